What follows belongs to an exercise in optimizing a design on an open flow for small area; a production flow would make more cautious choices.
At most, simulation tests tie the RTL to the original design; equivalence was not proved.
The runs stand in the order in which they began. Some may have run side by side, so a run need not build on the results above it, and the first need not be the original design.
Some runs may be left out. An edit can pass the tests and still lose a function that they never use.
Function not checked in run 2: the RTL went through the layout flow alone.
The flow treats the clock pin as an ideal source, which a real chip does not have.
No activity file was given, so power comes from the tool's default toggle rates.

===== flow/design.v =====
module wt440_line_decoder #(
    parameter [31:0] BIT_LEN = 32'd2000,
    parameter [31:0] TOL     = 32'd200
) (
    input  wire        clk,
    input  wire        rst,
    input  wire        edge_valid,
    input  wire [31:0] edge_ts,
    output wire        bit_valid,
    output wire        bit_value
);
    localparam [31:0] BIT_LOW      = BIT_LEN - TOL;
    localparam [31:0] BIT_HIGH     = BIT_LEN + TOL;
    localparam [31:0] HALFBIT_LOW  = (BIT_LEN >> 1) - (TOL >> 1);
    localparam [31:0] HALFBIT_HIGH = (BIT_LEN >> 1) + (TOL >> 1);
    localparam [1:0] S_FIRST = 2'd0;   
    localparam [1:0] S_START = 2'd1;   
    localparam [1:0] S_HALF  = 2'd2;   
    reg [1:0]  state;
    reg [31:0] last_ts;
    wire [31:0] d       = edge_ts - last_ts;
    wire        in_full = (d >= BIT_LOW) && (d <= BIT_HIGH);
    wire        in_half = (d >= HALFBIT_LOW) && (d <= HALFBIT_HIGH);
    reg [1:0] state_next;
    reg       emit;
    reg       value;
    always @(*) begin
        state_next = state;
        emit       = 1'b0;
        value      = 1'b0;
        case (state)
            S_START: begin
                if (in_full) begin
                    emit       = 1'b1;
                    value      = 1'b0;
                    state_next = S_START;
                end else if (in_half) begin
                    state_next = S_HALF;
                end else begin
                    state_next = S_START;
                end
            end
            S_HALF: begin
                if (in_half) begin
                    emit  = 1'b1;
                    value = 1'b1;
                end
                state_next = S_START;
            end
            default: begin
                state_next = S_START;
            end
        endcase
    end
    assign bit_valid = edge_valid && !rst && emit;
    assign bit_value = value;
    always @(posedge clk) begin
        if (rst) begin
            state <= S_FIRST;
        end else if (edge_valid) begin
            state   <= state_next;
        end
    end
    always @(posedge clk) begin
        if (!rst && edge_valid)
            last_ts <= edge_ts;
    end
endmodule
module wt440_frame_assembler #(
    parameter [31:0] BIT_LEN = 32'd2000,
    parameter [31:0] TOL     = 32'd200,
    parameter        LAYOUT  = 0           
) (
    input  wire        clk,
    input  wire        rst,
    input  wire        bit_valid,
    input  wire        bit_value,
    input  wire [31:0] bit_ts,
    output wire        fr_valid,
    output wire [3:0]  fr_house,
    output wire [1:0]  fr_channel,
    output wire [1:0]  fr_status,
    output wire        fr_batt,
    output wire [7:0]  fr_hum,
    output wire [7:0]  fr_tint,
    output wire [3:0]  fr_tfrac,
    output wire [1:0]  fr_seq
);
    localparam [31:0] BIT_LOW  = BIT_LEN - TOL;
    localparam [31:0] BIT_HIGH = BIT_LEN + TOL;
    reg [5:0]  idx;
    reg [1:0]  csum;
    reg [31:0] prev_ts;
    reg [3:0]  house;
    reg [1:0]  channel;
    reg [1:0]  status;
    reg        batt;
    reg [7:0]  hum;
    reg [7:0]  tint;
    reg [3:0]  tfrac;
    reg [1:0]  seq;
    wire [31:0] g          = bit_ts - prev_ts;
    wire        spacing_ok = (idx == 6'd0) || ((g >= BIT_LOW) && (g <= BIT_HIGH));
    wire        pre_idx    = (idx <= 6'd3);
    wire        pre_expect = (idx == 6'd0) || (idx == 6'd1);
    wire        pre_ok     = !pre_idx || (bit_value == pre_expect);
    wire        accept     = spacing_ok && pre_ok;
    wire [1:0]  csum_next  = idx[0] ? (csum ^ {bit_value, 1'b0})
                                    : (csum ^ {1'b0, bit_value});
    wire        last_bit   = (idx == 6'd35);
    wire sel_house = (idx >= 6'd4)  && (idx <= 6'd7);
    wire sel_chan  = (idx >= 6'd8)  && (idx <= 6'd9);
    wire sel_stat  = (idx >= 6'd10) && (idx <= 6'd11);
    wire sel_batt  = (LAYOUT == 0) && (idx == 6'd12);
    wire sel_hum   = (LAYOUT == 0) ? ((idx >= 6'd13) && (idx <= 6'd19))
                                   : ((idx >= 6'd12) && (idx <= 6'd19));
    wire sel_tint  = (idx >= 6'd20) && (idx <= 6'd27);
    wire sel_tfrac = (idx >= 6'd28) && (idx <= 6'd31);
    wire sel_seq   = (idx >= 6'd32) && (idx <= 6'd33);
    assign fr_valid   = bit_valid && accept && last_bit && (csum_next == 2'b00);
    assign fr_house   = house;
    assign fr_channel = channel;
    assign fr_status  = status;
    assign fr_batt    = batt;
    assign fr_hum     = hum;
    assign fr_tint    = tint;
    assign fr_tfrac   = tfrac;
    assign fr_seq     = seq;
    always @(posedge clk) begin
        if (rst) begin
            idx     <= 6'd0;
            csum    <= 2'b00;
            house   <= 4'd0;
            channel <= 2'd0;
            status  <= 2'd0;
            batt    <= 1'b0;
            hum     <= 8'd0;
            tint    <= 8'd0;
            tfrac   <= 4'd0;
            seq     <= 2'd0;
        end else if (bit_valid) begin
            if (!accept || last_bit) begin
                idx     <= 6'd0;
                csum    <= 2'b00;
                house   <= 4'd0;
                channel <= 2'd0;
                status  <= 2'd0;
                batt    <= 1'b0;
                hum     <= 8'd0;
                tint    <= 8'd0;
                tfrac   <= 4'd0;
                seq     <= 2'd0;
            end else begin
                idx  <= idx + 6'd1;
                csum <= csum_next;
                if (sel_house) house   <= {house[2:0], bit_value};
                if (sel_chan)  channel <= {channel[0], bit_value};
                if (sel_stat)  status  <= {status[0], bit_value};
                if (sel_batt)  batt    <= bit_value;
                if (sel_hum)   hum     <= {hum[6:0], bit_value};
                if (sel_tint)  tint    <= {tint[6:0], bit_value};
                if (sel_tfrac) tfrac   <= {tfrac[2:0], bit_value};
                if (sel_seq)   seq     <= {seq[0], bit_value};
            end
        end
    end
    always @(posedge clk) begin
        if (!rst && bit_valid)
            prev_ts <= bit_ts;
    end
endmodule
module wt440_deduplicator #(
    parameter [31:0] DEDUP_WINDOW = 32'd1000000
) (
    input  wire        clk,
    input  wire        rst,
    input  wire        fr_valid,
    input  wire [3:0]  fr_house,
    input  wire [1:0]  fr_channel,
    input  wire [1:0]  fr_status,
    input  wire        fr_batt,
    input  wire [7:0]  fr_hum,
    input  wire [7:0]  fr_tint,
    input  wire [3:0]  fr_tfrac,
    input  wire [1:0]  fr_seq,
    input  wire [31:0] fr_ts,
    output wire        fr_dup
);
    reg        dd_valid;
    reg [3:0]  dd_house;
    reg [1:0]  dd_channel;
    reg [1:0]  dd_status;
    reg        dd_batt;
    reg [7:0]  dd_hum;
    reg [7:0]  dd_tint;
    reg [3:0]  dd_tfrac;
    reg [1:0]  dd_seq;
    reg [31:0] dd_ts;
    wire        same = (fr_house   == dd_house)   &&
                       (fr_channel == dd_channel) &&
                       (fr_status  == dd_status)  &&
                       (fr_batt    == dd_batt)    &&
                       (fr_hum     == dd_hum)     &&
                       (fr_tint    == dd_tint)    &&
                       (fr_tfrac   == dd_tfrac);
    wire [31:0] age  = fr_ts - dd_ts;
    assign fr_dup = dd_valid && same && (age < DEDUP_WINDOW);
    always @(posedge clk) begin
        if (rst) begin
            dd_valid <= 1'b0;
        end else if (fr_valid && !fr_dup) begin
            dd_valid <= 1'b1;
        end
    end
    always @(posedge clk) begin
        if (!rst && fr_valid && !fr_dup) begin
            dd_house   <= fr_house;
            dd_channel <= fr_channel;
            dd_status  <= fr_status;
            dd_batt    <= fr_batt;
            dd_hum     <= fr_hum;
            dd_tint    <= fr_tint;
            dd_tfrac   <= fr_tfrac;
            dd_seq     <= fr_seq;
            dd_ts      <= fr_ts;
        end
    end
endmodule
module wt440hrx_core #(
    parameter [31:0] BIT_LEN      = 32'd2000,
    parameter [31:0] TOL          = 32'd200,
    parameter [31:0] DEDUP_WINDOW = 32'd1000000,
    parameter        LAYOUT       = 0
) (
    input  wire               clk,
    input  wire               rst,
    input  wire               edge_valid,
    input  wire [31:0]        edge_ts,
    output wire               bit_valid,
    output wire               bit_value,
    output wire [31:0]        bit_ts,
    output wire               fr_valid,
    output wire               fr_dup,
    output wire               rd_valid,
    output wire [3:0]         rd_house,
    output wire [1:0]         rd_channel,
    output wire [1:0]         rd_status,
    output wire               rd_batt,
    output wire [7:0]         rd_hum,
    output wire [7:0]         rd_tint,
    output wire [3:0]         rd_tfrac,
    output wire [1:0]         rd_seq,
    output wire [31:0]        rd_ts,
    output wire [2:0]         rd_channel_rep,
    output wire signed [12:0] rd_temp_x16
);
    wire fa_valid;
    wt440_line_decoder #(
        .BIT_LEN (BIT_LEN),
        .TOL     (TOL)
    ) u_ld (
        .clk        (clk),
        .rst        (rst),
        .edge_valid (edge_valid),
        .edge_ts    (edge_ts),
        .bit_valid  (bit_valid),
        .bit_value  (bit_value)
    );
    assign bit_ts = edge_ts;
    wt440_frame_assembler #(
        .BIT_LEN (BIT_LEN),
        .TOL     (TOL),
        .LAYOUT  (LAYOUT)
    ) u_fa (
        .clk        (clk),
        .rst        (rst),
        .bit_valid  (bit_valid),
        .bit_value  (bit_value),
        .bit_ts     (bit_ts),
        .fr_valid   (fa_valid),
        .fr_house   (rd_house),
        .fr_channel (rd_channel),
        .fr_status  (rd_status),
        .fr_batt    (rd_batt),
        .fr_hum     (rd_hum),
        .fr_tint    (rd_tint),
        .fr_tfrac   (rd_tfrac),
        .fr_seq     (rd_seq)
    );
    assign rd_ts = bit_ts;
    wt440_deduplicator #(
        .DEDUP_WINDOW (DEDUP_WINDOW)
    ) u_dd (
        .clk        (clk),
        .rst        (rst),
        .fr_valid   (fa_valid),
        .fr_house   (rd_house),
        .fr_channel (rd_channel),
        .fr_status  (rd_status),
        .fr_batt    (rd_batt),
        .fr_hum     (rd_hum),
        .fr_tint    (rd_tint),
        .fr_tfrac   (rd_tfrac),
        .fr_seq     (rd_seq),
        .fr_ts      (rd_ts),
        .fr_dup     (fr_dup)
    );
    assign fr_valid = fa_valid;
    assign rd_valid = fa_valid && !fr_dup;
    assign rd_channel_rep = {1'b0, rd_channel} + 3'd1;
    assign rd_temp_x16    = ($signed({5'b0, rd_tint}) - 13'sd50) * 13'sd16
                          + $signed({9'b0, rd_tfrac});
endmodule

===== flow/run.sh =====
#!/bin/bash
# synth_recipe.tcl (not shown) runs the flow's synth.tcl, then flattens the netlist and writes it again
# the make line also repeats each setting of config.mk as NAME=value (left out here)
make -C /OpenROAD-flow-scripts/flow DESIGN_CONFIG=/design/flow/config.mk WORK_HOME=/design/flow/orfs CLKGATE_MAP_FILE= SYNTH_SCRIPT=/design/flow/synth_recipe.tcl finish

===== flow/config.mk =====
export PLATFORM = sky130hd
export DESIGN_NAME = wt440hrx_core
export DESIGN_NICKNAME = wt440hrx_core
export VERILOG_FILES = /design/flow/design.v
export SDC_FILE = /design/flow/constraint.sdc
export NUM_CORES = 4
export LEC_CHECK = 0
export CAP_MARGIN = 20
export CORE_MARGIN = 2
export CORE_UTILIZATION = 40
export SLEW_MARGIN = 20

===== flow/constraint.sdc =====
create_clock -name core_clock -period 14.0 [get_ports {clk}]
set_input_delay 2.8000 -clock core_clock [delete_from_list [all_inputs] [get_ports {clk}]]
set_output_delay 2.8000 -clock core_clock [all_outputs]
set_load 0.01 [all_outputs]

==> metrics.csv, run 1 <==
stage;metric;value;unit
outcome;status;timing/DRC/antenna clean;
timing;hold_slack;0.456;ns
clock_network;cts_made_buffers;17;
routing;drt_iter0_markers;997;
worst_setup_path;path_delay_family;compound AO/OA/AOI/OAI gates;
worst_hold_path;worst_hold_path.endpoint;u_dd.dd_valid;
clock_network;clk_latency;0.46;ns
logic_synthesis;synth_area_leaders;edfxtp_1 (27%), ha_1 (9.1%), dfxtp_1 (6.1%);
routing;drtPass1Iterations;5;
die;dieArea;35800;µm²
timing;rsz0062_at_grt;no;
clock_network;ctsResizeCount;0;
logic_synthesis;yosys_most_used_dff;edfxtp_1;
routing;drc;0;
grt;grt_pass1_wl;62.4;mm
worst_setup_path;worstReg2RegStart;u_ld.last_ts[4];
logic_synthesis;synth_nets;1737;
logic_synthesis;synth_area;13700;µm²
routing;detail_route.vias_per_cell;5.77;
layout;drive_gt1_share;5.52;%
logic_synthesis;synth_area_per_cell;8.57;µm²
grt;grt_max_degree;46;
routing;wl_per_cell;18.5;µm
worst_setup_path;reg2reg_slack;7.86;ns
die;ios;151;
worst_setup_path;reg2regPathDepth;13;
logic_synthesis;synthTopCellsByCount;inv_1 (152), edfxtp_1 (125), a21oi_1 (120);
clock_network;clkSinkCount;167;
place;dpl.hpwl;29.7;mm
worst_hold_path;min_path_cells;2;
place;gp_congestion;0.940;
logic_synthesis;synth_warnings;3;
timing;finalSetupViolations;0;
worst_setup_path;cp_max_fo;11;
clock_network;clk_pin_slew_worst_paths;0.08;ns
die;rows;67;
die;start_util;40.8;%
routing;dr_total_vias;12207;
worst_hold_path;min_from;u_dd.dd_valid;
worst_setup_path;timing.critical_path.cells;clkdlybuf4s50_1 > ha_1 > o2111ai_1 > a2111oi_2 > nor2_1 > xnor2_1 > nor4_2 > o211ai_1 > a2111oi_2 > o2111ai_2 > a31oi_1 > clkdlybuf4s50_1;
logic_synthesis;synthCells;1600;
timing;drv_slew;0;
timing;fin_crit_sh;80.3;%
timing;setup_tns;0;ns
clock_network;clk_path_buf_depth;2;
clock_network;root_buffer;clkbuf_16;
worst_setup_path;slowest_stage;a2111oi_2;
clock_network;hold_buffers;0;
worst_setup_path;r2r-end;u_dd.dd_ts[5];
timing;slew_headroom;28.9;%
timing;fmax;88.9;MHz
grt;grt.total_usage;21.9;%
die;fp.coreArea;33600;µm²
power;p_leak;6.15;nW
power;vdd_ir_drop_max;0.0000894;V
layout;area_growth;15.1;%
routing;drt-total-wl;39.1;mm
worst_setup_path;end_kind;output pin;
layout;nFillCells;3238;
logic_synthesis;ys_ff_latch;167;
clock_network;cts_setup_buffers;0;
timing;min_period;11.25;ns
worst_setup_path;path_class;input pin to output pin;
logic_synthesis;yosysTopAreaCell;edfxtp_1;
logic_synthesis;yosysSeqAreaShare;33.5;%
power;p_per_area;84.1;nW/µm²
worst_hold_path;hold_class;register to register;
timing;hold_violations;0;
logic_synthesis;synth.distinct_cells;90;
grt;grt_pass1_vias;11505;
worst_setup_path;crit_path_start_kind;input pin;
timing;tightest_slew;1.06;ns
grt;gr-total-overflow;0;
routing;ant_nets;0;
place;io_buffers;150;
worst_setup_path;arrival;8.45;ns
worst_setup_path;required;11.20;ns
logic_synthesis;yosysTopAreaCellShare;27.4;%
die;die-height;189;µm
flow_run;maxCapViolations;0;
grt;antenna_found_initial;0;
logic_synthesis;synth-async-reset-ratio;0;%
clock_network;cts_tree;done;
layout;fin_nets;1790;
worst_setup_path;worst-path-buf-inv;2;
logic_synthesis;synth-edff-count;125;
clock_network;cts_htree_levels;4;
logic_synthesis;post-synth-top-count-cell;inv_1;
layout;diodes;0;
worst_setup_path;worst_path_largest_cell_delay;0.90;ns
die;die_w;189;µm
timing;clock_skew;0.0184;ns
==> power by group <==
group | switching (mW) | total [mW] | internal, mW
clock | 0.242 | 0.494 | 0.252
sequential | 0.00196 | 0.538 | 0.537
combinational | 0.181 | 0.295 | 0.114
==> kinds of logic (layout without fill, tap and decap cells) <==
group / after synthesis / count (layout) / share of synthesized area, %
buffers and inverters: 283 / 349 / 9.88
AOI/OAI and AO/OA: 455 / 455 / 22.5
xor gates and xnor gates: 75 / 75 / 4.79
muxes: 12 / 12 / 0.912
adders and majority gates: 102 / 102 / 9.41
DFF: 167 / 167 / 33.5
and+or+nand+nor: 506 / 506 / 19.1
==> layout make-up <==
type	instances	area (µm²)	area share (%)
Sequential cell	167	4590	29.1
Multi-Input combinational cell	1150	7800	49.5
Inverter	154	578	3.66
Clock buffer	18	450	2.85
Tap cell	448	561	3.55
Timing Repair Buffer	163	1620	10.3
Clock inverter	14	175	1.11
==> metal layers <==
metal / vias up / GRT usage, % / wire [µm]
met5: - / 0 / 0
met4: 0 / 7.12 / 935
met3: 36 / 3.63 / 1790
met2: 300 / 35.3 / 17900
met1: 5902 / 30.0 / 18500
li1: 5969 / - / -
==> per-stage QoR <==
| step | std cells | worst slack [ns] | power [mW] | instance area (µm²) | util, % |
|---|---|---|---|---|---|
| 3_5_place_dp | 2082 | 2.88 | 0.841 | 15200 | 45.1 |
| 3_3_place_gp | 2081 | 2.87 | 0.840 | 15100 | 45.0 |
| 5_1_grt | 2114 | 2.44 | 1.39 | 15800 | 46.9 |
| 4_1_cts | 2114 | 2.85 | 1.34 | 15800 | 46.9 |
| 2_1_floorplan | 1600 | 3.20 | 0.757 | 13700 | - |
| 6_report | 2114 | 2.75 | 1.33 | 15800 | 46.9 |
==> registers in the layout (all words and copies together), names as in the netlist, 2 cells and up <==
| name | cells |
|---|---|
| u_dd.dd_ts | 32 |
| u_dd.dd_tint | 8 |
| u_fa.house | 4 |
| u_fa.csum | 2 |
| u_fa.hum | 8 |
| u_fa.channel | 2 |
| u_dd.dd_house | 4 |
| u_fa.seq | 2 |
| u_dd.dd_tfrac | 4 |
| u_fa.status | 2 |
| u_fa.tint | 8 |
| u_fa.prev_ts | 32 |
| u_ld.state | 2 |
| u_dd.dd_channel | 2 |
| u_fa.tfrac | 4 |
| u_fa.idx | 6 |
| u_dd.dd_hum | 8 |
| u_dd.dd_status | 2 |
| u_ld.last_ts | 32 |
==> cell usage in the layout, fill, tap and decap left out, types with 16 or more instances in the layout <==
master	synthesis	layout
or3_1	17	17
nand2_1	108	108
nand4_1	46	46
nor3_1	41	41
edfxtp_1	125	125
clkdlybuf4s50_1	0	150
a31oi_1	17	16
nor4_1	18	18
nand3_1	62	62
o211ai_1	20	20
nor2_1	99	99
a21o_1	23	23
and3_1	27	27
ha_1	100	100
a21oi_1	120	120
o21ai_0	102	102
inv_1	152	152
clkbuf_16	0	18
nor2b_1	20	19
dfxtp_1	42	42
xnor2_1	42	42
xor2_1	33	33
==> worst reg2reg max path, cell delays in order, from the launching register on <==
cell and delay [ns]:
edfxtp_1 0.34, inv_1 0.05, ha_1 0.48, o2111ai_1 0.29
a2111oi_2 0.90, nor2_1 0.12, xnor2_1 0.17, nor4_2 0.54
o211ai_1 0.32, a2111oi_2 0.79, o2111ai_2 0.45, a31oi_4 0.62
buf_16 0.24, buf_4 0.43
==> worst max-delay path by stage <==
stage                           from         endpoint  cells past startpoint
after floorplan           edge_ts[0]  u_fa.prev_ts[0]                     12
after global placement    edge_ts[4]         rd_valid                     13
after detailed placement  edge_ts[4]         rd_valid                     12
after CTS                 edge_ts[4]         rd_valid                     12
after global routing      edge_ts[4]         rd_valid                     12
final                     edge_ts[4]         rd_valid                     12
==> run 2: changes to the inputs <==
==> flow/design.v (replaced) <==
module wt440hrx_core #(
    parameter [31:0] BIT_LEN      = 32'd2000,
    parameter [31:0] TOL          = 32'd200,
    parameter [31:0] DEDUP_WINDOW = 32'd1000000,
    parameter        LAYOUT       = 0
) (
    input  wire               clk,
    input  wire               rst,
    input  wire               edge_valid,
    input  wire [31:0]        edge_ts,
    output wire               bit_valid,
    output wire               bit_value,
    output wire [31:0]        bit_ts,
    output wire               fr_valid,
    output wire               fr_dup,
    output wire               rd_valid,
    output wire [3:0]         rd_house,
    output wire [1:0]         rd_channel,
    output wire [1:0]         rd_status,
    output wire               rd_batt,
    output wire [7:0]         rd_hum,
    output wire [7:0]         rd_tint,
    output wire [3:0]         rd_tfrac,
    output wire [1:0]         rd_seq,
    output wire [31:0]        rd_ts,
    output wire [2:0]         rd_channel_rep,
    output wire signed [12:0] rd_temp_x16
);
    localparam [31:0] BIT_LOW      = BIT_LEN - TOL;
    localparam [31:0] BIT_HIGH     = BIT_LEN + TOL;
    localparam [31:0] HALFBIT_LOW  = (BIT_LEN >> 1) - (TOL >> 1);
    localparam [31:0] HALFBIT_HIGH = (BIT_LEN >> 1) + (TOL >> 1);
    wire [31:0] nts = ~edge_ts;
    reg        ld_first;    
    reg        ld_half;     
    reg [31:0] n_last;      
    reg [31:0] n_prev;      
    reg [5:0]  idx;         
    reg [1:0]  csum;        
    reg [29:0] sr;          
    reg        dd_valid;
    reg [27:0] dd_f;        
    reg [31:0] n_dd;        
    wire [31:0] d, g, age;
    wt440_add32p1 u_d (.x(edge_ts), .y(n_last), .s(d));
    wt440_add32p1 u_g (.x(edge_ts), .y(n_prev), .s(g));
    wt440_add32p1 u_a (.x(edge_ts), .y(n_dd),   .s(age));
    wire in_full = (d >= BIT_LOW) && (d <= BIT_HIGH);
    wire in_half = (d >= HALFBIT_LOW) && (d <= HALFBIT_HIGH);
    wire emit    = !ld_first && (ld_half ? in_half : in_full);
    assign bit_valid = edge_valid && !rst && emit;
    assign bit_value = ld_half;
    assign bit_ts    = edge_ts;
    always @(posedge clk) begin
        if (rst)
            ld_first <= 1'b1;
        else if (edge_valid)
            ld_first <= 1'b0;
    end
    always @(posedge clk) begin
        if (edge_valid) begin
            ld_half <= !ld_first && !ld_half && in_half;
            n_last  <= nts;
        end
    end
    wire idx0       = (idx == 6'd0);
    wire pre_idx    = (idx[5:2] == 4'd0);
    wire last_bit   = (idx == 6'd35);
    wire spacing_ok = idx0 || ((g >= BIT_LOW) && (g <= BIT_HIGH));
    wire pre_ok     = !pre_idx || (bit_value == !idx[1]);
    wire accept     = spacing_ok && pre_ok;
    wire parity_ok  = !csum[0] && (csum[1] == bit_value);
    assign fr_valid = bit_valid && accept && last_bit && parity_ok;
    always @(posedge clk) begin
        if (rst)
            idx <= 6'd0;
        else if (bit_valid)
            idx <= (!accept || last_bit) ? 6'd0 : idx + 6'd1;
    end
    always @(posedge clk) begin
        if (bit_valid) begin
            if (pre_idx)
                csum <= 2'b11;
            else if (idx[0])
                csum[1] <= csum[1] ^ bit_value;
            else
                csum[0] <= csum[0] ^ bit_value;
        end
    end
    always @(posedge clk) begin
        if (bit_valid && idx != 6'd34)
            sr <= {sr[28:0], bit_value};
    end
    always @(posedge clk) begin
        if (bit_valid)
            n_prev <= nts;
    end
    assign rd_house   = sr[29:26];
    assign rd_channel = sr[25:24];
    assign rd_status  = sr[23:22];
    assign rd_batt    = sr[21];
    assign rd_hum     = {1'b0, sr[20:14]};
    assign rd_tint    = sr[13:6];
    assign rd_tfrac   = sr[5:2];
    assign rd_seq     = sr[1:0];
    assign rd_ts      = edge_ts;
    wire same = (sr[29:2] == dd_f);
    assign fr_dup   = dd_valid && same && (age < DEDUP_WINDOW);
    assign rd_valid = fr_valid && !fr_dup;
    always @(posedge clk) begin
        if (rst)
            dd_valid <= 1'b0;
        else if (rd_valid)
            dd_valid <= 1'b1;
    end
    always @(posedge clk) begin
        if (rd_valid) begin
            dd_f <= sr[29:2];
            n_dd <= nts;
        end
    end
    assign rd_channel_rep = {1'b0, rd_channel} + 3'd1;
    assign rd_temp_x16    = {{1'b0, rd_tint} - 9'd50, rd_tfrac};
endmodule
module wt440_add32p1 (
    input  wire [31:0] x,
    input  wire [31:0] y,
    output wire [31:0] s
);
    wire [32:0] c;
    assign c[0] = 1'b1;
    genvar i;
    generate
        for (i = 0; i < 32; i = i + 1) begin : g_fa
            assign s[i]   = x[i] ^ y[i] ^ c[i];
            assign c[i+1] = (x[i] & y[i]) | (x[i] & c[i]) | (y[i] & c[i]);
        end
    endgenerate
endmodule
--- a/flow/config.mk
+++ b/flow/config.mk
@@ -11 +11,2 @@
 export SLEW_MARGIN = 20
+export SYNTH_HIERARCHICAL = 1
==> metrics.csv, run 2 <==
stage;metric;value;unit
die;rows;53;
routing;drc;0;
power;switching_power;272;µW
power;seqPwrFrac;47.8;%
die;fp.coreArea;21100;µm²
grt;antenna_found_initial;0;
logic_synthesis;synth_warnings;7;
worst_setup_path;required;11.20;ns
place;place_ws;-6.09;ns
grt;gr-total-overflow;0;
outcome;status;failed layout checks;
outcome;so_faults;setup timing;
grt;grt_pass1_vias;5199;
die;die-height;151;µm
power;switching_share;23.6;%
worst_setup_path;cp_max_fo;3;
timing;fmax;53.5;MHz
routing;top_layer;met4;
grt;grt_max_degree;36;
place;gp_congestion;0.796;
layout;layout_commonest_cell;edfxtp_1;
flow_run;maxCapViolations;0;
routing;wl_met3;789;µm
timing;hold_violations;0;
worst_setup_path;critPathMostFrequentCell;fa_2;
routing;wl_per_cell;19.7;µm
worst_setup_path;reg2regPathDepth;44;
layout;area_growth;36.3;%
worst_setup_path;slowest_stage;or4_4;
timing;min_period;18.68;ns
clock_network;clk_pin_slew_worst_paths;0.06;ns
power;p_per_area;97.9;nW/µm²
logic_synthesis;synth_area_per_cell;15.8;µm²
logic_synthesis;synth_nets;679;
logic_synthesis;synthCells;546;
timing;drv_slew;0;
power;clockPowerShare;40.1;%
layout;diodes;0;
timing;tightest_slew;0.693;ns
routing;drt_iter0_markers;270;
worst_hold_path;hold_class;register to register;
layout;largestRegisters;n_dd (32), n_last (32), n_prev (32);
routing;wl_met2;9.95;mm
worst_setup_path;arrival;15.88;ns
grt;grt_pass1_wl;30.4;mm
layout;utilization;55.9;%
clock_network;clk_latency;0.43;ns
timing;slew_headroom;53.4;%
place;dpl.hpwl;13.4;mm
clock_network;clkSinkCount;165;
routing;drt-total-wl;19.6;mm
power;intPower;882;µW
clock_network;cts_made_buffers;17;
worst_setup_path;worst_path_largest_cell_delay;0.54;ns
routing;drt-met1-wl;8.60;mm
routing;drtPass1Iterations;5;
layout;final_cell_mix;edfxtp_1 (157), clkdlybuf4s50_1 (143), fa_2 (78);
place;io_buffers;149;
timing;finalSetupViolations;136;
worst_hold_path;min_path_cells;0;
timing;fin_crit_sh;133;%
die;start_util;41.0;%
timing;clock_skew;0.0129;ns
power;p_leak;4.11;nW
power;total_power;1.15;mW
worst_setup_path;end_kind;output pin;
power;p_comb_share;12.2;%
clock_network;hold_buffers;0;
timing;rsz0062_at_grt;yes;
clock_network;clk_path_buf_depth;2;
grt;grt.total_usage;18.4;%
timing;hold_slack;0.461;ns
routing;dr_total_vias;4860;
die;die_w;151;µm
routing;detail_route.vias_per_cell;4.90;
layout;drive_gt1_share;28.2;%
worst_setup_path;crit_path_start_kind;input pin;
power;vdd_ir_drop_max;0.0000757;V
clock_network;cts_tree;done;
die;dieArea;22800;µm²
layout;fin_nets;837;
timing;setup_tns;-281.28;ns
logic_synthesis;synth_area;8640;µm²
routing;ant_nets;0;
worst_setup_path;path_class;input pin to output pin;
clock_network;root_buffer;clkbuf_16;
die;ios;151;
timing;fin_ws;-4.68;ns
clock_network;cts_htree_levels;4;
-- run 2: critical path: cells and delay by family --
family / cells / cell delay, ns
AOI/OAI and AO/OA: 1 / 0.33
buffers and inverters: 6 / 0.63
xor gates and xnor gates: 1 / 0.37
adders and majority gates: 31 / 10.50
and+or+nand+nor: 3 / 1.20
-- run 2: path summary, 6_finish.rpt --
| check | startpoint | end | slack, ns |
|---|---|---|---|
| setup / recovery | edge_ts[0] | fr_valid | -4.68 |
| hold / removal | sr[0] | sr[1] | 0.46 |
| setup reg to reg | n_last[0] | n_dd[11] | -0.10 |
| hold reg to reg | sr[0] | sr[1] | 0.46 |
-- run 2: cell type report --
| class | count | area (µm²) |
|---|---|---|
| sequential | 165 | 4870 |
| inverter | 55 | 235 |
| clock inverter | 14 | 153 |
| timing repair buffer | 213 | 2390 |
| fill | 1635 | 9310 |
| tap | 275 | 344 |
| clock buffer | 17 | 425 |
| multi-input combinational | 252 | 3350 |
-- run 2: routing by layer --
metal / up-vias / track usage (%)
met2: 149 / 30.5
li1: 2170 / -
met1: 2528 / 25.2
met4: 0 / 4.95
met5: - / 0
met3: 13 / 3.58
-- run 2: timing repair --
action / CTS / global route
gates cloned: 13 / 0
setup buffers: 15 / 7
pin swaps: 8 / 3
setup endpoints to repair: 136 / 136
resized for setup: 80 / 15
endpoints found under the hold margin: 0 / 0
-- run 2: power by group through the flow --
stage | clock (mW) | combinational (mW) | sequential, mW
6_report | 0.462 | 0.140 | 0.551
5_1_grt | 0.492 | 0.157 | 0.552
4_1_cts | 0.471 | 0.141 | 0.551
3_5_place_dp | 0 | 0.136 | 0.562
3_3_place_gp | 0 | 0.135 | 0.562
2_1_floorplan | 0 | 0.0783 | 0.561
-- run 2: stage by stage --
step	instance area, µm²	std cells
floorplan	8930	546
global placement	10500	930
detailed placement	10500	930
CTS	11800	989
global route	11800	991
finish	11800	991
==> run 3: changes to the inputs <==
--- a/flow/design.v
+++ b/flow/design.v
@@ -32,2 +32,6 @@
     localparam [31:0] HALFBIT_HIGH = (BIT_LEN >> 1) + (TOL >> 1);
+    localparam [31:0] AGE_K        = 32'd0 - DEDUP_WINDOW;
+    localparam [13:0] AGE_KM       = AGE_K[19:6];
+    localparam [6:0]  AGE_KU       = AGE_KM[13:7];
+    localparam [6:0]  AGE_KL       = AGE_KM[6:0];
     wire [31:0] nts = ~edge_ts;
@@ -35,4 +39,4 @@
     reg        ld_half;     
-    reg [31:0] n_last;      
-    reg [31:0] n_prev;      
+    reg [31:0] last_ts;     
+    reg [31:0] prev_ts;     
     reg [5:0]  idx;         
@@ -42,9 +46,59 @@
     reg [27:0] dd_f;        
-    reg [31:0] n_dd;        
-    wire [31:0] d, g, age;
-    wt440_add32p1 u_d (.x(edge_ts), .y(n_last), .s(d));
-    wt440_add32p1 u_g (.x(edge_ts), .y(n_prev), .s(g));
-    wt440_add32p1 u_a (.x(edge_ts), .y(n_dd),   .s(age));
-    wire in_full = (d >= BIT_LOW) && (d <= BIT_HIGH);
-    wire in_half = (d >= HALFBIT_LOW) && (d <= HALFBIT_HIGH);
+    reg [31:0] dd_ts;       
+    wire [11:0] nd, ng;
+    wire [12:1] cd, cg;
+    wire [31:12] pd, gd, pg, gg;
+    wt440_ha u_d0 (.x(nts[0]), .y(last_ts[0]), .s(nd[0]), .co(cd[1]));
+    wt440_ha u_g0 (.x(nts[0]), .y(prev_ts[0]), .s(ng[0]), .co(cg[1]));
+    genvar i;
+    generate
+        for (i = 1; i < 12; i = i + 1) begin : g_lo
+            wt440_fa u_d (.x(nts[i]), .y(last_ts[i]), .c(cd[i]), .s(nd[i]), .co(cd[i+1]));
+            wt440_fa u_g (.x(nts[i]), .y(prev_ts[i]), .c(cg[i]), .s(ng[i]), .co(cg[i+1]));
+        end
+        for (i = 12; i < 32; i = i + 1) begin : g_hi
+            wt440_ha u_d (.x(nts[i]), .y(last_ts[i]), .s(pd[i]), .co(gd[i]));
+            wt440_ha u_g (.x(nts[i]), .y(prev_ts[i]), .s(pg[i]), .co(gg[i]));
+        end
+    endgenerate
+    wire d_hz = ((pd[12] ^ cd[12]) && ((pd[31:13] ^ gd[30:12]) == 19'h7FFFF));
+    wire g_hz = ((pg[12] ^ cg[12]) && ((pg[31:13] ^ gg[30:12]) == 19'h7FFFF));
+    wire [11:0] d = ~nd;
+    wire [11:0] g = ~ng;
+    wire [5:0]  a_g = nts[5:0] & dd_ts[5:0];
+    wire [5:0]  a_t = nts[5:0] | dd_ts[5:0];
+    wire a_g10 = a_g[1] | (a_t[1] & a_g[0]);
+    wire a_g32 = a_g[3] | (a_t[3] & a_g[2]);
+    wire a_t32 = a_t[3] & a_t[2];
+    wire a_g54 = a_g[5] | (a_t[5] & a_g[4]);
+    wire a_t54 = a_t[5] & a_t[4];
+    wire a_c6  = a_g54 | (a_t54 & (a_g32 | (a_t32 & a_g10)));
+    wire [12:6]  nal;
+    wire [13:7]  cal;
+    wire [6:0]   u0;
+    wire [20:14] cau;
+    wire [31:20] pa, ga;
+    wt440_fa u_al6 (.x(nts[6]), .y(dd_ts[6]), .c(a_c6), .s(nal[6]), .co(cal[7]));
+    wt440_ha u_au0 (.x(nts[13]), .y(dd_ts[13]), .s(u0[0]), .co(cau[14]));
+    generate
+        for (i = 7; i < 13; i = i + 1) begin : g_al
+            wt440_fa u_a (.x(nts[i]), .y(dd_ts[i]), .c(cal[i]), .s(nal[i]), .co(cal[i+1]));
+        end
+        for (i = 14; i < 20; i = i + 1) begin : g_au
+            wt440_fa u_a (.x(nts[i]), .y(dd_ts[i]), .c(cau[i]), .s(u0[i-13]), .co(cau[i+1]));
+        end
+        for (i = 20; i < 32; i = i + 1) begin : g_ah
+            wt440_ha u_a (.x(nts[i]), .y(dd_ts[i]), .s(pa[i]), .co(ga[i]));
+        end
+    endgenerate
+    wire a_c13  = cal[13];
+    wire u_max  = (u0 == 7'h7F);
+    wire a_c20  = cau[20] || (a_c13 && u_max);
+    wire l_ge   = (nal >= AGE_KL);
+    wire u_gt   = a_c13 ? (u0 >= AGE_KU && !u_max) : (u0 > AGE_KU);
+    wire u_eq   = a_c13 ? (u0 == AGE_KU - 7'd1) : (u0 == AGE_KU);
+    wire a_hz   = ((pa[20] ^ a_c20) && ((pa[31:21] ^ ga[30:20]) == 11'h7FF));
+    wire age_lt = a_hz && (u_gt || (u_eq && l_ge));
+    wire in_full = d_hz && (d >= BIT_LOW[11:0]) && (d <= BIT_HIGH[11:0]);
+    wire in_half = d_hz && (d >= HALFBIT_LOW[11:0]) && (d <= HALFBIT_HIGH[11:0]);
     wire emit    = !ld_first && (ld_half ? in_half : in_full);
@@ -62,3 +116,3 @@
             ld_half <= !ld_first && !ld_half && in_half;
-            n_last  <= nts;
+            last_ts <= edge_ts;
         end
@@ -68,3 +122,3 @@
     wire last_bit   = (idx == 6'd35);
-    wire spacing_ok = idx0 || ((g >= BIT_LOW) && (g <= BIT_HIGH));
+    wire spacing_ok = idx0 || (g_hz && (g >= BIT_LOW[11:0]) && (g <= BIT_HIGH[11:0]));
     wire pre_ok     = !pre_idx || (bit_value == !idx[1]);
@@ -95,3 +149,3 @@
         if (bit_valid)
-            n_prev <= nts;
+            prev_ts <= edge_ts;
     end
@@ -107,3 +161,3 @@
     wire same = (sr[29:2] == dd_f);
-    assign fr_dup   = dd_valid && same && (age < DEDUP_WINDOW);
+    assign fr_dup   = dd_valid && same && age_lt;
     assign rd_valid = fr_valid && !fr_dup;
@@ -117,4 +171,4 @@
         if (rd_valid) begin
-            dd_f <= sr[29:2];
-            n_dd <= nts;
+            dd_f  <= sr[29:2];
+            dd_ts <= edge_ts;
         end
@@ -124,16 +178,20 @@
 endmodule
-module wt440_add32p1 (
-    input  wire [31:0] x,
-    input  wire [31:0] y,
-    output wire [31:0] s
+module wt440_fa (
+    input  wire x,
+    input  wire y,
+    input  wire c,
+    output wire s,
+    output wire co
 );
-    wire [32:0] c;
-    assign c[0] = 1'b1;
-    genvar i;
-    generate
-        for (i = 0; i < 32; i = i + 1) begin : g_fa
-            assign s[i]   = x[i] ^ y[i] ^ c[i];
-            assign c[i+1] = (x[i] & y[i]) | (x[i] & c[i]) | (y[i] & c[i]);
-        end
-    endgenerate
+    assign s  = x ^ y ^ c;
+    assign co = (x & y) | (x & c) | (y & c);
 endmodule
+module wt440_ha (
+    input  wire x,
+    input  wire y,
+    output wire s,
+    output wire co
+);
+    assign s  = x ^ y;
+    assign co = x & y;
+endmodule
==> metrics.csv, run 3 <==
stage;metric;value;unit
logic_synthesis;synth_warnings;7;
layout;diodes;0;
die;start_util;40.9;%
timing;setup_tns;0;ns
logic_synthesis;synthTopCellsByCount;edfxtp_1 (157), buf_4 (70), xnor2_1 (66);
timing;tightest_slew;1.04;ns
clock_network;cts_tree;done;
worst_setup_path;worst_path_largest_cell_delay;0.54;ns
routing;detail_route.vias_per_cell;4.96;
flow_run;maxCapViolations;0;
die;rows;53;
layout;area_growth;22.6;%
routing;drc;0;
logic_synthesis;yosysSeqAreaShare;56.5;%
worst_setup_path;arrival;10.80;ns
routing;dr_total_vias;4909;
logic_synthesis;synthCells;601;
die;dieArea;22800;µm²
clock_network;clk_latency;0.43;ns
clock_network;hold_buffers;0;
routing;wl_per_cell;17.7;µm
worst_setup_path;worst-path-buf-inv;5;
worst_setup_path;end_kind;output pin;
die;die-height;151;µm
logic_synthesis;synth-edff-count;157;
grt;gr-total-overflow;0;
place;io_buffers;149;
logic_synthesis;synth.distinct_cells;38;
grt;grt_pass1_wl;27.4;mm
worst_hold_path;hold_class;register to register;
die;ios;151;
logic_synthesis;ys_ff_latch;165;
timing;slew_headroom;30.5;%
power;total_power;1.13;mW
timing;clock_skew;0.00990;ns
timing;fin_crit_sh;97.1;%
die;die_w;151;µm
clock_network;clkSinkCount;165;
timing;finalSetupViolations;0;
layout;drive_gt1_share;7.14;%
routing;ant_nets;0;
timing;rsz0062_at_grt;no;
routing;drt-total-wl;17.5;mm
logic_synthesis;synth_nets;731;
logic_synthesis;yosysTopAreaCell;edfxtp_1;
logic_synthesis;yosys_most_used_dff;edfxtp_1;
logic_synthesis;synth_area;8630;µm²
layout;fin_nets;831;
place;gp_congestion;0.781;
clock_network;cts_htree_levels;4;
routing;drtPass1Iterations;4;
logic_synthesis;post-synth-top-count-cell;edfxtp_1;
timing;drv_slew;0;
worst_setup_path;cp_max_fo;4;
layout;nFillCells;1820;
clock_network;clk_pin_slew_worst_paths;0.06;ns
timing;hold_violations;0;
grt;grt.total_usage;16.2;%
layout;final_cell_mix;edfxtp_1 (157), clkdlybuf4s50_1 (149), xnor2_1 (66);
logic_synthesis;synth_area_per_cell;14.4;µm²
clock_network;root_buffer;clkbuf_16;
worst_setup_path;timing.critical_path.cells;clkdlybuf4s50_1 > inv_1 > ha_1 > fa_1 > fa_1 > fa_1 > fa_1 > fa_1 > fa_1 > fa_1 > fa_1 > fa_1 > fa_1 > fa_1 > nand4b_1 > a211o_1 > a211o_1 > or4_1 > inv_2 > o2111ai_2 > inv_2 > clkdlybuf4s50_1;
clock_network;cts_made_buffers;17;
grt;grt_max_degree;61;
grt;grt_pass1_vias;5090;
routing;drt_iter0_markers;297;
layout;largestRegisters;dd_ts (32), last_ts (32), prev_ts (32);
power;p_per_area;107;nW/µm²
timing;min_period;13.60;ns
worst_setup_path;path_delay_family;adder cells;
logic_synthesis;yosysTopAreaCellShare;54.6;%
die;fp.coreArea;21100;µm²
outcome;status;timing/DRC/antenna clean;
worst_setup_path;path_class;input pin to output pin;
layout;layout_commonest_cell;edfxtp_1;
worst_setup_path;required;11.20;ns
worst_setup_path;critPathMostFrequentCell;fa_1;
worst_setup_path;crit_path_start_kind;input pin;
worst_setup_path;slowest_stage;fa_1;
power;vdd_ir_drop_max;0.0000970;V
logic_synthesis;synth_area_leaders;edfxtp_1 (55%), ha_1 (8.7%), fa_1 (8.1%);
place;dpl.hpwl;13.0;mm
power;p_leak;3.79;nW
grt;antenna_found_initial;0;
timing;fmax;73.5;MHz
clock_network;clk_path_buf_depth;2;
logic_synthesis;synth-async-reset-ratio;0;%
-- run 3: cell types whose count changed in the layout (fill, tap and decap cells not counted), sizes merged, moves of 7 or more --
cell / delta
buf: -63
xnor2: +32
o2111ai: +8
nor3: -11
xor2: +21
nor2: +7
fa: -55
ha: +52
nand4: +12
-- run 3: layout make-up --
class	count	area, µm²	share of cell area [%]
well taps	275	344	3.25
clock inverters	15	155	1.47
flip-flops and latches	165	4870	46.1
clock buffers	17	425	4.02
inverters	47	176	1.67
repair buffers	155	1540	14.5
multi-input cells	315	3070	29.0
-- run 3: routing by layer --
layer / up-vias / track usage (%) / share of wire (%)
met5: - / 0 / 0
met4: 0 / 5.37 / 1.3
met3: 15 / 2.77 / 4.1
met2: 124 / 26.3 / 49
met1: 2475 / 22.1 / 46
li1: 2295 / - / -
-- run 3: report_power, final --
| group | switching (mW) | total (mW) | internal (mW) |
|---|---|---|---|
| registers | 0.00378 | 0.549 | 0.545 |
| clock network | 0.215 | 0.454 | 0.238 |
| logic | 0.0645 | 0.128 | 0.0639 |
-- run 3: worst paths after layout --
check	start	slack (ns)	depth (start not counted)	to
max reg2reg	last_ts[0]	5.58	20	dd_f[24]
min	sr[1]	0.47	0	sr[2]
min reg2reg	sr[1]	0.47	0	sr[2]
max	edge_ts[0]	0.40	22	rd_valid
-- run 3: metrics by stage --
step           hold WS (ns)  cells  worst slack [ns]  instance area [µm²]  util [%]
2_1_floorplan         0.420    601            0.0427                 8630         -
3_3_place_gp          0.448    957             0.396                 9980      47.3
3_5_place_dp          0.463    957             0.262                 9980      47.3
4_1_cts               0.478    989             0.235                10600      50.1
5_1_grt               0.489    989            0.0416                10600      50.2
6_report              0.468    989             0.400                10600      50.2
-- run 3: cell families after synthesis --
| logic type | after synthesis | share of synthesized area (%) |
|---|---|---|
| AOI/OAI and AO/OA | 40 | 3.25 |
| xor gates and xnor gates | 89 | 9.03 |
| adders and majority gates | 100 | 17.5 |
| buffers and inverters | 121 | 8.33 |
| DFF | 165 | 56.5 |
| other | 1 | 0.0434 |
| and+or+nand+nor | 85 | 5.41 |
-- run 3: worst reg2reg max path: stages, from the launching register on --
cell and delay (ns):
edfxtp_1 0.38, ha_1 0.24, fa_1 0.46, fa_1 0.46
fa_1 0.46, fa_1 0.46, fa_1 0.46, fa_1 0.46
fa_1 0.47, fa_1 0.48, fa_1 0.46, fa_1 0.46
fa_1 0.54, nand4b_1 0.20, a211o_1 0.28, a211o_1 0.25
or4_1 0.45, inv_2 0.10, o2111ai_2 0.17, inv_2 0.11
buf_4 0.64
-- run 3: repair_timing --
action,CTS,global route
setup buffers,0,0
resized for setup,0,3
setup endpoints to repair,0,1
-- run 3: Yosys stat by module, one instance, submodules excluded --
module / flip-flops and latches / copies in the design / cells
wt440_fa: 0 / 35 / 1
wt440hrx_core: 165 / 1 / 511
wt440_ha: 0 / 55 / 1
==> run 4: changes to the inputs <==
--- a/flow/config.mk
+++ b/flow/config.mk
@@ -10,2 +10,3 @@
 export CORE_UTILIZATION = 40
+export CTS_BUF_LIST = sky130_fd_sc_hd__clkbuf_8
 export SLEW_MARGIN = 20
==> metrics.csv, run 4 <==
stage;metric;value;unit
timing;min_period;13.60;ns
logic_synthesis;synth_warnings;7;
routing;drc;0;
worst_setup_path;crit_cells;22;
clock_network;cts_setup_buffers;0;
layout;final_cell_mix;edfxtp_1 (157), clkdlybuf4s50_1 (149), xnor2_1 (66);
timing;hold_violations;0;
die;dieArea;22800;µm²
worst_setup_path;reg2regPathDepth;20;
worst_hold_path;hold_class;register to register;
routing;dr_total_vias;4928;
clock_network;clk_pin_slew_worst_paths;0.08;ns
logic_synthesis;synthCells;601;
layout;final_cell_area;10400;µm²
logic_synthesis;yosys_most_used_dff;edfxtp_1;
clock_network;clk_latency;0.46;ns
routing;ant_nets;0;
power;total_power;1.01;mW
timing;fin_crit_sh;97.1;%
logic_synthesis;synth_area;8630;µm²
clock_network;clkSinkCount;165;
worst_setup_path;worst-path-buf-inv;5;
outcome;status;timing/DRC/antenna clean;
worst_setup_path;end_kind;output pin;
logic_synthesis;yosysTopAreaCell;edfxtp_1;
clock_network;ctsResizeCount;0;
clock_network;cts_tree;done;
timing;drv_slew;0;
logic_synthesis;synth_area_leaders;edfxtp_1 (55%), ha_1 (8.7%), fa_1 (8.1%);
grt;gr-total-overflow;0;
timing;clock_skew;0.0149;ns
grt;grt_use_met2;26.3;%
routing;wl_per_cell;17.6;µm
timing;slew_headroom;31.0;%
logic_synthesis;synth_nets;731;
timing;tightest_slew;1.03;ns
timing;fmax;73.5;MHz
layout;area_growth;20.4;%
clock_network;cts_htree_levels;4;
logic_synthesis;post-synth-top-count-cell;edfxtp_1;
logic_synthesis;synth-async-reset-ratio;0;%
routing;drt-total-wl;17.5;mm
grt;antenna_found_initial;0;
clock_network;root_buffer;clkbuf_8;
logic_synthesis;yosysTopAreaCellShare;54.6;%
clock_network;cts_made_buffers;17;
power;p_per_area;97.3;nW/µm²
routing;drtPass1Iterations;4;
layout;fin_nets;831;
power;vdd_ir_drop_max;0.0000624;V
die;die_w;151;µm
worst_setup_path;reg2reg_slack;5.58;ns
logic_synthesis;synth.distinct_cells;38;
layout;finalNonFillerCells;989;
grt;met3_usage;2.68;%
die;fp.coreArea;21100;µm²
place;io_buffers;149;
worst_setup_path;required;11.20;ns
worst_hold_path;min_path_cells;0;
timing;finalSetupViolations;0;
die;start_util;40.9;%
place;place_area;9980;µm²
grt;grtUsageMet1;21.9;%
routing;detail_route.vias_per_cell;4.98;
logic_synthesis;synth_area_per_cell;14.4;µm²
place;place.detailed.instances;957;
layout;diodes;0;
clock_network;clk_path_buf_depth;2;
worst_setup_path;critPathMostFrequentCell;fa_1;
grt;grt_pass1_wl;27.3;mm
worst_setup_path;path_delay_family;adder cells;
worst_setup_path;cp_max_fo;4;
logic_synthesis;synthTopCellsByCount;edfxtp_1 (157), buf_4 (70), xnor2_1 (66);
layout;layout_commonest_cell;edfxtp_1;
timing;rsz0062_at_grt;no;
logic_synthesis;synth-edff-count;157;
logic_synthesis;ys_ff_latch;165;
clock_network;hold_buffers;0;
grt;grt_pass1_vias;5095;
worst_setup_path;timing.critical_path.cells;clkdlybuf4s50_1 > inv_1 > ha_1 > fa_1 > fa_1 > fa_1 > fa_1 > fa_1 > fa_1 > fa_1 > fa_1 > fa_1 > fa_1 > fa_1 > nand4b_1 > a211o_1 > a211o_1 > or4_1 > inv_2 > o2111ai_2 > inv_2 > clkdlybuf4s50_1;
flow_run;maxCapViolations;0;
logic_synthesis;yosysSeqAreaShare;56.5;%
routing;drt_iter0_markers;370;
die;ios;151;
place;gp_congestion;0.781;
grt;grt.total_usage;16.1;%
layout;nFillCells;1844;
place;dpl.hpwl;13.0;mm
layout;largestRegisters;dd_ts (32), last_ts (32), prev_ts (32);
die;die-height;151;µm
die;rows;53;
timing;setup_tns;0;ns
grt;grt_max_degree;61;
grt;top_usage_layer;met2;
power;p_leak;3.70;nW
worst_setup_path;slowest_stage;fa_1;
worst_setup_path;crit_path_start_kind;input pin;
worst_setup_path;path_class;input pin to output pin;
layout;drive_gt1_share;7.14;%
worst_setup_path;worst_path_largest_cell_delay;0.54;ns
worst_setup_path;arrival;10.80;ns
==> run 4: cell families (layout without fill, tap and decap cells) <==
group	after synthesis	count (layout)	share of synthesized area, %
DFF	165	165	56.5
other	1	1	0.0434
adders and majority gates	100	100	17.5
xor gates and xnor gates	89	89	9.03
and+or+nand+nor	85	85	5.41
AOI/OAI and AO/OA	40	40	3.25
buffers and inverters	121	234	8.33
==> run 4: final cells by class <==
class	count	area, µm²	share of cell area, %
Sequential cell	165	4870	46.9
Multi-Input combinational cell	315	3070	29.6
Timing Repair Buffer	155	1540	14.8
Tap cell	275	344	3.31
Clock buffer	17	234	2.25
Inverter	47	176	1.70
Clock inverter	15	155	1.49
==> run 4: final timing paths <==
check / startpoint / to
setup / recovery: edge_ts[0] / rd_valid
hold / removal: sr[1] / sr[2]
setup reg to reg: last_ts[0] / dd_f[0]
hold reg to reg: sr[1] / sr[2]
==> run 4: per-layer routing <==
| layer | wire [µm] | part of all wire (%) |
|---|---|---|
| met5 | 0 | 0 |
| met4 | 178 | 1.0 |
| met3 | 600 | 3.4 |
| met2 | 8600 | 49 |
| met1 | 8070 | 46 |
==> run 4: stage by stage <==
stage | setup slack [ns] | util, % | hold WS, ns
finish | 0.399 | 49.3 | 0.474
floorplan | 0.0427 | - | 0.420
CTS | 0.228 | 49.2 | 0.484
global placement | 0.396 | 47.3 | 0.448
detailed placement | 0.262 | 47.3 | 0.463
global route | 0.0301 | 49.3 | 0.496
==> run 4: where the power goes <==
| part | leakage, nW | internal, mW | total [mW] | switching (mW) |
|---|---|---|---|---|
| Combinational | 2.01 | 0.0639 | 0.129 | 0.0647 |
| Clock | 0.194 | 0.134 | 0.334 | 0.200 |
| Sequential | 1.50 | 0.545 | 0.549 | 0.00378 |
==> run 4: Yosys stat by module (local to each module, per instance) <==
module,flops+latches,copies in the design
wt440hrx_core,165,1
wt440_ha,0,55
wt440_fa,0,35
==> run 5: changes to the inputs <==
==> flow/flow/run.sh (new file) <==
#!/bin/bash
# The standard layout, with the smallest buffer (buf_1) as each port's
# buffer instead of the one buffer_ports picks by itself.
set -euo pipefail
export BUFFER_PORTS_ARGS="-buffer_cell sky130_fd_sc_hd__buf_1"
bash standard.sh > standard_flow.log 2>&1
==> flow/standard.sh (new file) <==
#!/bin/bash
# synth_recipe.tcl (not shown) runs the flow's synth.tcl, then flattens the netlist and writes it again
# the make line also repeats each setting of config.mk as NAME=value (left out here)
make -C /OpenROAD-flow-scripts/flow DESIGN_CONFIG=/design/flow/config.mk WORK_HOME=/design/flow/orfs CLKGATE_MAP_FILE= SYNTH_SCRIPT=/design/flow/synth_recipe.tcl "${@:-finish}"
removed: flow/run.sh
==> metrics.csv, run 5 <==
stage;metric;value;unit
outcome;status;timing/DRC/antenna clean;
routing;wl_per_cell;16.8;µm
logic_synthesis;ys_ff_latch;165;
grt;grt_pass1_vias;4824;
layout;seq_area;4870;µm²
logic_synthesis;synth_area_per_cell;14.4;µm²
logic_synthesis;synthTopCellsByCount;edfxtp_1 (157), buf_4 (70), xnor2_1 (66);
logic_synthesis;post-synth-top-count-cell;edfxtp_1;
clock_network;cts_tree;done;
layout;area_growth;9.70;%
die;die_w;151;µm
clock_network;clkSinkCount;165;
power;p_per_area;108;nW/µm²
routing;detail_route.vias_per_cell;4.87;
worst_hold_path;hold_class;register to register;
layout;drive_gt1_share;6.33;%
clock_network;ctsResizeCount;0;
worst_setup_path;required;11.20;ns
power;switching_share;24.8;%
layout;fin_nets;829;
grt;grt.total_usage;15.2;%
clock_network;cts_setup_buffers;0;
timing;fin_crit_sh;95.0;%
power;switching_power;255;µW
clock_network;root_buffer;clkbuf_8;
die;dieArea;22800;µm²
logic_synthesis;yosysTopAreaCell;edfxtp_1;
layout;largestRegisters;dd_ts (32), last_ts (32), prev_ts (32);
place;place_area;9040;µm²
logic_synthesis;synth.distinct_cells;38;
routing;ant_nets;0;
grt;grt_max_degree;61;
logic_synthesis;yosysTopAreaCellShare;54.6;%
clock_network;cts_made_buffers;17;
worst_setup_path;end_kind;output pin;
power;p_leak;3.31;nW
timing;finalSetupViolations;0;
logic_synthesis;synth_area_leaders;edfxtp_1 (55%), ha_1 (8.7%), fa_1 (8.1%);
power;intPower;771;µW
logic_synthesis;synthCells;601;
clock_network;clk_pin_slew_worst_paths;0.09;ns
grt;gr-total-overflow;0;
routing;drt-total-wl;16.6;mm
logic_synthesis;synth_nets;731;
clock_network;cts_htree_levels;4;
worst_setup_path;arrival;10.51;ns
place;place.detailed.instances;955;
layout;layout_commonest_cell;edfxtp_1;
logic_synthesis;yosys_most_used_dff;edfxtp_1;
timing;clock_skew;0.0121;ns
place;gp_congestion;0.850;
routing;dr_total_vias;4803;
logic_synthesis;synth-edff-count;157;
routing;drt_iter0_markers;263;
logic_synthesis;yosysSeqAreaShare;56.5;%
timing;setup_tns;0;ns
clock_network;clk_latency;0.46;ns
layout;final_cell_area;9470;µm²
routing;drtPass1Iterations;4;
timing;hold_violations;0;
routing;drc;0;
place;io_buffers;149;
timing;drv_slew;0;
timing;min_period;13.31;ns
layout;finalNonFillerCells;987;
die;die-height;151;µm
logic_synthesis;synth-async-reset-ratio;0;%
power;vdd_ir_drop_max;0.0000590;V
place;dpl.hpwl;12.3;mm
grt;grt_pass1_wl;25.8;mm
power;seqPwrFrac;53.5;%
layout;multi_input_area;3050;µm²
die;ios;151;
timing;fmax;75.2;MHz
worst_setup_path;path_class;input pin to output pin;
clock_network;hold_buffers;0;
worst_setup_path;crit_path_start_kind;input pin;
layout;final_cell_mix;edfxtp_1 (157), buf_1 (148), xnor2_1 (66);
die;start_util;40.9;%
grt;antenna_found_initial;1;
die;fp.coreArea;21100;µm²
worst_setup_path;cp_max_fo;11;
power;p_comb_share;10.4;%
layout;nFillCells;1928;
power;clockPowerShare;36.1;%
flow_run;maxCapViolations;0;
clock_network;clk_path_buf_depth;2;
timing;slew_headroom;31.7;%
die;rows;53;
timing;tightest_slew;1.02;ns
timing;rsz0062_at_grt;no;
logic_synthesis;synth_area;8630;µm²
logic_synthesis;synth_warnings;7;
[run 5: final cells by class]
class | instances | share of cell area [%]
timing repair buffer | 153 | 6.24
antenna | 1 | 0.0264
clock buffer | 17 | 2.47
clock inverter | 14 | 2.05
multi-input combinational | 315 | 32.2
tap | 275 | 3.63
inverter | 47 | 1.86
sequential | 165 | 51.5
[run 5: metal layers]
| metal | track usage [%] | wire length (µm) | vias up |
|---|---|---|---|
| met4 | 4.72 | 215 | 0 |
| met5 | 0 | 0 | - |
| met3 | 3.16 | 778 | 13 |
| met1 | 20.1 | 7520 | 2356 |
| met2 | 25.3 | 8050 | 148 |
| li1 | - | - | 2286 |
[run 5: logic make-up after synthesis]
kind of cell / Yosys count / synth area share, %
simple gates: 85 / 5.41
flops: 165 / 56.5
compound gates: 40 / 3.25
fa+ha+maj: 100 / 17.5
buf+inv: 121 / 8.33
other cells: 1 / 0.0434
xor+xnor: 89 / 9.03
[run 5: power by group through the flow]
stage | clock network (mW) | logic [mW] | registers (mW)
6_report | 0.371 | 0.107 | 0.548
5_1_grt | 0.401 | 0.121 | 0.549
4_1_cts | 0.380 | 0.109 | 0.549
3_5_place_dp | 0 | 0.108 | 0.560
3_3_place_gp | 0 | 0.107 | 0.560
2_1_floorplan | 0 | 0.0846 | 0.559
[run 5: final timing paths]
kind / start / endpoint / slack (ns) / cells after the start
worst max register to register: last_ts[0] / dd_ts[31] / 5.31 / 20
worst min register to register: ld_first / ld_first / 0.47 / 1
worst max-delay path: edge_ts[0] / rd_valid / 0.69 / 22
worst min-delay path: ld_first / ld_first / 0.47 / 1
[run 5: worst max-delay path, stage by stage]
cell,delay [ns]
buf_1,0.22
inv_1,0.10
ha_1,0.21
fa_1,0.46
fa_1,0.46
fa_1,0.45
fa_1,0.46
fa_1,0.46
fa_1,0.46
fa_1,0.46
fa_1,0.46
fa_1,0.46
fa_1,0.46
fa_1,0.59
nor4b_1,0.28
o22ai_1,0.12
a211o_1,0.30
or4_1,0.66
inv_2,0.17
o2111ai_1,0.16
inv_2,0.12
buf_1,0.16
[run 5: per-module statistics from Yosys (local to each module, per instance)]
| module | cell area (µm²) | copies in the design | cells |
|---|---|---|---|
| wt440_fa | 20.0 | 35 | 1 |
| wt440_ha | 12.5 | 55 | 1 |
| wt440hrx_core | 7240 | 1 | 511 |
[run 5: stage by stage]
step                      power, mW  hold slack (ns)  utilization, %  worst slack [ns]
after CTS                      1.04            0.481            44.9             0.659
after floorplan               0.643            0.420               -            0.0427
after global placement        0.666            0.445            42.9             0.837
after detailed placement      0.668            0.459            42.9             0.656
after global routing           1.07            0.499            44.9             0.342
final                          1.03            0.470            44.9             0.694
==> run 6: changes to the inputs <==
==> flow/flow/run.sh (replaced) <==
#!/bin/bash
# The standard layout, with the smallest buffer (buf_1) as each port's
# buffer, and a clock tree of clkbuf_8 without dummy balancing loads.
set -euo pipefail
export BUFFER_PORTS_ARGS="-buffer_cell sky130_fd_sc_hd__buf_1"
export CTS_ARGS="-sink_clustering_enable -repair_clock_nets -buf_list sky130_fd_sc_hd__clkbuf_8 -dont_use_dummy_load"
bash standard.sh > standard_flow.log 2>&1
==> metrics.csv, run 6 <==
stage;metric;value;unit
grt;grtUsageMet1;19.9;%
grt;grt_pass1_wl;25.6;mm
routing;drc;0;
power;vdd_ir_drop_max;0.0000590;V
grt;grt_max_degree;61;
timing;clock_skew;0.0370;ns
logic_synthesis;ys_ff_latch;165;
layout;layout_commonest_cell;edfxtp_1;
worst_setup_path;cp_max_fo;11;
grt;grt_pass1_vias;4787;
clock_network;hold_buffers;0;
worst_setup_path;critPathMostFrequentCell;fa_1;
die;fp.coreArea;21100;µm²
power;p_per_area;98.2;nW/µm²
die;start_util;40.9;%
clock_network;cts_htree_levels;4;
flow_run;maxCapViolations;0;
worst_setup_path;reg2reg_slack;5.30;ns
die;die_w;151;µm
routing;drtPass1Iterations;4;
logic_synthesis;yosysTopAreaCell;edfxtp_1;
outcome;status;timing/DRC/antenna clean;
clock_network;clk_pin_slew_worst_paths;0.06;ns
logic_synthesis;yosys_most_used_dff;edfxtp_1;
timing;min_period;13.30;ns
grt;met3_usage;3.16;%
logic_synthesis;synthCells;601;
timing;fin_crit_sh;95.0;%
place;dpl.hpwl;12.3;mm
worst_setup_path;slowest_stage;or4_1;
worst_setup_path;arrival;10.50;ns
timing;tightest_slew;1.03;ns
layout;area_growth;7.45;%
timing;hold_slack;0.466;ns
layout;drive_gt1_share;4.59;%
worst_setup_path;required;11.20;ns
routing;ant_nets;0;
place;gp_congestion;0.850;
timing;slew_headroom;31.5;%
worst_setup_path;crit_path_start_kind;input pin;
routing;dr_total_vias;4771;
logic_synthesis;synth_nets;731;
grt;grt_use_met2;25.0;%
die;rows;53;
grt;grt.total_usage;15.1;%
routing;drt_iter0_markers;281;
clock_network;clk_path_buf_depth;2;
die;die-height;151;µm
logic_synthesis;synth.distinct_cells;38;
worst_setup_path;worst_path_largest_cell_delay;0.65;ns
clock_network;root_buffer;clkbuf_8;
logic_synthesis;yosysTopAreaCellShare;54.6;%
logic_synthesis;synth-edff-count;157;
worst_setup_path;worst-path-buf-inv;5;
die;ios;151;
place;place_ws;0.656;ns
grt;gr-total-overflow;0;
layout;fin_nets;829;
routing;detail_route.vias_per_cell;4.90;
logic_synthesis;synth-async-reset-ratio;0;%
layout;finalNonFillerCells;973;
timing;drv_slew;0;
logic_synthesis;synthTopCellsByCount;edfxtp_1 (157), buf_4 (70), xnor2_1 (66);
worst_setup_path;path_class;input pin to output pin;
clock_network;clkSinkCount;165;
clock_network;ctsResizeCount;0;
logic_synthesis;synth_area;8630;µm²
timing;setup_tns;0;ns
layout;largestRegisters;dd_ts (32), last_ts (32), prev_ts (32);
timing;fin_ws;0.702;ns
logic_synthesis;post-synth-top-count-cell;edfxtp_1;
place;io_buffers;149;
clock_network;cts_setup_buffers;0;
die;dieArea;22800;µm²
timing;finalSetupViolations;0;
logic_synthesis;synth_area_leaders;edfxtp_1 (55%), ha_1 (8.7%), fa_1 (8.1%);
timing;hold_violations;0;
clock_network;cts_tree;done;
routing;drt-total-wl;16.5;mm
place;place.detailed.instances;955;
worst_setup_path;path_delay_family;adder cells;
clock_network;clk_latency;0.46;ns
power;p_leak;3.22;nW
timing;rsz0062_at_grt;no;
layout;final_cell_mix;edfxtp_1 (157), buf_1 (148), xnor2_1 (66);
logic_synthesis;synth_area_per_cell;14.4;µm²
layout;nFillCells;1945;
timing;fmax;75.2;MHz
logic_synthesis;synth_warnings;7;
worst_hold_path;hold_class;register to register;
worst_setup_path;end_kind;output pin;
worst_setup_path;timing.critical_path.cells;buf_1 > inv_1 > ha_1 > fa_1 > fa_1 > fa_1 > fa_1 > fa_1 > fa_1 > fa_1 > fa_1 > fa_1 > fa_1 > fa_1 > nor4b_1 > o22ai_1 > a211o_1 > or4_1 > inv_2 > o2111ai_1 > inv_2 > buf_1;
grt;antenna_found_initial;1;
logic_synthesis;yosysSeqAreaShare;56.5;%
grt;top_usage_layer;met2;
routing;wl_per_cell;17.0;µm
clock_network;cts_made_buffers;17;
[run 6: cell types whose count changed in the layout (fill, tap and decap cells not counted), sizes merged]
cell,before,now
bufinv,3,0
inv,53,47
clkinv,5,0
[run 6: path summary, 6_finish.rpt]
kind | endpoint | startpoint | depth (start not counted)
setup / recovery | rd_valid | edge_ts[0] | 22
hold / removal | ld_first | ld_first | 1
setup reg to reg | dd_ts[31] | last_ts[0] | 20
hold reg to reg | ld_first | ld_first | 1
[run 6: per-module statistics from Yosys (local to each module, per instance)]
module	flops+latches	cell area, µm²
wt440_fa	0	20.0
wt440_ha	0	12.5
wt440hrx_core	165	7240
[run 6: metrics by stage]
step / total power [mW] / util (%) / cell area [µm²]
finish: 0.911 / 44.0 / 9280
global route: 0.954 / 44.0 / 9280
CTS: 0.923 / 44.0 / 9270
detailed placement: 0.668 / 42.9 / 9040
global placement: 0.666 / 42.9 / 9040
floorplan: 0.643 / - / 8630
[run 6: cell families after synthesis]
family | after synthesis | share of synthesized area [%]
adders and majority gates | 100 | 17.5
DFF | 165 | 56.5
other | 1 | 0.0434
buffers and inverters | 121 | 8.33
xor gates and xnor gates | 89 | 9.03
AOI/OAI and AO/OA | 40 | 3.25
and+or+nand+nor | 85 | 5.41
[run 6: final cells by class]
type	count	area (µm²)	area share, %
repair buffers	153	591	6.37
diodes	1	2.50	0.0270
inverters	47	176	1.90
multi-input cells	315	3050	32.9
flip-flops and latches	165	4870	52.6
well taps	275	344	3.71
clock buffers	17	234	2.52
[run 6: power by group]
group	total [mW]	switching, mW	internal [mW]	leakage (nW)
Combinational	0.107	0.0623	0.0446	1.60
Clock	0.255	0.148	0.107	0.122
Sequential	0.549	0.00363	0.545	1.50
Total	0.911	0.214	0.697	3.22
[run 6: routing by layer]
layer	vias up	routed length, µm
li1	2270	-
met1	2356	7530
met2	127	8060
met3	18	677
met4	0	247
met5	-	0
==> run 7: changes to the inputs <==
--- a/flow/design.v
+++ b/flow/design.v
@@ -49,3 +49,4 @@
     wire [12:1] cd, cg;
-    wire [31:12] pd, gd, pg, gg;
+    wire [31:12] pd, pg;
+    wire [30:12] gd, gg;
     wt440_ha u_d0 (.x(nts[0]), .y(last_ts[0]), .s(nd[0]), .co(cd[1]));
@@ -58,3 +59,3 @@
         end
-        for (i = 12; i < 32; i = i + 1) begin : g_hi
+        for (i = 12; i < 31; i = i + 1) begin : g_hi
             wt440_ha u_d (.x(nts[i]), .y(last_ts[i]), .s(pd[i]), .co(gd[i]));
@@ -63,2 +64,4 @@
     endgenerate
+    assign pd[31] = nts[31] ^ last_ts[31];
+    assign pg[31] = nts[31] ^ prev_ts[31];
     wire d_hz = ((pd[12] ^ cd[12]) && ((pd[31:13] ^ gd[30:12]) == 19'h7FFFF));
@@ -79,3 +82,4 @@
     wire [20:14] cau;
-    wire [31:20] pa, ga;
+    wire [31:20] pa;
+    wire [30:20] ga;
     wt440_fa u_al6 (.x(nts[6]), .y(dd_ts[6]), .c(a_c6), .s(nal[6]), .co(cal[7]));
@@ -89,3 +93,3 @@
         end
-        for (i = 20; i < 32; i = i + 1) begin : g_ah
+        for (i = 20; i < 31; i = i + 1) begin : g_ah
             wt440_ha u_a (.x(nts[i]), .y(dd_ts[i]), .s(pa[i]), .co(ga[i]));
@@ -93,2 +97,3 @@
     endgenerate
+    assign pa[31] = nts[31] ^ dd_ts[31];
     wire a_c13  = cal[13];
==> flow/flow/run.sh (replaced) <==
#!/bin/bash
# The standard layout, with the smallest buffer (buf_1) as each port's
# buffer, and a clock tree of clkbuf_4/clkbuf_8 without dummy loads.
set -euo pipefail
export BUFFER_PORTS_ARGS="-buffer_cell sky130_fd_sc_hd__buf_1"
export CTS_ARGS="-sink_clustering_enable -repair_clock_nets -buf_list {sky130_fd_sc_hd__clkbuf_4 sky130_fd_sc_hd__clkbuf_8} -dont_use_dummy_load"
bash standard.sh > standard_flow.log 2>&1
==> metrics.csv, run 7 <==
stage;metric;value;unit
logic_synthesis;synth-async-reset-ratio;0;%
logic_synthesis;ys_ff_latch;165;
logic_synthesis;synth_warnings;7;
routing;dr_total_vias;4733;
worst_setup_path;crit_path_start_kind;input pin;
grt;grt_pass1_wl;25.8;mm
routing;drc;0;
timing;clock_skew;0.0260;ns
die;rows;53;
layout;fin_nets;816;
timing;tightest_slew;1.02;ns
clock_network;root_buffer;clkbuf_8;
logic_synthesis;synth_area_per_cell;14.6;µm²
timing;min_period;12.78;ns
worst_setup_path;timing.critical_path.cells;buf_1 > inv_1 > ha_1 > fa_1 > fa_1 > fa_1 > fa_1 > fa_1 > fa_1 > fa_1 > fa_1 > fa_1 > fa_1 > fa_1 > or4b_4 > a2111oi_4 > a2bb2oi_2 > nor4_4 > buf_1;
logic_synthesis;synth_nets;718;
timing;finalSetupViolations;0;
place;place.detailed.instances;945;
power;total_power;909;µW
logic_synthesis;synth-edff-count;157;
layout;final_cell_mix;edfxtp_1 (157), buf_1 (148), ha_1 (57);
clock_network;cts_setup_buffers;0;
logic_synthesis;synth.distinct_cells;49;
layout;drive_gt1_share;5.09;%
die;fp.coreArea;21100;µm²
grt;antenna_found_initial;0;
worst_setup_path;critPathMostFrequentCell;fa_1;
die;die-height;151;µm
worst_setup_path;worst_path_largest_cell_delay;0.55;ns
timing;setup_tns;0;ns
logic_synthesis;yosys_most_used_dff;edfxtp_1;
place;place_area;9040;µm²
grt;grt_max_degree;62;
layout;area_growth;7.49;%
routing;drtPass1Iterations;6;
layout;multi_input_area;3080;µm²
clock_network;cts_tree;done;
logic_synthesis;synthCells;591;
routing;ant_nets;0;
logic_synthesis;yosysTopAreaCell;edfxtp_1;
routing;detail_route.vias_per_cell;4.92;
clock_network;clk_path_buf_depth;2;
logic_synthesis;yosysSeqAreaShare;56.5;%
logic_synthesis;synth_area;8630;µm²
place;gp_congestion;0.836;
die;ios;151;
worst_setup_path;r2r-end;dd_f[7];
layout;layout_commonest_cell;edfxtp_1;
worst_setup_path;path_class;input pin to output pin;
clock_network;hold_buffers;0;
layout;final_cell_area;9280;µm²
worst_setup_path;reg2regPathDepth;17;
worst_setup_path;reg2reg_slack;5.75;ns
flow_run;maxCapViolations;0;
outcome;status;timing/DRC/antenna clean;
timing;slew_headroom;32.0;%
worst_setup_path;arrival;9.98;ns
clock_network;cts_made_buffers;17;
worst_setup_path;end_kind;output pin;
clock_network;clkSinkCount;165;
place;io_buffers;149;
place;dpl.hpwl;12.4;mm
power;vdd_ir_drop_max;0.0000572;V
die;die_w;151;µm
timing;hold_violations;0;
clock_network;clk_latency;0.46;ns
routing;drt_iter0_markers;217;
routing;wl_per_cell;17.4;µm
clock_network;cts_htree_levels;4;
timing;hold_slack;0.444;ns
worst_setup_path;required;11.20;ns
logic_synthesis;post-synth-top-count-cell;edfxtp_1;
worst_setup_path;worstSetupStartpoint;edge_ts[0];
layout;seq_area;4870;µm²
clock_network;clk_pin_slew_worst_paths;0.08;ns
logic_synthesis;synth_area_leaders;edfxtp_1 (55%), ha_1 (8.3%), fa_1 (8.1%);
worst_setup_path;slowest_stage;fa_1;
timing;fin_crit_sh;91.3;%
power;p_per_area;98.0;nW/µm²
logic_synthesis;synthTopCellsByCount;edfxtp_1 (157), buf_4 (70), ha_1 (57);
clock_network;ctsResizeCount;0;
worst_setup_path;critPathCapture;rd_valid;
worst_hold_path;hold_class;register to register;
grt;gr-total-overflow;0;
layout;finalNonFillerCells;962;
worst_setup_path;worstReg2RegStart;prev_ts[0];
grt;grt.total_usage;15.4;%
timing;rsz0062_at_grt;no;
die;start_util;40.9;%
logic_synthesis;yosysTopAreaCellShare;54.6;%
layout;diodes;0;
timing;fmax;78.3;MHz
worst_setup_path;cp_max_fo;10;
power;p_leak;3.23;nW
layout;nFillCells;1932;
layout;largestRegisters;dd_ts (32), last_ts (32), prev_ts (32);
routing;drt-total-wl;16.8;mm
timing;drv_slew;0;
die;dieArea;22800;µm²
grt;grt_pass1_vias;4716;
==> run 7: cell types whose count changed after synthesis, moves of 4 or more <==
cell / change
inv_1: -6
o2111ai_1: -8
nand4_1: -5
xnor2_1: -18
nand2b_1: +4
xor2_1: +20
nor2_1: -4
==> run 7: per-module statistics from Yosys, one instance, submodules excluded <==
module	copies in the design	cells inside
wt440hrx_core	1	504
wt440_fa	35	1
wt440_ha	52	1
==> run 7: report_power, final <==
group,internal [mW],switching (mW),total [mW]
sequential,0.545,0.00348,0.549
clock,0.107,0.146,0.253
combinational,0.0435,0.0639,0.107
==> run 7: critical path, delay by kind of cell <==
| family | cells | cell delay, ns |
|---|---|---|
| buffers and inverters | 3 | 0.48 |
| AND/OR/NAND/NOR | 2 | 0.82 |
| adder cells (fa/ha/maj) | 12 | 5.36 |
| AO/OA/AOI/OAI | 2 | 0.52 |
==> run 7: cell type report <==
class | instances | share of cell area, %
inverters | 40 | 1.62
flip-flops and latches | 165 | 52.5
well taps | 275 | 3.71
clock buffers | 17 | 2.52
multi-input cells | 312 | 33.2
repair buffers | 153 | 6.37
==> run 7: kinds of logic (layout without fill, tap and decap cells) <==
family / Yosys count / after routing / share of synthesized area, %
DFF: 165 / 165 / 56.5
buffers and inverters: 114 / 210 / 8.02
adders and majority gates: 97 / 97 / 17.0
xor gates and xnor gates: 91 / 91 / 9.23
and+or+nand+nor: 90 / 90 / 6.20
AOI/OAI and AO/OA: 33 / 33 / 2.99
other: 1 / 1 / 0.0434
==> run 7: worst min path at each step <==
stage / startpoint / end / slack (ns) / depth (start not counted)
floorplan: ld_first / ld_first / 0.42 / 1
global placement: sr[0] / sr[1] / 0.43 / 0
detailed placement: sr[0] / sr[1] / 0.44 / 0
CTS: sr[0] / sr[1] / 0.44 / 0
global route: sr[0] / sr[1] / 0.44 / 0
finish: sr[0] / sr[1] / 0.44 / 0
==> run 7: per-layer routing <==
layer	global-route usage, %	wire length, µm
met5	0	0
met4	5.33	255
met3	2.77	818
met2	24.8	7880
met1	21.0	7800
==> run 7: through the flow <==
step	setup slack (ns)	util [%]
after CTS	1.15	44.0
final	1.22	44.0
after detailed placement	1.11	42.9
after floorplan	0.0410	-
after global placement	1.21	42.9
after global routing	0.858	44.0
==> run 8: changes to the inputs <==
==> flow/flow/run.sh (replaced) <==
#!/bin/bash
# The standard layout, with the smallest buffer (buf_1) as each port's
# buffer, and a clock tree of clkbuf_4 without dummy loads in which the
# leaves that drive too much are upsized to clkbuf_8 (flow/post_cts.tcl).
set -euo pipefail
export BUFFER_PORTS_ARGS="-buffer_cell sky130_fd_sc_hd__buf_1"
export CTS_ARGS="-sink_clustering_enable -repair_clock_nets -buf_list sky130_fd_sc_hd__clkbuf_4 -dont_use_dummy_load"
export POST_CTS_TCL="$PWD/flow/post_cts.tcl"
bash standard.sh > standard_flow.log 2>&1
==> flow/flow/post_cts.tcl (new file) <==
# Sourced by ORFS at the end of its CTS step (POST_CTS_TCL). The tree is
# built from clkbuf_4; a leaf buffer whose flip-flops would see a clock slew
# above 100 ps (placement estimate) is upsized to clkbuf_8, then the
# placement is legalized again.
estimate_parasitics -placement
set my_upsized 0
foreach inst [get_cells clkbuf_*] {
  set out [get_pins -of_objects $inst -filter "direction==output"]
  set worst 0.0
  foreach p [get_pins -of_objects [get_nets -of_objects $out] -filter "direction==input"] {
    set w [expr {max([get_property $p slew_max_rise], [get_property $p slew_max_fall])}]
    if {$w > $worst} { set worst $w }
  }
  if {$worst > 0.100 && [get_property [get_lib_cells -of_objects $inst] name] eq "sky130_fd_sc_hd__clkbuf_4"} {
    replace_cell $inst sky130_fd_sc_hd__clkbuf_8
    incr my_upsized
  }
}
puts "post_cts: upsized $my_upsized clock buffers"
detailed_placement
check_placement -verbose
estimate_parasitics -placement
--- a/flow/config.mk
+++ b/flow/config.mk
@@ -10,3 +10,2 @@
 export CORE_UTILIZATION = 40
-export CTS_BUF_LIST = sky130_fd_sc_hd__clkbuf_8
 export SLEW_MARGIN = 20
==> metrics.csv, run 8 <==
stage;metric;value;unit
worst_setup_path;timing.critical_path.cells;buf_1 > inv_1 > ha_1 > fa_1 > fa_1 > fa_1 > fa_1 > fa_1 > fa_1 > fa_1 > fa_1 > fa_1 > fa_1 > fa_1 > or4b_4 > a2111oi_4 > a2bb2oi_2 > nor4_4 > buf_1;
place;gp_congestion;0.836;
timing;slew_headroom;32.5;%
power;p_leak;3.22;nW
logic_synthesis;post-synth-top-count-cell;edfxtp_1;
die;ios;151;
timing;hold_violations;0;
logic_synthesis;synth_warnings;7;
timing;finalSetupViolations;0;
routing;drtPass1Iterations;7;
layout;multi_input_area;3080;µm²
worst_setup_path;worst-path-buf-inv;3;
layout;final_cell_mix;edfxtp_1 (157), buf_1 (148), ha_1 (57);
clock_network;clkSinkCount;165;
logic_synthesis;yosysTopAreaCellShare;54.6;%
layout;utilization;43.8;%
layout;diodes;0;
worst_setup_path;path_class;input pin to output pin;
die;rows;53;
timing;fmax;78.1;MHz
logic_synthesis;ys_ff_latch;165;
die;die-height;151;µm
timing;clock_skew;0.0304;ns
layout;drive_gt1_share;5.09;%
worst_setup_path;crit_path_start_kind;input pin;
grt;antenna_found_initial;0;
layout;layout_commonest_cell;edfxtp_1;
logic_synthesis;synth_area;8630;µm²
worst_setup_path;worst_path_largest_cell_delay;0.55;ns
place;dpl.hpwl;12.4;mm
power;vdd_ir_drop_max;0.0000535;V
layout;largestRegisters;dd_ts (32), last_ts (32), prev_ts (32);
layout;seq_area;4870;µm²
routing;drt_iter0_markers;236;
routing;drt-total-wl;16.7;mm
flow_run;maxCapViolations;0;
die;start_util;40.9;%
worst_setup_path;critPathMostFrequentCell;fa_1;
worst_setup_path;end_kind;output pin;
layout;nFillCells;1936;
grt;gr-total-overflow;0;
die;dieArea;22800;µm²
die;fp.coreArea;21100;µm²
worst_setup_path;path_delay_family;adder cells;
timing;tightest_slew;1.01;ns
routing;dr_total_vias;4733;
clock_network;clk_pin_slew_worst_paths;0.09;ns
timing;rsz0062_at_grt;no;
layout;finalNonFillerCells;962;
clock_network;cts_tree;done;
grt;grt_pass1_wl;25.8;mm
timing;drv_slew;0;
logic_synthesis;yosysTopAreaCell;edfxtp_1;
worst_setup_path;slowest_stage;fa_1;
timing;min_period;12.80;ns
worst_setup_path;reg2reg_slack;5.70;ns
logic_synthesis;synth-edff-count;157;
logic_synthesis;synth_area_leaders;edfxtp_1 (55%), ha_1 (8.3%), fa_1 (8.1%);
place;io_buffers;149;
worst_hold_path;hold_class;register to register;
worst_setup_path;cp_max_fo;10;
grt;grt_max_degree;62;
worst_setup_path;arrival;10.00;ns
logic_synthesis;yosysSeqAreaShare;56.5;%
power;p_per_area;96.5;nW/µm²
logic_synthesis;synth-async-reset-ratio;0;%
routing;drc;0;
timing;setup_tns;0;ns
routing;wl_per_cell;17.3;µm
timing;fin_crit_sh;91.4;%
die;die_w;151;µm
logic_synthesis;synthTopCellsByCount;edfxtp_1 (157), buf_4 (70), ha_1 (57);
routing;ant_nets;0;
grt;grt_pass1_vias;4738;
logic_synthesis;synth_area_per_cell;14.6;µm²
layout;area_growth;7.13;%
clock_network;clk_latency;0.45;ns
logic_synthesis;synth.distinct_cells;49;
logic_synthesis;yosys_most_used_dff;edfxtp_1;
layout;fin_nets;816;
worst_setup_path;required;11.20;ns
routing;detail_route.vias_per_cell;4.92;
logic_synthesis;synthCells;591;
grt;grt.total_usage;15.3;%
place;place.detailed.instances;945;
logic_synthesis;synth_nets;718;
outcome;status;timing/DRC/antenna clean;
-- run 8: cell counts after synthesis --
Identical to the previous run, type by type.
-- run 8: kinds of logic after synthesis --
kind of cell / after synthesis / synth area share (%)
flip-flops: 165 / 56.5
other: 1 / 0.0434
XOR/XNOR: 91 / 9.23
adder cells (fa/ha/maj): 97 / 17.0
AND/OR/NAND/NOR: 90 / 6.20
AO/OA/AOI/OAI: 33 / 2.99
buffers and inverters: 114 / 8.02
-- run 8: path summary, 6_finish.rpt --
path / from / endpoint / cells past startpoint
hold reg to reg: sr[0] / sr[1] / 0
hold / removal: sr[0] / sr[1] / 0
setup / recovery: edge_ts[0] / rd_valid / 19
setup reg to reg: prev_ts[0] / dd_f[10] / 17
-- run 8: layout make-up --
type	count	area share, %
flip-flops and latches	165	52.7
repair buffers	153	6.39
well taps	275	3.72
inverters	40	1.62
multi-input cells	312	33.4
clock buffers	17	2.19
-- run 8: modules after synthesis (local to each module, per instance) --
module / flops+latches / cells / copies in the design / cell area (µm²)
wt440_fa: 0 / 1 / 35 / 20.0
wt440_ha: 0 / 1 / 52 / 12.5
wt440hrx_core: 165 / 504 / 1 / 7280
-- run 8: where the power goes --
part / internal (mW) / total (mW) / leakage [nW] / switching [mW]
clock network: 0.0925 / 0.236 / 0.109 / 0.144
logic: 0.0435 / 0.107 / 1.61 / 0.0638
registers: 0.545 / 0.548 / 1.50 / 0.00348
-- run 8: worst register-to-register path: stages (launching register included) --
cell and delay [ns]:
edfxtp_1 0.39, ha_1 0.23, fa_1 0.45, fa_1 0.46
fa_1 0.46, fa_1 0.46, fa_1 0.46, fa_1 0.46
fa_1 0.46, fa_1 0.46, fa_1 0.46, fa_1 0.46
fa_1 0.55, or4b_4 0.47, a2111oi_4 0.32, a2bb2oi_2 0.21
nor4_4 0.37, buf_4 0.73
-- run 8: layer usage --
metal / GRT usage [%] / wire (µm) / vias up
li1: - / - / 2238
met4: 5.37 / 248 / 0
met2: 24.6 / 7830 / 170
met5: 0 / 0 / -
met1: 21.0 / 7710 / 2302
met3: 2.95 / 894 / 23
-- run 8: stage by stage --
stage | area, µm² | total power [mW] | hold slack, ns | setup WS [ns]
floorplan | 8640 | 0.642 | 0.418 | 0.0410
global placement | 9040 | 0.666 | 0.429 | 1.21
detailed placement | 9040 | 0.668 | 0.442 | 1.11
global route | 9250 | 0.935 | 0.445 | 0.854
finish | 9250 | 0.892 | 0.440 | 1.20
==> run 9: changes to the inputs <==
--- a/flow/flow/post_cts.tcl
+++ b/flow/flow/post_cts.tcl
@@ -2,3 +2,3 @@
 # built from clkbuf_4; a leaf buffer whose flip-flops would see a clock slew
-# above 100 ps (placement estimate) is upsized to clkbuf_8, then the
+# above 112 ps (placement estimate) is upsized to clkbuf_8, then the
 # placement is legalized again.
@@ -13,3 +13,3 @@
   }
-  if {$worst > 0.100 && [get_property [get_lib_cells -of_objects $inst] name] eq "sky130_fd_sc_hd__clkbuf_4"} {
+  if {$worst > 0.112 && [get_property [get_lib_cells -of_objects $inst] name] eq "sky130_fd_sc_hd__clkbuf_4"} {
     replace_cell $inst sky130_fd_sc_hd__clkbuf_8
==> metrics.csv, run 9 <==
stage;metric;value;unit
timing;finalSetupViolations;0;
power;p_leak;3.21;nW
worst_setup_path;reg2regPathDepth;17;
worst_setup_path;path_class;input pin to output pin;
layout;largestRegisters;dd_ts (32), last_ts (32), prev_ts (32);
logic_synthesis;synth-edff-count;157;
routing;drt-total-wl;16.6;mm
outcome;status;timing/DRC/antenna clean;
die;fp.coreArea;21100;µm²
grt;grt_max_degree;62;
die;die_w;151;µm
worst_setup_path;cp_max_fo;10;
worst_setup_path;crit_path_start_kind;input pin;
worst_hold_path;hold_class;register to register;
logic_synthesis;synthTopCellsByCount;edfxtp_1 (157), buf_4 (70), ha_1 (57);
routing;drc;0;
worst_hold_path;min_from;sr[1];
grt;grt_pass1_vias;4727;
worst_hold_path;min_path_cells;0;
layout;drive_gt1_share;5.09;%
place;place_ws;1.11;ns
timing;rsz0062_at_grt;no;
die;start_util;40.9;%
clock_network;clk_pin_slew_worst_paths;0.09;ns
die;dieArea;22800;µm²
die;die-height;151;µm
logic_synthesis;synth.distinct_cells;49;
routing;wl_per_cell;17.3;µm
power;vdd_ir_drop_max;0.0000502;V
timing;drv_slew;0;
timing;fin_crit_sh;91.2;%
logic_synthesis;synth_area;8630;µm²
place;io_buffers;149;
timing;hold_violations;0;
worst_setup_path;arrival;9.97;ns
worst_setup_path;worstReg2RegStart;prev_ts[0];
logic_synthesis;synth_nets;718;
grt;grt.total_usage;15.3;%
logic_synthesis;yosys_most_used_dff;edfxtp_1;
logic_synthesis;synth_area_leaders;edfxtp_1 (55%), ha_1 (8.3%), fa_1 (8.1%);
place;dpl.hpwl;12.4;mm
routing;drtPass1Iterations;5;
layout;diodes;0;
place;gp_congestion;0.836;
routing;drt_iter0_markers;209;
clock_network;cts_tree;done;
timing;tightest_slew;1.01;ns
worst_setup_path;reg2reg_slack;5.74;ns
worst_hold_path;worst_hold_path.endpoint;sr[2];
logic_synthesis;post-synth-top-count-cell;edfxtp_1;
logic_synthesis;synth-async-reset-ratio;0;%
layout;finalNonFillerCells;962;
timing;slew_headroom;32.3;%
grt;gr-total-overflow;0;
grt;grt_pass1_wl;25.7;mm
clock_network;clk_latency;0.44;ns
flow_run;maxCapViolations;0;
timing;min_period;12.77;ns
grt;antenna_found_initial;0;
layout;final_cell_mix;edfxtp_1 (157), buf_1 (148), ha_1 (57);
worst_setup_path;end_kind;output pin;
layout;layout_commonest_cell;edfxtp_1;
logic_synthesis;synth_warnings;7;
logic_synthesis;ys_ff_latch;165;
die;rows;53;
layout;area_growth;6.92;%
logic_synthesis;synthCells;591;
routing;ant_nets;0;
clock_network;clkSinkCount;165;
worst_setup_path;r2r-end;dd_f[2];
logic_synthesis;yosysTopAreaCell;edfxtp_1;
worst_setup_path;required;11.20;ns
die;ios;151;
routing;dr_total_vias;4718;
logic_synthesis;synth_area_per_cell;14.6;µm²
timing;setup_tns;0;ns
logic_synthesis;yosysTopAreaCellShare;54.6;%
routing;detail_route.vias_per_cell;4.90;
timing;fin_ws;1.23;ns
timing;clock_skew;0.0309;ns
place;place.detailed.instances;945;
timing;fmax;78.3;MHz
power;p_per_area;95.5;nW/µm²
logic_synthesis;yosysSeqAreaShare;56.5;%
layout;fin_nets;816;
==> run 9: cell families (layout without fill, tap and decap cells) <==
logic type,Yosys count,after routing,synth area share (%)
AO/OA/AOI/OAI,33,33,2.99
XOR/XNOR,91,91,9.23
adder cells (fa/ha/maj),97,97,17.0
buffers and inverters,114,210,8.02
flip-flops,165,165,56.5
other,1,1,0.0434
AND/OR/NAND/NOR,90,90,6.20
==> run 9: final cells by class <==
class                           instances  area [µm²]
Clock buffer                           17         184
Timing Repair Buffer                  153         591
Inverter                               40         150
Fill cell                            1943       11900
Tap cell                              275         344
Sequential cell                       165        4870
Multi-Input combinational cell        312        3080
==> run 9: per-module statistics from Yosys, one instance, submodules excluded <==
module | cells | flops+latches | copies in the design
wt440_fa | 1 | 0 | 35
wt440_ha | 1 | 0 | 52
wt440hrx_core | 504 | 165 | 1
==> run 9: metrics by stage <==
step           area (µm²)  util [%]  power, mW  hold WS [ns]
2_1_floorplan        8640         -      0.642         0.418
3_3_place_gp         9040      42.9      0.666         0.429
3_5_place_dp         9040      42.9      0.668         0.442
5_1_grt              9230      43.8      0.925         0.470
6_report             9230      43.8      0.881         0.459
==> run 9: how the worst max path moves through the flow <==
stage / from / endpoint / slack (ns) / cells after the start
after floorplan: edge_ts[0] / rd_valid / 0.04 / 17
after global placement: edge_ts[0] / rd_valid / 1.21 / 19
after detailed placement: edge_ts[0] / rd_valid / 1.11 / 19
after global routing: edge_ts[0] / rd_valid / 0.85 / 19
final: edge_ts[0] / rd_valid / 1.23 / 19
==> run 9: per-layer routing <==
metal  up-vias  share of wire (%)  GRT usage, %  wire [µm]
met4         0               0.78          5.37        129
li1       2235                  -             -          -
met3        10                4.4          2.95        729
met2       158                 48          24.6       7930
met5         -                  0             0          0
met1      2315                 47          20.9       7850
==> run 9: power by group <==
| part | leakage, nW | total (mW) | internal [mW] | switching, mW |
|---|---|---|---|---|
| Clock | 0.102 | 0.226 | 0.0837 | 0.142 |
| Sequential | 1.50 | 0.548 | 0.545 | 0.00345 |
| Combinational | 1.61 | 0.107 | 0.0435 | 0.0638 |
==> run 9: worst max-delay path, cell delays in order <==
cell       delay [ns]
buf_1            0.20
inv_1            0.10
ha_1             0.21
fa_1             0.45
fa_1             0.46
fa_1             0.46
fa_1             0.46
fa_1             0.45
fa_1             0.46
fa_1             0.46
fa_1             0.46
fa_1             0.46
fa_1             0.46
fa_1             0.55
or4b_4           0.47
a2111oi_4        0.32
a2bb2oi_2        0.20
nor4_4           0.35
buf_1            0.18
==> run 10: changes to the inputs <==
--- a/flow/config.mk
+++ b/flow/config.mk
@@ -9,3 +9,3 @@
 export CORE_MARGIN = 2
-export CORE_UTILIZATION = 40
+export CORE_UTILIZATION = 60
 export SLEW_MARGIN = 20
==> metrics.csv, run 10 <==
stage;metric;value;unit
flow_run;maxCapViolations;0;
timing;rsz0062_at_grt;no;
place;place_area;8910;µm²
die;start_util;61.7;%
die;rows;43;
clock_network;clkSinkCount;165;
grt;antenna_found_initial;0;
grt;gr-total-overflow;0;
power;p_leak;3.20;nW
worst_hold_path;hold_class;register to register;
worst_setup_path;reg2reg_slack;5.55;ns
layout;layout_commonest_cell;edfxtp_1;
logic_synthesis;synthTopCellsByCount;edfxtp_1 (157), buf_4 (70), ha_1 (57);
timing;drv_slew;0;
power;p_per_area;96.6;nW/µm²
worst_setup_path;reg2regPathDepth;18;
worst_hold_path;min_path_cells;1;
logic_synthesis;synth_area;8630;µm²
worst_setup_path;required;11.20;ns
layout;fin_nets;815;
worst_setup_path;path_class;input pin to output pin;
routing;drc;0;
logic_synthesis;yosysTopAreaCell;edfxtp_1;
logic_synthesis;synth_warnings;7;
routing;drtPass1Iterations;4;
logic_synthesis;yosysSeqAreaShare;56.5;%
worst_setup_path;worstReg2RegStart;last_ts[0];
clock_network;clk_latency;0.44;ns
routing;drt-total-wl;16.1;mm
grt;grt_pass1_vias;4654;
layout;finalNonFillerCells;866;
timing;fmax;77.0;MHz
layout;diodes;0;
timing;min_period;12.98;ns
worst_setup_path;end_kind;output pin;
routing;wl_per_cell;18.6;µm
routing;ant_nets;0;
worst_setup_path;r2r-end;dd_ts[0];
timing;slew_headroom;34.0;%
worst_hold_path;worst_hold_path.endpoint;ld_first;
logic_synthesis;yosys_most_used_dff;edfxtp_1;
logic_synthesis;synth_area_per_cell;14.6;µm²
routing;detail_route.vias_per_cell;5.46;
worst_hold_path;min_from;ld_first;
place;place_ws;0.960;ns
die;ios;151;
layout;largestRegisters;dd_ts (32), last_ts (32), prev_ts (32);
logic_synthesis;synth.distinct_cells;49;
logic_synthesis;synth_nets;718;
timing;hold_violations;0;
logic_synthesis;synth_area_leaders;edfxtp_1 (55%), ha_1 (8.3%), fa_1 (8.1%);
die;die_w;124;µm
place;dpl.hpwl;12.0;mm
layout;nFillCells;1042;
timing;fin_ws;1.02;ns
worst_setup_path;arrival;10.18;ns
layout;utilization;65.0;%
worst_setup_path;cp_max_fo;12;
timing;hold_slack;0.462;ns
outcome;status;timing/DRC/antenna clean;
power;total_power;878;µW
layout;final_cell_mix;edfxtp_1 (157), buf_1 (148), ha_1 (57);
grt;grt_pass1_wl;24.6;mm
logic_synthesis;post-synth-top-count-cell;edfxtp_1;
clock_network;clk_pin_slew_worst_paths;0.10;ns
layout;final_cell_area;9090;µm²
layout;drive_gt1_share;4.96;%
die;dieArea;15400;µm²
place;gp_congestion;0.816;
timing;setup_tns;0;ns
logic_synthesis;yosysTopAreaCellShare;54.6;%
place;place.detailed.instances;849;
logic_synthesis;synthCells;591;
timing;tightest_slew;0.989;ns
die;fp.coreArea;14000;µm²
timing;clock_skew;0.0351;ns
layout;seq_area;4870;µm²
routing;drt_iter0_markers;392;
grt;grt_max_degree;62;
layout;multi_input_area;3080;µm²
worst_setup_path;crit_path_start_kind;input pin;
place;io_buffers;149;
routing;dr_total_vias;4725;
clock_network;cts_tree;done;
grt;grt.total_usage;22.3;%
power;vdd_ir_drop_max;0.0000697;V
logic_synthesis;ys_ff_latch;165;
timing;finalSetupViolations;0;
layout;area_growth;5.29;%
die;die-height;124;µm
logic_synthesis;synth-async-reset-ratio;0;%
logic_synthesis;synth-edff-count;157;
timing;fin_crit_sh;92.7;%
## run 10: cell types whose count changed in the layout (fill, tap and decap cells not counted)
cell,previous run,this run
a21oi_2,0,1
a21oi_4,1,0
buf_4,4,3
clkbuf_4,8,9
clkbuf_8,9,8
## run 10: worst max-delay path, stage by stage
cell	delay (ns)
buf_1	0.19
inv_1	0.10
ha_1	0.21
fa_1	0.45
fa_1	0.46
fa_1	0.46
fa_1	0.46
fa_1	0.46
fa_1	0.47
fa_1	0.46
fa_1	0.46
fa_1	0.46
fa_1	0.46
fa_1	0.52
nand4b_1	0.18
a211oi_1	0.26
a311o_1	0.16
nand4_1	0.45
nor3_1	0.51
buf_1	0.21
## run 10: worst max-delay path by stage
stage / start / endpoint / slack, ns / cells after the start
floorplan: edge_ts[0] / rd_valid / 0.04 / 17
global placement: edge_ts[0] / fr_valid / 1.06 / 20
detailed placement: edge_ts[0] / fr_valid / 0.96 / 20
global route: edge_ts[0] / fr_valid / 0.53 / 20
finish: edge_ts[0] / fr_valid / 1.02 / 20
## run 10: layout make-up
cell class | count | share of cell area, %
clock buffer | 17 | 1.96
inverter | 40 | 1.65
multi-input combinational | 312 | 33.9
sequential | 165 | 53.6
tap | 180 | 2.48
timing repair buffer | 152 | 6.42
## run 10: kinds of logic (layout without fill, tap and decap cells)
| logic type | after synthesis | count (layout) | share of synthesized area, % |
|---|---|---|---|
| and+or+nand+nor | 90 | 90 | 6.20 |
| buffers and inverters | 114 | 209 | 8.02 |
| AOI/OAI and AO/OA | 33 | 33 | 2.99 |
| adders and majority gates | 97 | 97 | 17.0 |
| DFF | 165 | 165 | 56.5 |
| xor gates and xnor gates | 91 | 91 | 9.23 |
| other | 1 | 1 | 0.0434 |
## run 10: per-layer routing
layer  vias up  wire length (µm)  GRT usage [%]
li1       2229                 -              -
met1      2310              7140           30.5
met2       173              7840           36.3
met3        13               962           4.58
met4         0               197           6.81
met5         -                 0              0
## run 10: per-module statistics from Yosys (local to each module, per instance)
module	cell area (µm²)	cells inside
wt440hrx_core	7280	504
wt440_fa	20.0	1
wt440_ha	12.5	1
## run 10: power breakdown
group / internal [mW] / switching (mW)
registers: 0.545 / 0.00365
logic: 0.0433 / 0.0641
clock network: 0.0807 / 0.141
==> run 11: changes to the inputs <==
--- a/flow/config.mk
+++ b/flow/config.mk
@@ -7,6 +7,6 @@
 export LEC_CHECK = 0
-export CAP_MARGIN = 20
+export CAP_MARGIN = 0
 export CORE_MARGIN = 2
-export CORE_UTILIZATION = 60
-export SLEW_MARGIN = 20
+export CORE_UTILIZATION = 40
+export SLEW_MARGIN = 0
 export SYNTH_HIERARCHICAL = 1
==> metrics.csv, run 11 <==
stage;metric;value;unit
logic_synthesis;synthCells;591;
timing;setup_tns;0;ns
logic_synthesis;synth_warnings;7;
clock_network;clk_latency;0.44;ns
timing;tightest_slew;1.01;ns
die;dieArea;22800;µm²
worst_setup_path;reg2regPathDepth;17;
worst_hold_path;hold_class;register to register;
grt;grt_pass1_vias;4727;
timing;hold_slack;0.459;ns
place;place_ws;1.11;ns
die;start_util;40.9;%
timing;finalSetupViolations;0;
die;ios;151;
layout;nFillCells;1943;
worst_setup_path;arrival;9.97;ns
layout;drive_gt1_share;5.09;%
logic_synthesis;yosysTopAreaCellShare;54.6;%
die;fp.coreArea;21100;µm²
worst_setup_path;end_kind;output pin;
layout;final_cell_mix;edfxtp_1 (157), buf_1 (148), ha_1 (57);
layout;layout_commonest_cell;edfxtp_1;
logic_synthesis;synth_nets;718;
grt;antenna_found_initial;0;
logic_synthesis;yosys_most_used_dff;edfxtp_1;
routing;drtPass1Iterations;5;
logic_synthesis;synth_area_per_cell;14.6;µm²
place;dpl.hpwl;12.4;mm
place;io_buffers;149;
die;die_w;151;µm
logic_synthesis;synth-async-reset-ratio;0;%
routing;drt-total-wl;16.6;mm
power;p_leak;3.21;nW
logic_synthesis;yosysSeqAreaShare;56.5;%
timing;fmax;78.3;MHz
clock_network;clk_pin_slew_worst_paths;0.09;ns
layout;fin_nets;816;
clock_network;cts_tree;done;
die;rows;53;
power;vdd_ir_drop_max;0.0000502;V
worst_setup_path;r2r-end;dd_f[2];
grt;grt_pass1_wl;25.7;mm
layout;area_growth;6.92;%
routing;wl_per_cell;17.3;µm
timing;slew_headroom;32.3;%
routing;ant_nets;0;
grt;gr-total-overflow;0;
worst_setup_path;required;11.20;ns
worst_setup_path;path_class;input pin to output pin;
grt;grt.total_usage;15.3;%
routing;detail_route.vias_per_cell;4.90;
flow_run;maxCapViolations;0;
logic_synthesis;post-synth-top-count-cell;edfxtp_1;
die;die-height;151;µm
timing;fin_crit_sh;91.2;%
worst_setup_path;worstSetupStartpoint;edge_ts[0];
worst_setup_path;worstReg2RegStart;prev_ts[0];
timing;rsz0062_at_grt;no;
outcome;status;timing/DRC/antenna clean;
grt;grt_max_degree;62;
timing;min_period;12.77;ns
logic_synthesis;yosysTopAreaCell;edfxtp_1;
timing;fin_ws;1.23;ns
clock_network;clkSinkCount;165;
worst_setup_path;critPathCapture;rd_valid;
worst_setup_path;cp_max_fo;10;
logic_synthesis;synth-edff-count;157;
routing;drt_iter0_markers;209;
layout;diodes;0;
layout;largestRegisters;dd_ts (32), last_ts (32), prev_ts (32);
logic_synthesis;synth_area;8630;µm²
worst_setup_path;crit_path_start_kind;input pin;
timing;hold_violations;0;
timing;drv_slew;0;
timing;clock_skew;0.0309;ns
logic_synthesis;ys_ff_latch;165;
place;gp_congestion;0.836;
logic_synthesis;synth_area_leaders;edfxtp_1 (55%), ha_1 (8.3%), fa_1 (8.1%);
logic_synthesis;synth.distinct_cells;49;
routing;drc;0;
place;place_area;9040;µm²
logic_synthesis;synthTopCellsByCount;edfxtp_1 (157), buf_4 (70), ha_1 (57);
layout;final_cell_area;9230;µm²
power;p_per_area;95.5;nW/µm²
routing;dr_total_vias;4718;
worst_setup_path;reg2reg_slack;5.74;ns
==> run 11: logic make-up (layout without fill, tap and decap cells) <==
family,Yosys count,in the layout,share of synthesized area (%)
AOI/OAI and AO/OA,33,33,2.99
other,1,1,0.0434
adders and majority gates,97,97,17.0
buffers and inverters,114,210,8.02
xor gates and xnor gates,91,91,9.23
and+or+nand+nor,90,90,6.20
DFF,165,165,56.5
==> run 11: area by class of cell <==
type	count	area (µm²)	share of cell area (%)
flip-flops and latches	165	4870	52.8
multi-input cells	312	3080	33.4
repair buffers	153	591	6.40
well taps	275	344	3.73
clock buffers	17	184	1.99
inverters	40	150	1.63
==> run 11: how the worst min path moves through the flow <==
stage	from	cells past startpoint	endpoint
6_report	sr[1]	0	sr[2]
5_1_grt	sr[1]	0	sr[2]
2_1_floorplan	ld_first	1	ld_first
3_5_place_dp	sr[0]	0	sr[1]
3_3_place_gp	sr[0]	0	sr[1]
==> run 11: per-module statistics from Yosys (local to each module, per instance) <==
module         cell area, µm²  cells  copies in the design
wt440hrx_core            7280    504                     1
wt440_fa                 20.0      1                    35
wt440_ha                 12.5      1                    52
==> run 11: stage by stage <==
stage	std cells	power, mW	utilization [%]
after floorplan	591	0.642	-
after global placement	945	0.666	42.9
after detailed placement	945	0.668	42.9
after global routing	962	0.925	43.8
final	962	0.881	43.8
==> run 11: per-layer routing <==
layer	global-route usage (%)	vias up	part of all wire, %
li1	-	2235	-
met1	20.9	2315	47
met2	24.6	158	48
met3	2.95	10	4.4
met4	5.37	0	0.78
met5	0	-	0
==> run 11: report_power, final <==
part	internal [mW]	switching [mW]	leakage [nW]	total, mW
sequential	0.545	0.00345	1.50	0.548
clock	0.0837	0.142	0.102	0.226
combinational	0.0435	0.0638	1.61	0.107
==> run 11: worst max-delay path: stages <==
cell and delay, ns:
buf_1 0.20, inv_1 0.10, ha_1 0.21, fa_1 0.45, fa_1 0.46, fa_1 0.46, fa_1 0.46, fa_1 0.45
fa_1 0.46, fa_1 0.46, fa_1 0.46, fa_1 0.46, fa_1 0.46, fa_1 0.55, or4b_4 0.47, a2111oi_4 0.32
a2bb2oi_2 0.20, nor4_4 0.35, buf_1 0.18
==> run 12: changes to the inputs <==
--- a/flow/config.mk
+++ b/flow/config.mk
@@ -7,6 +7,6 @@
 export LEC_CHECK = 0
-export CAP_MARGIN = 0
+export CAP_MARGIN = 20
 export CORE_MARGIN = 2
-export CORE_UTILIZATION = 40
-export SLEW_MARGIN = 0
+export CORE_UTILIZATION = 85
+export SLEW_MARGIN = 20
 export SYNTH_HIERARCHICAL = 1
==> metrics.csv, run 12 <==
stage;metric;value;unit
worst_setup_path;timing.critical_path.cells;buf_1 > inv_1 > ha_1 > fa_1 > fa_1 > fa_1 > fa_1 > fa_1 > fa_1 > fa_1 > fa_1 > fa_1 > fa_1 > fa_1 > or4b_4 > a2111oi_4 > a2bb2oi_2 > nor4_4 > buf_1;
logic_synthesis;synthCells;591;
routing;wl_per_cell;22.9;µm
place;dpl.hpwl;14.0;mm
clock_network;clk_latency;0.45;ns
layout;finalNonFillerCells;820;
logic_synthesis;yosysSeqAreaShare;56.5;%
place;place_area;8860;µm²
layout;largestRegisters;dd_ts (32), last_ts (32), prev_ts (32);
worst_setup_path;arrival;10.20;ns
routing;drt-total-wl;18.7;mm
layout;diodes;0;
routing;detail_route.vias_per_cell;6.39;
timing;tightest_slew;0.977;ns
layout;final_cell_area;9010;µm²
timing;fin_crit_sh;92.8;%
routing;ant_nets;0;
power;p_comb_share;13.3;%
power;switching_power;213;µW
flow_run;maxCapViolations;0;
logic_synthesis;yosysTopAreaCellShare;54.6;%
logic_synthesis;synth_warnings;7;
power;total_power;871;µW
routing;drt_iter0_markers;589;
die;die_w;105;µm
grt;grt_pass1_vias;5296;
timing;hold_violations;0;
logic_synthesis;yosys_most_used_dff;edfxtp_1;
layout;drive_gt1_share;5.09;%
grt;grt_pass1_wl;28.4;mm
worst_setup_path;required;11.20;ns
worst_hold_path;hold_class;register to register;
die;rows;36;
timing;fmax;76.9;MHz
die;fp.coreArea;9820;µm²
grt;gr-total-overflow;0;
routing;drc;0;
worst_hold_path;min_path_cells;0;
timing;rsz0062_at_grt;no;
grt;grt_max_degree;62;
logic_synthesis;synth_area_leaders;edfxtp_1 (55%), ha_1 (8.3%), fa_1 (8.1%);
worst_setup_path;cp_max_fo;10;
layout;layout_commonest_cell;edfxtp_1;
power;switching_share;24.4;%
worst_setup_path;reg2regPathDepth;17;
worst_setup_path;worst_path_largest_cell_delay;0.56;ns
routing;dr_total_vias;5240;
clock_network;clk_pin_slew_worst_paths;0.10;ns
die;ios;151;
layout;area_growth;4.41;%
worst_setup_path;crit_path_start_kind;input pin;
worst_setup_path;end_kind;output pin;
place;io_buffers;149;
grt;grt.total_usage;35.2;%
die;start_util;87.9;%
logic_synthesis;synth-edff-count;157;
logic_synthesis;synth_area_per_cell;14.6;µm²
clock_network;cts_tree;done;
logic_synthesis;yosysTopAreaCell;edfxtp_1;
die;die-height;105;µm
clock_network;clkSinkCount;165;
timing;clock_skew;0.0380;ns
timing;slew_headroom;34.9;%
power;seqPwrFrac;63.0;%
timing;setup_tns;0;ns
routing;drtPass1Iterations;7;
power;vdd_ir_drop_max;0.0000747;V
timing;fin_ws;1.00;ns
place;place_ws;1.03;ns
timing;finalSetupViolations;0;
power;clockPowerShare;23.7;%
logic_synthesis;ys_ff_latch;165;
logic_synthesis;synthTopCellsByCount;edfxtp_1 (157), buf_4 (70), ha_1 (57);
layout;utilization;91.8;%
power;p_leak;3.19;nW
power;intPower;658;µW
logic_synthesis;synth_area;8630;µm²
place;place.detailed.instances;803;
die;dieArea;11000;µm²
timing;drv_slew;0;
grt;antenna_found_initial;0;
logic_synthesis;synth.distinct_cells;49;
worst_setup_path;slowest_stage;fa_1;
worst_setup_path;path_class;input pin to output pin;
place;gp_congestion;0.873;
logic_synthesis;post-synth-top-count-cell;edfxtp_1;
layout;final_cell_mix;edfxtp_1 (157), buf_1 (148), ha_1 (57);
power;p_per_area;96.7;nW/µm²
logic_synthesis;synth_nets;718;
logic_synthesis;synth-async-reset-ratio;0;%
timing;min_period;13.00;ns
worst_setup_path;critPathMostFrequentCell;fa_1;
outcome;status;timing/DRC/antenna clean;
layout;fin_nets;816;
timing;hold_slack;0.461;ns
## run 12: cell families after synthesis
family / count (synthesis) / share of synthesized area, %
compound gates: 33 / 2.99
xor+xnor: 91 / 9.23
fa+ha+maj: 97 / 17.0
buf+inv: 114 / 8.02
flops: 165 / 56.5
other cells: 1 / 0.0434
simple gates: 90 / 6.20
## run 12: modules after synthesis (local to each module, per instance)
module | times used | flip-flops and latches | area [µm²] | cells
wt440hrx_core | 1 | 165 | 7280 | 504
wt440_fa | 35 | 0 | 20.0 | 1
wt440_ha | 52 | 0 | 12.5 | 1
## run 12: final timing paths
path / endpoint / startpoint / slack [ns]
worst max-delay path: rd_valid / edge_ts[0] / 1.00
worst max register to register: dd_ts[2] / prev_ts[0] / 5.52
worst min register to register: sr[2] / sr[1] / 0.46
worst min-delay path: sr[2] / sr[1] / 0.46
## run 12: metal layers
metal | up-vias | share of wire (%) | track usage (%) | routed length [µm]
li1 | 2239 | - | - | -
met1 | 2538 | 35 | 43.1 | 6580
met2 | 396 | 51 | 61.2 | 9630
met3 | 67 | 9.7 | 8.30 | 1820
met4 | 0 | 3.8 | 13.7 | 716
met5 | - | 0 | 0 | 0
## run 12: power groups by stage
stage               Clock [mW]  Sequential [mW]  Combinational, mW
floorplan                    0            0.559             0.0833
global placement             0            0.560              0.103
detailed placement           0            0.560              0.113
global route             0.224            0.550              0.124
finish                   0.206            0.549              0.116
## run 12: layout make-up
type                            count  area (µm²)
Sequential cell                   165        4870
Timing Repair Buffer              153         591
Tap cell                          133         166
Inverter                           40         150
Fill cell                         356         808
Clock buffer                       17         153
Multi-Input combinational cell    312        3080
## run 12: critical path, delay by kind of cell
kind / cells / cell delay [ns]
compound gates: 2 / 0.55
simple gates: 2 / 0.86
fa+ha+maj: 12 / 5.47
buf+inv: 3 / 0.52
==> run 13: changes to the inputs <==
--- a/flow/config.mk
+++ b/flow/config.mk
@@ -9,3 +9,3 @@
 export CORE_MARGIN = 2
-export CORE_UTILIZATION = 85
+export CORE_UTILIZATION = 75
 export SLEW_MARGIN = 20
==> metrics.csv, run 13 <==
stage;metric;value;unit
die;fp.coreArea;11300;µm²
place;place.detailed.instances;812;
logic_synthesis;yosysTopAreaCell;edfxtp_1;
layout;fin_nets;815;
routing;detail_route.vias_per_cell;5.89;
worst_setup_path;arrival;10.36;ns
logic_synthesis;synth-async-reset-ratio;0;%
timing;clock_skew;0.0294;ns
power;p_leak;3.20;nW
timing;finalSetupViolations;0;
routing;drc;0;
place;dpl.hpwl;12.3;mm
power;intPower;663;µW
worst_setup_path;cp_max_fo;12;
timing;fin_crit_sh;94.0;%
place;gp_congestion;0.882;
logic_synthesis;yosys_most_used_dff;edfxtp_1;
timing;drv_slew;0;
logic_synthesis;synth_area_per_cell;14.6;µm²
outcome;status;timing/DRC/antenna clean;
layout;diodes;0;
clock_network;cts_tree;done;
logic_synthesis;synthCells;591;
logic_synthesis;post-synth-top-count-cell;edfxtp_1;
worst_hold_path;min_from;sr[1];
grt;grt_max_degree;62;
layout;largestRegisters;dd_ts (32), last_ts (32), prev_ts (32);
logic_synthesis;synth_area;8630;µm²
grt;gr-total-overflow;0;
power;switching_power;205;µW
clock_network;clkSinkCount;165;
routing;wl_per_cell;19.9;µm
logic_synthesis;synth_warnings;7;
grt;antenna_found_initial;0;
clock_network;clk_pin_slew_worst_paths;0.08;ns
worst_setup_path;path_class;input pin to output pin;
timing;slew_headroom;36.9;%
die;ios;151;
routing;dr_total_vias;4882;
logic_synthesis;ys_ff_latch;165;
power;p_per_area;96.2;nW/µm²
logic_synthesis;yosysSeqAreaShare;56.5;%
clock_network;clk_latency;0.44;ns
grt;grt_pass1_vias;4920;
timing;rsz0062_at_grt;no;
worst_hold_path;hold_class;register to register;
layout;finalNonFillerCells;829;
layout;area_growth;4.61;%
flow_run;maxCapViolations;0;
logic_synthesis;synth_nets;718;
timing;tightest_slew;0.946;ns
die;rows;39;
routing;drt-total-wl;16.5;mm
die;start_util;76.2;%
die;dieArea;12400;µm²
power;seqPwrFrac;63.1;%
logic_synthesis;synth-edff-count;157;
grt;grt.total_usage;27.6;%
layout;nFillCells;663;
die;die-height;111;µm
routing;drtPass1Iterations;5;
power;clockPowerShare;24.3;%
timing;setup_tns;0;ns
worst_setup_path;worstReg2RegStart;last_ts[0];
timing;fmax;76.0;MHz
logic_synthesis;yosysTopAreaCellShare;54.6;%
logic_synthesis;synth.distinct_cells;49;
layout;layout_commonest_cell;edfxtp_1;
power;vdd_ir_drop_max;0.0000744;V
die;die_w;111;µm
worst_setup_path;end_kind;output pin;
worst_setup_path;crit_path_start_kind;input pin;
routing;ant_nets;0;
layout;drive_gt1_share;4.96;%
layout;utilization;79.8;%
routing;drt_iter0_markers;362;
worst_setup_path;worstSetupStartpoint;edge_ts[0];
layout;final_cell_mix;edfxtp_1 (157), buf_1 (148), ha_1 (57);
worst_setup_path;required;11.20;ns
grt;grt_pass1_wl;25.7;mm
power;p_comb_share;12.5;%
place;io_buffers;149;
timing;hold_violations;0;
timing;min_period;13.16;ns
logic_synthesis;synth_area_leaders;edfxtp_1 (55%), ha_1 (8.3%), fa_1 (8.1%);
logic_synthesis;synthTopCellsByCount;edfxtp_1 (157), buf_4 (70), ha_1 (57);
power;switching_share;23.6;%
==> run 13: cell counts after synthesis <==
Identical to the previous run, type by type.
==> run 13: logic make-up after synthesis <==
logic type | Yosys count | synth area share [%]
compound gates | 33 | 2.99
xor+xnor | 91 | 9.23
fa+ha+maj | 97 | 17.0
buf+inv | 114 | 8.02
flops | 165 | 56.5
other cells | 1 | 0.0434
simple gates | 90 | 6.20
==> run 13: worst max-delay path: stages <==
cell	delay (ns)
buf_1	0.21
inv_1	0.10
ha_1	0.21
fa_1	0.45
fa_1	0.46
fa_1	0.46
fa_1	0.46
fa_1	0.46
fa_1	0.47
fa_1	0.46
fa_1	0.46
fa_1	0.47
fa_1	0.46
fa_1	0.58
nor2b_1	0.19
nand4_1	0.14
o211ai_1	0.20
nand4_1	0.60
nor4_4	0.51
buf_1	0.21
==> run 13: Yosys stat by module, one instance, submodules excluded <==
module | times used | area, µm²
wt440_ha | 52 | 12.5
wt440_fa | 35 | 20.0
wt440hrx_core | 1 | 7280
==> run 13: final timing paths <==
check | end | slack [ns] | cells past startpoint
max | rd_valid | 0.84 | 20
min reg2reg | sr[2] | 0.46 | 0
max reg2reg | dd_f[5] | 5.43 | 18
min | sr[2] | 0.46 | 0
==> run 13: layout make-up <==
class / count / area, µm² / area share, %
clock buffer: 17 / 165 / 1.83
inverter: 40 / 150 / 1.66
multi-input combinational: 312 / 3080 / 34.1
sequential: 165 / 4870 / 54.0
tap: 143 / 179 / 1.98
timing repair buffer: 152 / 583 / 6.46
==> run 13: metal layers <==
layer | vias to the layer above | routed length [µm] | track usage, %
met5 | - | 0 | 0
met4 | 0 | 425 | 11.4
met3 | 31 | 1040 | 5.08
met2 | 220 | 8370 | 45.9
met1 | 2398 | 6650 | 36.4
li1 | 2233 | - | -
==> run 13: metrics by stage <==
stage / hold WS, ns / area (µm²) / power [mW] / worst slack, ns
2_1_floorplan: 0.418 / 8640 / 0.642 / 0.0410
3_3_place_gp: 0.431 / 8860 / 0.663 / 1.02
3_5_place_dp: 0.443 / 8860 / 0.668 / 0.810
5_1_grt: 0.475 / 9030 / 0.904 / 0.477
6_report: 0.460 / 9030 / 0.869 / 0.845
==> run 13: power groups by stage <==
stage / Combinational [mW] / Clock (mW) / Sequential (mW)
floorplan: 0.0833 / 0 / 0.559
global placement: 0.104 / 0 / 0.560
detailed placement: 0.108 / 0 / 0.560
global route: 0.121 / 0.233 / 0.549
finish: 0.109 / 0.212 / 0.549

==> what the ideal ports hide <==
Ports are ideal in the flow. The routed layouts listed here were re-timed in OpenROAD. Step 1 assumes that a clkbuf_16 drives the clock port and a buf_2 every other input. Step 2, shift: input delay + t, output delay - t, t = (earliest + latest rising clock arrival at the registers) / 2. This alone moves slack from input paths to output paths. a / b / c = no drivers / after step 1 / after step 2; a / b = the first two.
run | t, ns | slack for setup (ns) | hold WS [ns] | latest minus earliest clock arrival (ns) | cell pins on the clock port's net
run 1 | 0.502 | 2.755 / 2.733 / 2.733 | 0.456 / 0.456 / 0.456 | 0.018 / 0.018 | 1
run 2 | 0.465 | -4.682 / -4.732 / -4.732 | 0.461 / 0.461 / 0.461 | 0.013 / 0.012 | 1
run 3 | 0.470 | 0.400 / 0.377 / 0.377 | 0.468 / 0.468 / 0.468 | 0.010 / 0.010 | 1
run 4 | 0.490 | 0.399 / 0.376 / 0.376 | 0.474 / 0.474 / 0.474 | 0.015 / 0.015 | 1
run 5 | 0.495 | 0.694 / 0.670 / 0.670 | 0.470 / 0.470 / 0.470 | 0.012 / 0.012 | 1
run 6 | 0.482 | 0.702 / 0.678 / 0.678 | 0.466 / 0.466 / 0.466 | 0.038 / 0.037 | 1
run 7 | 0.485 | 1.222 / 1.197 / 1.197 | 0.444 / 0.444 / 0.444 | 0.026 / 0.026 | 1
run 8 | 0.471 | 1.198 / 1.173 / 1.173 | 0.440 / 0.440 / 0.440 | 0.031 / 0.030 | 1
run 9 | 0.462 | 1.228 / 1.203 / 1.203 | 0.459 / 0.459 / 0.459 | 0.031 / 0.030 | 1
run 10 | 0.464 | 1.021 / 1.000 / 1.000 | 0.462 / 0.462 / 0.462 | 0.035 / 0.035 | 1
run 11 | 0.462 | 1.228 / 1.203 / 1.203 | 0.459 / 0.459 / 0.459 | 0.031 / 0.030 | 1
run 12 | 0.463 | 1.003 / 0.979 / 0.979 | 0.461 / 0.461 / 0.461 | 0.038 / 0.038 | 1
run 13 | 0.457 | 0.845 / 0.810 / 0.810 | 0.460 / 0.460 / 0.460 | 0.029 / 0.029 | 1
For run 2, which loses most, drivers alone change the setup slack by -0.050 ns; drivers and shift together by -0.050 ns.
